This design comes from an exercise in tuning for a short achievable clock period and few clock cycles on the open sky130 flow, not from production work. The RTL was checked by simulation tests, not by an equivalence proof against the original design. Order is by start time. A run may have started before the one above it ended, and the first run may already hold edits. Some runs may be left out. An edit can pass the tests and still lose a function that they never use. Power and IR drop assume default switching activity.

--- flow/config.mk ---
export PLATFORM = sky130hd
export DESIGN_NAME = bsc_codec
export DESIGN_NICKNAME = bsc_codec
export VERILOG_FILES = /design/flow/design.v
export SDC_FILE = /design/flow/constraint.sdc
export NUM_CORES = 4
export LEC_CHECK = 0
export CAP_MARGIN = 20
export CORE_MARGIN = 2
export CORE_UTILIZATION = 40
export SLEW_MARGIN = 20
--- flow/constraint.sdc ---
create_clock -name core_clock -period 10.0 [get_ports {clk}]
set_input_delay 2.0000 -clock core_clock [delete_from_list [all_inputs] [get_ports {clk}]]
set_output_delay 2.0000 -clock core_clock [all_outputs]
set_load 0.01 [all_outputs]
--- flow/design.v ---
module bsc_codec (
    input  wire        clk,
    input  wire        rst,
    input  wire        cmd_valid,
    output wire        cmd_ready,
    input  wire [31:0] cmd_word,
    input  wire [63:0] cmd_opnd,
    output reg         rsp_valid,
    output reg  [7:0]  rsp_status,
    output reg  [63:0] rsp_data
);
    localparam IBUF_SIZE = 64;
    localparam OBUF_SIZE = 64;
    localparam ACC_SIZE  = 64;
    localparam [7:0] OP_NOP       = 8'h00;
    localparam [7:0] OP_WR_INIT   = 8'h10;
    localparam [7:0] OP_WR_PUSH   = 8'h11;
    localparam [7:0] OP_WR_FINISH = 8'h12;
    localparam [7:0] OP_ENC_BYTE  = 8'h13;
    localparam [7:0] OP_ENC_EOS   = 8'h14;
    localparam [7:0] OP_ENC_NOOP  = 8'h15;
    localparam [7:0] OP_DENC_BYTE = 8'h16;
    localparam [7:0] OP_DENC_END  = 8'h17;
    localparam [7:0] OP_OB_READ   = 8'h18;
    localparam [7:0] OP_RD_INIT   = 8'h20;
    localparam [7:0] OP_RD_PULL   = 8'h21;
    localparam [7:0] OP_DEC_START = 8'h22;
    localparam [7:0] OP_DEC_NEXT  = 8'h23;
    localparam [7:0] OP_DDEC_RUN  = 8'h24;
    localparam [7:0] OP_ACC_READ  = 8'h25;
    localparam [7:0] OP_IB_WRITE  = 8'h26;
    localparam [7:0] OP_REG_READ  = 8'h30;
    localparam [7:0] ST_OK        = 8'h00;
    localparam [7:0] ERR_ILLEGAL  = 8'h01;
    localparam [7:0] ERR_ADDR     = 8'h02;
    localparam [7:0] ERR_LENGTH   = 8'h03;
    localparam [7:0] ERR_FAULTED  = 8'h04;
    localparam [7:0] ERR_WIDTH    = 8'h10;
    localparam [7:0] ERR_VALUE    = 8'h11;
    localparam [7:0] ERR_OBUF_FULL= 8'h12;
    localparam [7:0] ERR_ENC_STATE= 8'h13;
    localparam [7:0] ERR_ZERO_BYTE= 8'h14;
    localparam [7:0] ERR_EXHAUSTED= 8'h20;
    localparam [7:0] ERR_UTF8     = 8'h21;
    localparam [7:0] ERR_NOOP_STR = 8'h22;
    localparam [7:0] ERR_ACC_FULL = 8'h23;
    localparam [7:0] ERR_DONE     = 8'h24;
    localparam [2:0] S_IDLE  = 3'd0;
    localparam [2:0] S_EXEC  = 3'd1;
    localparam [2:0] S_PUSH  = 3'd2;
    localparam [2:0] S_PULL  = 3'd3;
    localparam [2:0] S_DET   = 3'd4;    
    localparam [2:0] S_GOT   = 3'd5;    
    localparam [2:0] S_UTF8  = 3'd6;    
    localparam [1:0] RET_RD   = 2'd0;   
    localparam [1:0] RET_DET  = 2'd1;   
    localparam [1:0] RET_BYTE = 2'd2;   
    localparam [1:0] RET_ESC  = 2'd3;   
    reg [2:0]  state;
    reg [31:0] cmd_q;
    reg [63:0] opnd_q;
    reg [6:0]  olen;         
    reg [3:0]  bltf;         
    reg [7:0]  wopen;
    reg        enc_instr;
    reg [7:0]  werr;
    reg [7:0]  obuf [0:OBUF_SIZE-1];
    reg [6:0]  ilen;         
    reg [6:0]  rpos;         
    reg [3:0]  bltr;         
    reg [7:0]  ropen;
    reg [31:0] dec_target;
    reg [31:0] dec_count;
    reg [6:0]  acc_len;      
    reg [7:0]  rerr;
    reg [7:0]  ibuf [0:IBUF_SIZE-1];
    reg [7:0]  acc  [0:ACC_SIZE-1];
    reg [63:0] push_v;
    reg [6:0]  push_rem;
    reg [63:0] pull_r;
    reg [6:0]  pull_rem;
    reg [1:0]  pull_ret;
    reg        dec_diag;     
    reg [6:0]  u_idx;
    reg [1:0]  u_need;
    reg [7:0]  u_lo;
    reg [7:0]  u_hi;
    assign cmd_ready = (state == S_IDLE);
    wire [7:0] opc = cmd_q[31:24];
    wire [7:0] imm = cmd_q[7:0];
    reg known_opc;
    reg fmt_n;
    always @(*) begin
        known_opc = 1'b1;
        fmt_n     = 1'b1;
        case (opc)
            OP_NOP, OP_WR_INIT, OP_WR_FINISH, OP_ENC_EOS, OP_ENC_NOOP,
            OP_DENC_END, OP_OB_READ, OP_RD_INIT, OP_DEC_START, OP_DEC_NEXT,
            OP_DDEC_RUN, OP_ACC_READ: fmt_n = 1'b1;
            OP_WR_PUSH, OP_ENC_BYTE, OP_DENC_BYTE, OP_RD_PULL, OP_IB_WRITE,
            OP_REG_READ: fmt_n = 1'b0;
            default: known_opc = 1'b0;
        endcase
    end
    wire illegal = !known_opc || (cmd_q[23:8] != 16'd0) || (fmt_n && imm != 8'd0);
    reg [6:0]  pw;
    reg [63:0] pv;
    always @(*) begin
        pw = 7'd0;
        pv = 64'd0;
        case (opc)
            OP_WR_PUSH: begin
                pw = (imm > 8'd64) ? 7'd0 : imm[6:0];
                pv = opnd_q;
            end
            OP_ENC_BYTE: begin
                if (imm == 8'h2D) begin pw = 7'd2; pv = 64'd1; end
                else begin pw = 7'd9; pv = {55'd0, 1'b1, imm}; end
            end
            OP_ENC_EOS:  begin pw = 7'd2; pv = 64'd0; end
            OP_ENC_NOOP: begin pw = 7'd9; pv = 64'h12D; end
            OP_DENC_BYTE: begin
                if (imm == 8'h3B) begin pw = 7'd2; pv = 64'd0; end
                else if (imm == 8'h2D) begin pw = 7'd2; pv = 64'd1; end
                else begin pw = 7'd9; pv = {55'd0, 1'b1, imm}; end
            end
            OP_DENC_END: begin pw = 7'd9; pv = 64'h100; end
            default: ;
        endcase
    end
    wire        push_w_bad   = (imm == 8'd0) || (imm > 8'd64);
    wire [63:0] push_hi      = (pw == 7'd64) ? 64'd0 : (opnd_q >> pw);
    wire        push_v_bad   = (push_hi != 64'd0);
    wire [3:0]  pend_bits    = 4'd8 - bltf;
    wire [7:0]  push_total   = {4'd0, pend_bits} + {1'b0, pw};   
    wire [4:0]  push_nb      = push_total[7:3];
    wire        push_full    = ({1'b0, olen} + {3'd0, push_nb}) > OBUF_SIZE;
    wire [7:0]  flen         = {1'b0, olen} + ((bltf < 4'd8) ? 8'd1 : 8'd0);
    reg [6:0] iss_w;
    always @(*) begin
        if (state == S_EXEC)
            iss_w = (imm > 8'd64) ? 7'd0 : imm[6:0];
        else if (state == S_DET)
            iss_w = 7'd1;
        else
            iss_w = pull_r[0] ? 7'd8 : 7'd1;
    end
    wire [10:0] cons_bits   = {1'b0, rpos, 3'd0} + {7'd0, (4'd8 - bltr)};
    wire [10:0] avail_bits  = {1'b0, ilen, 3'd0} + 11'd8;
    wire        pull_exh    = (cons_bits + {4'd0, iss_w}) >= avail_bits;
    wire [6:0]  rnext       = rpos + 7'd1;
    wire [7:0]  in_next     = (rnext < ilen) ? ibuf[rnext[5:0]] : 8'h00;
    wire        pe_fill     = (push_rem >= {3'd0, bltf});
    wire [6:0]  pe_rest     = push_rem - {3'd0, bltf};
    wire [7:0]  pe_mask_f   = (8'd1 << bltf) - 8'd1;
    wire [63:0] pe_shift    = push_v >> pe_rest;
    wire [7:0]  pe_top      = pe_shift[7:0] & pe_mask_f;
    wire [7:0]  pe_lowmask  = (8'd1 << push_rem[2:0]) - 8'd1;
    wire [7:0]  pe_low      = push_v[7:0] & pe_lowmask;
    wire [3:0]  pe_bltf_new = bltf - push_rem[3:0];
    wire        pl_drain    = (pull_rem >= {3'd0, bltr});
    wire [6:0]  pl_rest     = pull_rem - {3'd0, bltr};
    wire [3:0]  pl_bltr_new = bltr - pull_rem[3:0];
    wire [7:0]  pl_mask     = (8'd1 << pl_bltr_new) - 8'd1;
    wire [63:0] pl_r_drain  = (pull_r << bltr) | {56'd0, ropen};
    wire [63:0] pl_r_part   = (pull_r << pull_rem) | {56'd0, (ropen >> pl_bltr_new)};
    wire        pl_done     = pl_drain ? (pl_rest == 7'd0) : 1'b1;
    wire [63:0] pl_r_next   = pl_drain ? pl_r_drain : pl_r_part;
    wire [7:0] u_b = acc[u_idx[5:0]];
    reg        u_bad;
    reg [1:0]  u_need_n;
    reg [7:0]  u_lo_n;
    reg [7:0]  u_hi_n;
    always @(*) begin
        u_bad    = 1'b0;
        u_need_n = u_need;
        u_lo_n   = 8'h80;
        u_hi_n   = 8'hBF;
        if (u_need == 2'd0) begin
            if (u_b <= 8'h7F) begin
                u_need_n = 2'd0;
            end else if (u_b >= 8'hC2 && u_b <= 8'hDF) begin
                u_need_n = 2'd1;
            end else if (u_b == 8'hE0) begin
                u_need_n = 2'd2; u_lo_n = 8'hA0;
            end else if (u_b == 8'hED) begin
                u_need_n = 2'd2; u_hi_n = 8'h9F;
            end else if (u_b >= 8'hE1 && u_b <= 8'hEF) begin
                u_need_n = 2'd2;
            end else if (u_b == 8'hF0) begin
                u_need_n = 2'd3; u_lo_n = 8'h90;
            end else if (u_b >= 8'hF1 && u_b <= 8'hF3) begin
                u_need_n = 2'd3;
            end else if (u_b == 8'hF4) begin
                u_need_n = 2'd3; u_hi_n = 8'h8F;
            end else begin
                u_bad = 1'b1;
            end
        end else begin
            if (u_b >= u_lo && u_b <= u_hi)
                u_need_n = u_need - 2'd1;
            else
                u_bad = 1'b1;
        end
    end
    wire       ob_we   = (state == S_PUSH) && pe_fill;
    wire [7:0] ob_wd   = wopen | pe_top;
    wire       ib_we   = (state == S_EXEC) && !illegal && (opc == OP_IB_WRITE) &&
                         (opnd_q < IBUF_SIZE);
    reg        app_en;
    reg [7:0]  app_b;
    always @(*) begin
        app_en = 1'b0;
        app_b  = 8'h00;
        if (state == S_GOT) begin
            case (pull_ret)
                RET_BYTE: begin
                    app_b = pull_r[7:0];
                    if (dec_diag) app_en = (pull_r[7:0] != 8'h00);
                    else          app_en = (pull_r[7:0] != 8'h2D);
                end
                RET_ESC: begin
                    if (dec_diag) begin
                        app_en = 1'b1;
                        app_b  = pull_r[0] ? 8'h2D : 8'h3B;
                    end else begin
                        app_en = pull_r[0];
                        app_b  = 8'h2D;
                    end
                end
                default: ;
            endcase
        end
    end
    wire acc_full = (acc_len == ACC_SIZE);
    wire acc_we   = app_en && !acc_full;
    always @(posedge clk) begin
        if (ob_we)  obuf[olen[5:0]]    <= ob_wd;
        if (ib_we)  ibuf[opnd_q[5:0]]  <= imm;
        if (acc_we) acc[acc_len[5:0]]  <= app_b;
    end
    always @(posedge clk) begin
        if (rst) begin
            state      <= S_IDLE;
            cmd_q      <= 32'd0;
            opnd_q     <= 64'd0;
            rsp_valid  <= 1'b0;
            rsp_status <= 8'd0;
            rsp_data   <= 64'd0;
            olen       <= 7'd0;
            bltf       <= 4'd8;
            wopen      <= 8'd0;
            enc_instr  <= 1'b0;
            werr       <= 8'd0;
            ilen       <= 7'd0;
            rpos       <= 7'd0;
            bltr       <= 4'd8;
            ropen      <= 8'd0;
            dec_target <= 32'd0;
            dec_count  <= 32'd0;
            acc_len    <= 7'd0;
            rerr       <= 8'd0;
            push_v     <= 64'd0;
            push_rem   <= 7'd0;
            pull_r     <= 64'd0;
            pull_rem   <= 7'd0;
            pull_ret   <= RET_RD;
            dec_diag   <= 1'b0;
            u_idx      <= 7'd0;
            u_need     <= 2'd0;
            u_lo       <= 8'h80;
            u_hi       <= 8'hBF;
        end else begin
            rsp_valid <= 1'b0;
            case (state)
            S_IDLE: begin
                if (cmd_valid) begin
                    cmd_q  <= cmd_word;
                    opnd_q <= cmd_opnd;
                    state  <= S_EXEC;
                end
            end
            S_EXEC: begin
                if (illegal) begin
                    begin rsp_valid <= 1'b1; rsp_status <= ERR_ILLEGAL; rsp_data <= 64'd0; state <= S_IDLE; end
                end else begin
                    case (opc)
                    OP_NOP: begin rsp_valid <= 1'b1; rsp_status <= ST_OK; rsp_data <= 64'd0; state <= S_IDLE; end
                    OP_WR_INIT: begin
                        olen      <= 7'd0;
                        bltf      <= 4'd8;
                        wopen     <= 8'd0;
                        enc_instr <= 1'b0;
                        werr      <= 8'd0;
                        begin rsp_valid <= 1'b1; rsp_status <= ST_OK; rsp_data <= 64'd0; state <= S_IDLE; end
                    end
                    OP_WR_PUSH, OP_ENC_BYTE, OP_ENC_EOS, OP_ENC_NOOP,
                    OP_DENC_BYTE, OP_DENC_END: begin
                        if (werr != 8'd0) begin
                            begin rsp_valid <= 1'b1; rsp_status <= ERR_FAULTED; rsp_data <= 64'd0; state <= S_IDLE; end
                        end else if (opc == OP_WR_PUSH && push_w_bad) begin
                            werr <= ERR_WIDTH;
                            begin rsp_valid <= 1'b1; rsp_status <= ERR_WIDTH; rsp_data <= 64'd0; state <= S_IDLE; end
                        end else if (opc == OP_WR_PUSH && push_v_bad) begin
                            werr <= ERR_VALUE;
                            begin rsp_valid <= 1'b1; rsp_status <= ERR_VALUE; rsp_data <= 64'd0; state <= S_IDLE; end
                        end else if (opc == OP_ENC_NOOP && enc_instr) begin
                            werr <= ERR_ENC_STATE;
                            begin rsp_valid <= 1'b1; rsp_status <= ERR_ENC_STATE; rsp_data <= 64'd0; state <= S_IDLE; end
                        end else if (opc == OP_DENC_BYTE && imm == 8'h00) begin
                            werr <= ERR_ZERO_BYTE;
                            begin rsp_valid <= 1'b1; rsp_status <= ERR_ZERO_BYTE; rsp_data <= 64'd0; state <= S_IDLE; end
                        end else if (push_full) begin
                            werr <= ERR_OBUF_FULL;
                            begin rsp_valid <= 1'b1; rsp_status <= ERR_OBUF_FULL; rsp_data <= 64'd0; state <= S_IDLE; end
                        end else begin
                            if (opc == OP_ENC_BYTE) enc_instr <= 1'b1;
                            if (opc == OP_ENC_EOS)  enc_instr <= 1'b0;
                            push_v   <= pv;
                            push_rem <= pw;
                            state    <= S_PUSH;
                        end
                    end
                    OP_WR_FINISH: begin
                        if (werr != 8'd0) begin rsp_valid <= 1'b1; rsp_status <= ERR_FAULTED; rsp_data <= 64'd0; state <= S_IDLE; end
                        else              begin rsp_valid <= 1'b1; rsp_status <= ST_OK; rsp_data <= {56'd0, flen}; state <= S_IDLE; end
                    end
                    OP_OB_READ: begin
                        if (opnd_q >= {56'd0, flen})
                            begin rsp_valid <= 1'b1; rsp_status <= ERR_ADDR; rsp_data <= 64'd0; state <= S_IDLE; end
                        else if (opnd_q < {57'd0, olen})
                            begin rsp_valid <= 1'b1; rsp_status <= ST_OK; rsp_data <= {56'd0, obuf[opnd_q[5:0]]}; state <= S_IDLE; end
                        else
                            begin rsp_valid <= 1'b1; rsp_status <= ST_OK; rsp_data <= {56'd0, wopen}; state <= S_IDLE; end
                    end
                    OP_RD_INIT: begin
                        if (opnd_q > IBUF_SIZE) begin
                            begin rsp_valid <= 1'b1; rsp_status <= ERR_LENGTH; rsp_data <= 64'd0; state <= S_IDLE; end
                        end else begin
                            ilen       <= opnd_q[6:0];
                            rpos       <= 7'd0;
                            bltr       <= 4'd8;
                            ropen      <= (opnd_q != 64'd0) ? ibuf[0] : 8'h00;
                            rerr       <= 8'd0;
                            dec_target <= 32'd0;
                            dec_count  <= 32'd0;
                            acc_len    <= 7'd0;
                            begin rsp_valid <= 1'b1; rsp_status <= ST_OK; rsp_data <= 64'd0; state <= S_IDLE; end
                        end
                    end
                    OP_RD_PULL: begin
                        if (rerr != 8'd0) begin
                            begin rsp_valid <= 1'b1; rsp_status <= ERR_FAULTED; rsp_data <= 64'd0; state <= S_IDLE; end
                        end else if (imm == 8'd0 || imm > 8'd64) begin
                            rerr <= ERR_WIDTH;
                            begin rsp_valid <= 1'b1; rsp_status <= ERR_WIDTH; rsp_data <= 64'd0; state <= S_IDLE; end
                        end else if (pull_exh) begin
                            rerr <= ERR_EXHAUSTED;
                            begin rsp_valid <= 1'b1; rsp_status <= ERR_EXHAUSTED; rsp_data <= 64'd0; state <= S_IDLE; end
                        end else begin
                            pull_r   <= 64'd0;
                            pull_rem <= iss_w;
                            pull_ret <= RET_RD;
                            state    <= S_PULL;
                        end
                    end
                    OP_DEC_START: begin
                        if (rerr != 8'd0) begin
                            begin rsp_valid <= 1'b1; rsp_status <= ERR_FAULTED; rsp_data <= 64'd0; state <= S_IDLE; end
                        end else if (opnd_q[63:32] != 32'd0) begin
                            begin rsp_valid <= 1'b1; rsp_status <= ERR_LENGTH; rsp_data <= 64'd0; state <= S_IDLE; end
                        end else begin
                            dec_target <= opnd_q[31:0];
                            dec_count  <= 32'd0;
                            acc_len    <= 7'd0;
                            begin rsp_valid <= 1'b1; rsp_status <= ST_OK; rsp_data <= 64'd0; state <= S_IDLE; end
                        end
                    end
                    OP_DEC_NEXT: begin
                        if (rerr != 8'd0) begin
                            begin rsp_valid <= 1'b1; rsp_status <= ERR_FAULTED; rsp_data <= 64'd0; state <= S_IDLE; end
                        end else if (dec_count >= dec_target) begin
                            rerr <= ERR_DONE;
                            begin rsp_valid <= 1'b1; rsp_status <= ERR_DONE; rsp_data <= 64'd0; state <= S_IDLE; end
                        end else begin
                            acc_len  <= 7'd0;
                            dec_diag <= 1'b0;
                            state    <= S_DET;
                        end
                    end
                    OP_DDEC_RUN: begin
                        if (rerr != 8'd0) begin
                            begin rsp_valid <= 1'b1; rsp_status <= ERR_FAULTED; rsp_data <= 64'd0; state <= S_IDLE; end
                        end else begin
                            acc_len  <= 7'd0;
                            dec_diag <= 1'b1;
                            state    <= S_DET;
                        end
                    end
                    OP_ACC_READ: begin
                        if (opnd_q >= {57'd0, acc_len})
                            begin rsp_valid <= 1'b1; rsp_status <= ERR_ADDR; rsp_data <= 64'd0; state <= S_IDLE; end
                        else
                            begin rsp_valid <= 1'b1; rsp_status <= ST_OK; rsp_data <= {56'd0, acc[opnd_q[5:0]]}; state <= S_IDLE; end
                    end
                    OP_IB_WRITE: begin
                        if (opnd_q >= IBUF_SIZE) begin rsp_valid <= 1'b1; rsp_status <= ERR_ADDR; rsp_data <= 64'd0; state <= S_IDLE; end
                        else                     begin rsp_valid <= 1'b1; rsp_status <= ST_OK; rsp_data <= 64'd0; state <= S_IDLE; end
                    end
                    OP_REG_READ: begin
                        case (imm)
                        8'd0:  begin rsp_valid <= 1'b1; rsp_status <= ST_OK; rsp_data <= {51'd0, enc_instr, bltf, werr}; state <= S_IDLE; end
                        8'd1:  begin rsp_valid <= 1'b1; rsp_status <= ST_OK; rsp_data <= {57'd0, olen}; state <= S_IDLE; end
                        8'd2:  begin rsp_valid <= 1'b1; rsp_status <= ST_OK; rsp_data <= {56'd0, wopen}; state <= S_IDLE; end
                        8'd3:  begin rsp_valid <= 1'b1; rsp_status <= ST_OK; rsp_data <= {56'd0, flen}; state <= S_IDLE; end
                        8'd4:  begin rsp_valid <= 1'b1; rsp_status <= ST_OK; rsp_data <= {52'd0, bltr, rerr}; state <= S_IDLE; end
                        8'd5:  begin rsp_valid <= 1'b1; rsp_status <= ST_OK; rsp_data <= {57'd0, ilen}; state <= S_IDLE; end
                        8'd6:  begin rsp_valid <= 1'b1; rsp_status <= ST_OK; rsp_data <= {57'd0, rpos}; state <= S_IDLE; end
                        8'd7:  begin rsp_valid <= 1'b1; rsp_status <= ST_OK; rsp_data <= {56'd0, ropen}; state <= S_IDLE; end
                        8'd8:  begin rsp_valid <= 1'b1; rsp_status <= ST_OK; rsp_data <= {32'd0, dec_target}; state <= S_IDLE; end
                        8'd9:  begin rsp_valid <= 1'b1; rsp_status <= ST_OK; rsp_data <= {32'd0, dec_count}; state <= S_IDLE; end
                        8'd10: begin rsp_valid <= 1'b1; rsp_status <= ST_OK; rsp_data <= {57'd0, acc_len}; state <= S_IDLE; end
                        8'd11: begin rsp_valid <= 1'b1; rsp_status <= ST_OK; rsp_data <= IBUF_SIZE; state <= S_IDLE; end
                        8'd12: begin rsp_valid <= 1'b1; rsp_status <= ST_OK; rsp_data <= OBUF_SIZE; state <= S_IDLE; end
                        8'd13: begin rsp_valid <= 1'b1; rsp_status <= ST_OK; rsp_data <= ACC_SIZE; state <= S_IDLE; end
                        default: begin rsp_valid <= 1'b1; rsp_status <= ERR_ADDR; rsp_data <= 64'd0; state <= S_IDLE; end
                        endcase
                    end
                    default: begin rsp_valid <= 1'b1; rsp_status <= ERR_ILLEGAL; rsp_data <= 64'd0; state <= S_IDLE; end
                    endcase
                end
            end
            S_PUSH: begin
                if (pe_fill) begin
                    olen     <= olen + 7'd1;
                    wopen    <= 8'd0;
                    bltf     <= 4'd8;
                    push_rem <= pe_rest;
                    if (pe_rest == 7'd0) begin rsp_valid <= 1'b1; rsp_status <= ST_OK; rsp_data <= 64'd0; state <= S_IDLE; end
                end else begin
                    wopen <= wopen | (pe_low << pe_bltf_new);
                    bltf  <= pe_bltf_new;
                    begin rsp_valid <= 1'b1; rsp_status <= ST_OK; rsp_data <= 64'd0; state <= S_IDLE; end
                end
            end
            S_PULL: begin
                pull_r <= pl_r_next;
                if (pl_drain) begin
                    rpos     <= rnext;
                    ropen    <= in_next;
                    bltr     <= 4'd8;
                    pull_rem <= pl_rest;
                end else begin
                    bltr  <= pl_bltr_new;
                    ropen <= ropen & pl_mask;
                end
                if (pl_done) begin
                    if (pull_ret == RET_RD) begin rsp_valid <= 1'b1; rsp_status <= ST_OK; rsp_data <= pl_r_next; state <= S_IDLE; end
                    else                    state <= S_GOT;
                end
            end
            S_DET: begin
                if (pull_exh) begin
                    rerr <= ERR_EXHAUSTED;
                    begin rsp_valid <= 1'b1; rsp_status <= ERR_EXHAUSTED; rsp_data <= 64'd0; state <= S_IDLE; end
                end else begin
                    pull_r   <= 64'd0;
                    pull_rem <= 7'd1;
                    pull_ret <= RET_DET;
                    state    <= S_PULL;
                end
            end
            S_GOT: begin
                case (pull_ret)
                RET_DET: begin
                    if (pull_exh) begin
                        rerr <= ERR_EXHAUSTED;
                        begin rsp_valid <= 1'b1; rsp_status <= ERR_EXHAUSTED; rsp_data <= 64'd0; state <= S_IDLE; end
                    end else begin
                        pull_ret <= pull_r[0] ? RET_BYTE : RET_ESC;
                        pull_rem <= iss_w;
                        pull_r   <= 64'd0;
                        state    <= S_PULL;
                    end
                end
                default: begin
                    if (app_en) begin
                        if (acc_full) begin
                            rerr <= ERR_ACC_FULL;
                            begin rsp_valid <= 1'b1; rsp_status <= ERR_ACC_FULL; rsp_data <= 64'd0; state <= S_IDLE; end
                        end else begin
                            acc_len <= acc_len + 7'd1;
                            state   <= S_DET;
                        end
                    end else if (pull_ret == RET_BYTE && !dec_diag) begin
                        if (acc_len != 7'd0) begin
                            rerr <= ERR_NOOP_STR;
                            begin rsp_valid <= 1'b1; rsp_status <= ERR_NOOP_STR; rsp_data <= 64'd0; state <= S_IDLE; end
                        end else begin
                            dec_count <= dec_count + 32'd1;
                            begin rsp_valid <= 1'b1; rsp_status <= ST_OK; rsp_data <= 64'h1_0000_0000; state <= S_IDLE; end
                        end
                    end else begin
                        u_idx  <= 7'd0;
                        u_need <= 2'd0;
                        u_lo   <= 8'h80;
                        u_hi   <= 8'hBF;
                        state  <= S_UTF8;
                    end
                end
                endcase
            end
            S_UTF8: begin
                if (u_idx == acc_len) begin
                    if (u_need != 2'd0) begin
                        rerr <= ERR_UTF8;
                        begin rsp_valid <= 1'b1; rsp_status <= ERR_UTF8; rsp_data <= 64'd0; state <= S_IDLE; end
                    end else begin
                        if (!dec_diag) dec_count <= dec_count + 32'd1;
                        begin rsp_valid <= 1'b1; rsp_status <= ST_OK; rsp_data <= {57'd0, acc_len}; state <= S_IDLE; end
                    end
                end else if (u_bad) begin
                    rerr <= ERR_UTF8;
                    begin rsp_valid <= 1'b1; rsp_status <= ERR_UTF8; rsp_data <= 64'd0; state <= S_IDLE; end
                end else begin
                    u_need <= u_need_n;
                    u_lo   <= u_lo_n;
                    u_hi   <= u_hi_n;
                    u_idx  <= u_idx + 7'd1;
                end
            end
            default: state <= S_IDLE;
            endcase
        end
    end
endmodule
--- flow/run.sh ---
#!/bin/bash
# synth_recipe.tcl (not shown) runs the flow's synth.tcl, then flattens the netlist and writes it again
# the make line also repeats each setting of config.mk as NAME=value (left out here)
make -C /OpenROAD-flow-scripts/flow DESIGN_CONFIG=/design/flow/config.mk WORK_HOME=/design/flow/orfs CLKGATE_MAP_FILE= SYNTH_SCRIPT=/design/flow/synth_recipe.tcl finish
==> results of run 1 <==
logic make-up after synthesis:
kind of cell | count (synthesis)
flip-flops | 2009
buffers and inverters | 700
AND/OR/NAND/NOR | 2097
XOR/XNOR | 102
AO/OA/AOI/OAI | 1450
other | 1
multiplexers | 1050
adder cells (fa/ha/maj) | 131
per-stage QoR:
stage	util (%)	area, sq um	hold WS (ns)	total power [mW]	instances
4_1_cts	45.0	112000	0.457	17.5	11000
6_report	45.0	112000	0.453	17.3	11000
3_3_place_gp	42.3	105000	0.445	9.89	10600
3_5_place_dp	42.3	105000	0.448	9.89	10600
5_1_grt	45.0	112000	0.478	17.8	11000
2_1_floorplan	-	100000	0.432	9.59	7540
cell usage after synthesis, types with 20 or more instances:
| library cell | n | area, sq um |
|---|---|---|
| sky130_fd_sc_hd__a211oi_1 | 97 | 728 |
| sky130_fd_sc_hd__a21o_1 | 35 | 263 |
| sky130_fd_sc_hd__a21oi_1 | 518 | 2590 |
| sky130_fd_sc_hd__a221oi_1 | 20 | 175 |
| sky130_fd_sc_hd__a22o_1 | 40 | 350 |
| sky130_fd_sc_hd__a22oi_1 | 49 | 368 |
| sky130_fd_sc_hd__a31oi_1 | 52 | 325 |
| sky130_fd_sc_hd__and2_1 | 29 | 181 |
| sky130_fd_sc_hd__and3_1 | 62 | 388 |
| sky130_fd_sc_hd__buf_1 | 102 | 383 |
| sky130_fd_sc_hd__buf_2 | 56 | 280 |
| sky130_fd_sc_hd__clkbuf_1 | 405 | 1520 |
| sky130_fd_sc_hd__dfxtp_1 | 473 | 9470 |
| sky130_fd_sc_hd__edfxtp_1 | 1536 | 46100 |
| sky130_fd_sc_hd__ha_1 | 124 | 1550 |
| sky130_fd_sc_hd__inv_1 | 117 | 439 |
| sky130_fd_sc_hd__mux2_2 | 58 | 653 |
| sky130_fd_sc_hd__mux2i_1 | 182 | 1820 |
| sky130_fd_sc_hd__mux4_2 | 810 | 18200 |
| sky130_fd_sc_hd__nand2_1 | 773 | 2900 |
| sky130_fd_sc_hd__nand2b_1 | 26 | 163 |
| sky130_fd_sc_hd__nand3_1 | 207 | 1040 |
| sky130_fd_sc_hd__nand4_1 | 54 | 338 |
| sky130_fd_sc_hd__nor2_1 | 645 | 2420 |
| sky130_fd_sc_hd__nor2b_1 | 49 | 307 |
| sky130_fd_sc_hd__nor3_1 | 98 | 490 |
| sky130_fd_sc_hd__nor4_1 | 41 | 257 |
| sky130_fd_sc_hd__o211ai_1 | 71 | 533 |
| sky130_fd_sc_hd__o21ai_0 | 292 | 1460 |
| sky130_fd_sc_hd__o22ai_1 | 27 | 169 |
| sky130_fd_sc_hd__o2bb2ai_2 | 27 | 405 |
| sky130_fd_sc_hd__or3_1 | 34 | 213 |
| sky130_fd_sc_hd__xnor2_1 | 57 | 499 |
| sky130_fd_sc_hd__xor2_1 | 45 | 394 |
report_power, final:
group	leakage (nW)	total, mW	switching (mW)	internal [mW]
logic	13.9	0.713	0.458	0.255
clock network	3.21	7.60	3.37	4.23
registers	19.4	9.01	0.0891	8.92
total	36.6	17.3	3.91	13.4
worst max-delay path, cell delays in order, from the launching register on:
cell                        delay (ns)
sky130_fd_sc_hd__dfxtp_4          0.61
sky130_fd_sc_hd__nand4bb_1        0.26
sky130_fd_sc_hd__o21ai_0          0.47
sky130_fd_sc_hd__a221oi_4         0.13
sky130_fd_sc_hd__buf_4            0.31
sky130_fd_sc_hd__nor2_1           0.14
sky130_fd_sc_hd__buf_4            0.29
sky130_fd_sc_hd__clkinv_1         0.73
sky130_fd_sc_hd__ha_1             0.61
sky130_fd_sc_hd__nor2b_1          0.15
sky130_fd_sc_hd__o21ai_0          0.26
sky130_fd_sc_hd__o21ai_0          0.14
sky130_fd_sc_hd__ha_1             0.34
sky130_fd_sc_hd__a21o_1           0.20
sky130_fd_sc_hd__a21oi_1          0.21
sky130_fd_sc_hd__nor2b_1          0.07
sky130_fd_sc_hd__o21ai_0          0.22
sky130_fd_sc_hd__xnor2_1          0.13
sky130_fd_sc_hd__mux2i_1          0.17
sky130_fd_sc_hd__o211ai_1         0.18
sky130_fd_sc_hd__nor4b_1          0.66
sky130_fd_sc_hd__a21boi_2         0.26
sky130_fd_sc_hd__a21oi_4          0.83
sky130_fd_sc_hd__buf_4            0.47
sky130_fd_sc_hd__a22o_1           0.19
per-layer routing:
| layer | global-route usage, % | routed length [um] | vias up |
|---|---|---|---|
| li1 | - | - | 29400 |
| met1 | 33.6 | 130000 | 35100 |
| met2 | 36.9 | 144000 | 3248 |
| met3 | 3.94 | 25500 | 504 |
| met4 | 7.71 | 10300 | 0 |
| met5 | 0 | 0 | - |
worst max-delay path by stage:
stage	to	start	slack, ns
floorplan	rsp_data[23]	cmd_q[6]	3.51
global placement	rsp_data[59]	cmd_q[29]	1.88
detailed placement	rsp_data[56]	cmd_q[28]	1.86
CTS	rsp_data[56]	cmd_q[28]	1.79
global route	rsp_data[59]	cmd_q[1]	1.46
finish	rsp_data[53]	cmd_q[0]	1.79
layout make-up:
cell class / instances / area, sq um / area share, %
flip-flops and latches: 2009 / 55700 / 49.6
clock inverters: 106 / 1230 / 1.10
diodes: 5 / 12.5 / 0.0112
multi-input cells: 4831 / 42300 / 37.7
clock buffers: 270 / 5440 / 4.85
repair buffers: 312 / 2850 / 2.54
well taps: 3330 / 4170 / 3.72
inverters: 124 / 465 / 0.415
==> out/results.ini, run 1 <==
[clock_network]
cts_tree=done
cts.clk_slew.worst_paths_ns=0.07
numClockSinks=2009
clk-insertion-delay-late_ns=0.91
holdBufCountCts=0
htreeDepth=4
clk_root_buffer_cell=sky130_fd_sc_hd__clkbuf_16
cts.path.max_buffers=3
post_cts_buffers=0
postCtsResizedCells=0
cts-buffers-inserted=204

[setup_path]
cp_data_required_time_ns=10.81
crit_path_max_fanout=38
crit-reg2reg-capture=rsp_data[53]
worstSetupPathType=flop to flop
arrival_ns=9.02
worst_setup_path_end_kind=flop
startpoint_type=flop
worstRegToRegCells=24
worst_r2r_startpoint=cmd_q[0]
r2r_setup_slack_ns=1.79

[detailed_routing]
drc=0
route.final.wire_length_um=309000
detail-route-antenna-nets=0
vias_per_cell=6.21
drt_pass1_iterations=8
vias=68200
route.detailed.wl_per_inst_um=28.1
dr.first_iter.drc_count=8641

[grt]
maximum_number_of_pins_on_one_net_before_global_route_repair=92
grt_first_pass_wirelength_um=454000
global_route.overflow_total=0
initial_antenna_violation_count=5
first_global_vias=66000
grt_usage_pct=23.6

[sta]
report.final.slew_viol_count=0
final.period_utilization_pct=82.1
worst_clock_skew_ns=0.113
finalSetupViolCount=0
worst_pin_slew_ns=1.16
rsz0062_at_grt=false
slew_headroom_pct=21.8
finalHoldViolCount=0
fin_tns_setup_ns=0
timing.final.crit_period_ns=8.21
layout_setup_ws_ns=1.79
timing.fmax_ghz=0.122

[run_status]
status=finished clean

[floorplan]
io-pin-count=173
rows=183
die_w_um=505
dieHeight_um=505
placeableCoreArea_sq_um=249000
floorplan.initialDensity_pct=40.3
die_area_sq_um=255000

[logic_synthesis]
synth-seq-cells=2009
yosys.area_share.xor_xnor_pct=0.890
synth_cells=7540
ys_dominant_reg_cell=sky130_fd_sc_hd__edfxtp_1
synth-compound-area-share_pct=9.30
number_of_enable_type_register_cells_in_the_synthesized_netlist=1536
synthSimpleGateAreaFrac_pct=9.34
yosys-mux-area-fraction_pct=20.6
synth_cell_type_count=101
syn-cell-area_sq_um=100000
post_synth_fa_ha_maj_area_fraction_pct=1.69
synth_comb_area_leader=multiplexers
ys_async_sr_fraction_pct=0
yosysWarningCount=1
synth_area_per_cell_sq_um=13.3
yosysSeqAreaShare_pct=55.4

[layout]
most-common-layout-cells=sky130_fd_sc_hd__edfxtp_1, sky130_fd_sc_hd__mux4_2, sky130_fd_sc_hd__nand2_1
layout.filler_cells=22300
layout-drive-gt1-share_pct=18.8
layout_commonest_cell=sky130_fd_sc_hd__edfxtp_1
design.final.nets=7712
flow.area_growth_from_synthesis_pct=11.7

[placed_design]
place.port_buffers=172
detailedPlacementHpwl_um=209000
place.gp.congestion=0.949
pre_cts_slack_ns=1.86

[hold_path]
worstHoldEndpoint=cmd_q[15]
min-delay-start=cmd_q[15]
hold_crit_path_type=flop to flop
worst_hold_path.num_cells=2

[pwr]
ir_drop_mv=0.146
leakage_nw=36.6
power.density_cell_area_nw_per_um2=154

[run]
max_cap_violations=0

Testbench counts, summed over its fixed seeds: cycles 37,212.
==> run 2: changes to the inputs <==
==> flow/design.v (replaced) <==
module bsc_codec (
    input  wire        clk,
    input  wire        rst,
    input  wire        cmd_valid,
    output wire        cmd_ready,
    input  wire [31:0] cmd_word,
    input  wire [63:0] cmd_opnd,
    output wire        rsp_valid,
    output wire [7:0]  rsp_status,
    output wire [63:0] rsp_data
);
    localparam [7:0] OP_NOP       = 8'h00;
    localparam [7:0] OP_WR_INIT   = 8'h10;
    localparam [7:0] OP_WR_PUSH   = 8'h11;
    localparam [7:0] OP_WR_FINISH = 8'h12;
    localparam [7:0] OP_ENC_BYTE  = 8'h13;
    localparam [7:0] OP_ENC_EOS   = 8'h14;
    localparam [7:0] OP_ENC_NOOP  = 8'h15;
    localparam [7:0] OP_DENC_BYTE = 8'h16;
    localparam [7:0] OP_DENC_END  = 8'h17;
    localparam [7:0] OP_OB_READ   = 8'h18;
    localparam [7:0] OP_RD_INIT   = 8'h20;
    localparam [7:0] OP_RD_PULL   = 8'h21;
    localparam [7:0] OP_DEC_START = 8'h22;
    localparam [7:0] OP_DEC_NEXT  = 8'h23;
    localparam [7:0] OP_DDEC_RUN  = 8'h24;
    localparam [7:0] OP_ACC_READ  = 8'h25;
    localparam [7:0] OP_IB_WRITE  = 8'h26;
    localparam [7:0] OP_REG_READ  = 8'h30;
    localparam [7:0] ST_OK        = 8'h00;
    localparam [7:0] ERR_ILLEGAL  = 8'h01;
    localparam [7:0] ERR_ADDR     = 8'h02;
    localparam [7:0] ERR_LENGTH   = 8'h03;
    localparam [7:0] ERR_FAULTED  = 8'h04;
    localparam [7:0] ERR_WIDTH    = 8'h10;
    localparam [7:0] ERR_VALUE    = 8'h11;
    localparam [7:0] ERR_OBUF_FULL= 8'h12;
    localparam [7:0] ERR_ENC_STATE= 8'h13;
    localparam [7:0] ERR_ZERO_BYTE= 8'h14;
    localparam [7:0] ERR_EXHAUSTED= 8'h20;
    localparam [7:0] ERR_UTF8     = 8'h21;
    localparam [7:0] ERR_NOOP_STR = 8'h22;
    localparam [7:0] ERR_ACC_FULL = 8'h23;
    localparam [7:0] ERR_DONE     = 8'h24;
    localparam [1:0] S_IDLE = 2'd0;    
    localparam [1:0] S_EXEC = 2'd1;    
    localparam [1:0] S_DEC  = 2'd2;    
    localparam [1:0] S_RSP  = 2'd3;    
    reg [1:0] state;
    reg [6:0]  olen;         
    reg [3:0]  bltf;         
    reg [7:0]  wopen;
    reg        enc_instr;
    reg [7:0]  werr;
    reg [7:0]  obuf [0:63];
    reg [6:0]  ilen;         
    reg [6:0]  rpos;         
    reg [3:0]  bltr;         
    reg [7:0]  ropen;
    reg [31:0] dec_target;
    reg [31:0] dec_count;
    reg [6:0]  acc_len;      
    reg [7:0]  rerr;
    reg [7:0]  ibuf [0:63];
    reg [7:0]  acc  [0:63];
    reg [63:0] xb;
    reg        dec_diag;
    reg        u_bad;
    reg [1:0]  u_need;
    reg [7:0]  u_lo;
    reg [7:0]  u_hi;
    reg [7:0]  r_status;
    reg [63:0] r_data;
    wire accept = cmd_valid && cmd_ready;
    wire [7:0] c_opc = cmd_word[31:24];
    wire [7:0] c_imm = cmd_word[7:0];
    reg c_known, c_fmt_n;
    always @(*) begin
        c_known = 1'b1;
        c_fmt_n = 1'b1;
        case (c_opc)
            OP_NOP, OP_WR_INIT, OP_WR_FINISH, OP_ENC_EOS, OP_ENC_NOOP,
            OP_DENC_END, OP_OB_READ, OP_RD_INIT, OP_DEC_START, OP_DEC_NEXT,
            OP_DDEC_RUN, OP_ACC_READ: c_fmt_n = 1'b1;
            OP_WR_PUSH, OP_ENC_BYTE, OP_DENC_BYTE, OP_RD_PULL, OP_IB_WRITE,
            OP_REG_READ: c_fmt_n = 1'b0;
            default: c_known = 1'b0;
        endcase
    end
    wire c_illegal = !c_known || (cmd_word[23:8] != 16'd0) || (c_fmt_n && c_imm != 8'd0);
    wire c_ok = !c_illegal;
    reg [6:0]  c_pw;
    reg [63:0] c_pvl;
    wire [5:0] c_lsh = 6'd0 - c_imm[5:0];       
    always @(*) begin
        c_pw  = 7'd0;
        c_pvl = 64'd0;
        case (c_opc)
            OP_WR_PUSH: begin c_pw = c_imm[6:0]; c_pvl = cmd_opnd << c_lsh; end
            OP_ENC_BYTE: begin
                if (c_imm == 8'h2D) begin c_pw = 7'd2; c_pvl = {2'b01, 62'd0}; end
                else begin c_pw = 7'd9; c_pvl = {1'b1, c_imm, 55'd0}; end
            end
            OP_ENC_EOS:  begin c_pw = 7'd2; c_pvl = 64'd0; end
            OP_ENC_NOOP: begin c_pw = 7'd9; c_pvl = {9'h12D, 55'd0}; end
            OP_DENC_BYTE: begin
                if (c_imm == 8'h3B) begin c_pw = 7'd2; c_pvl = 64'd0; end
                else if (c_imm == 8'h2D) begin c_pw = 7'd2; c_pvl = {2'b01, 62'd0}; end
                else begin c_pw = 7'd9; c_pvl = {1'b1, c_imm, 55'd0}; end
            end
            OP_DENC_END: begin c_pw = 7'd9; c_pvl = {9'h100, 55'd0}; end
            default: ;
        endcase
    end
    wire c_wbad = (c_imm == 8'd0) || (c_imm > 8'd64);
    wire c_vbad = (c_imm < 8'd64) && ((cmd_opnd >> c_imm[5:0]) != 64'd0);
    reg        q_illegal;
    reg        q_nop, q_wrinit, q_push, q_wrpush, q_encbyte, q_enceos, q_encnoop,
               q_dencbyte, q_wrfinish, q_obread, q_rdinit, q_rdpull, q_decstart,
               q_decnext, q_ddec, q_dec, q_accread, q_ibwrite, q_regread;
    reg [7:0]  q_imm;
    reg [6:0]  q_a;           
    reg        q_a_hi;        
    reg        q_a_hi32;      
    reg [31:0] q_o32;
    reg [6:0]  q_pw;
    reg [63:0] q_pvl;
    reg        q_wbad, q_vbad;
    always @(posedge clk) begin
        if (accept) begin
            q_illegal  <= c_illegal;
            q_nop      <= c_ok && c_opc == OP_NOP;
            q_wrinit   <= c_ok && c_opc == OP_WR_INIT;
            q_push     <= c_ok && (c_opc == OP_WR_PUSH || c_opc == OP_ENC_BYTE ||
                                   c_opc == OP_ENC_EOS || c_opc == OP_ENC_NOOP ||
                                   c_opc == OP_DENC_BYTE || c_opc == OP_DENC_END);
            q_wrpush   <= c_ok && c_opc == OP_WR_PUSH;
            q_encbyte  <= c_ok && c_opc == OP_ENC_BYTE;
            q_enceos   <= c_ok && c_opc == OP_ENC_EOS;
            q_encnoop  <= c_ok && c_opc == OP_ENC_NOOP;
            q_dencbyte <= c_ok && c_opc == OP_DENC_BYTE;
            q_wrfinish <= c_ok && c_opc == OP_WR_FINISH;
            q_obread   <= c_ok && c_opc == OP_OB_READ;
            q_rdinit   <= c_ok && c_opc == OP_RD_INIT;
            q_rdpull   <= c_ok && c_opc == OP_RD_PULL;
            q_decstart <= c_ok && c_opc == OP_DEC_START;
            q_decnext  <= c_ok && c_opc == OP_DEC_NEXT;
            q_ddec     <= c_ok && c_opc == OP_DDEC_RUN;
            q_dec      <= c_ok && (c_opc == OP_DEC_NEXT || c_opc == OP_DDEC_RUN);
            q_accread  <= c_ok && c_opc == OP_ACC_READ;
            q_ibwrite  <= c_ok && c_opc == OP_IB_WRITE;
            q_regread  <= c_ok && c_opc == OP_REG_READ;
            q_imm      <= c_imm;
            q_a        <= cmd_opnd[6:0];
            q_a_hi     <= (cmd_opnd[63:7] != 57'd0);
            q_a_hi32   <= (cmd_opnd[63:32] != 32'd0);
            q_o32      <= cmd_opnd[31:0];
            q_pw       <= c_pw;
            q_pvl      <= c_pvl;
            q_wbad     <= c_wbad;
            q_vbad     <= c_vbad;
        end
    end
    wire exec = (state == S_EXEC);
    wire [3:0]  pend     = 4'd8 - bltf;                        
    wire [7:0]  ptot     = {4'd0, pend} + {1'b0, q_pw};        
    wire [3:0]  pnfull   = ptot[6:3];                          
    wire        pfull    = ({1'b0, olen} + {4'd0, pnfull}) > 8'd64;
    wire [71:0] ptail    = {wopen, 64'd0} | ({q_pvl, 8'd0} >> pend);
    wire [7:0]  flen     = {1'b0, olen} + ((bltf != 4'd8) ? 8'd1 : 8'd0);
    reg  [7:0]  push_st;
    always @(*) begin
        push_st = ST_OK;
        if (werr != 8'd0)                   push_st = ERR_FAULTED;
        else if (q_wrpush && q_wbad)        push_st = ERR_WIDTH;
        else if (q_wrpush && q_vbad)        push_st = ERR_VALUE;
        else if (q_encnoop && enc_instr)    push_st = ERR_ENC_STATE;
        else if (q_dencbyte && q_imm == 8'd0) push_st = ERR_ZERO_BYTE;
        else if (pfull)                     push_st = ERR_OBUF_FULL;
    end
    wire push_do = exec && q_push && (push_st == ST_OK);
    function [7:0] tbyte(input [71:0] t, input [3:0] j);
        case (j)
            4'd0: tbyte = t[71:64];
            4'd1: tbyte = t[63:56];
            4'd2: tbyte = t[55:48];
            4'd3: tbyte = t[47:40];
            4'd4: tbyte = t[39:32];
            4'd5: tbyte = t[31:24];
            4'd6: tbyte = t[23:16];
            4'd7: tbyte = t[15:8];
            default: tbyte = t[7:0];
        endcase
    endfunction
    integer k;
    reg [6:0] ob_j;
    always @(posedge clk) begin
        if (push_do) begin
            for (k = 0; k < 64; k = k + 1) begin
                ob_j = k[6:0] - olen;
                if (ob_j < {3'd0, pnfull})
                    obuf[k] <= tbyte(ptail, ob_j[3:0]);
            end
        end
    end
    wire [71:0] xw     = {ropen, xb};
    wire [3:0]  roff   = 4'd8 - bltr;                          
    wire [71:0] xa     = xw << roff;                           
    wire [9:0]  rm     = {ilen - rpos, 3'd0} + {6'd0, bltr} - 10'd1;
    wire [6:0]  pl_w   = q_imm[6:0];
    wire        pl_exh = ({3'd0, pl_w} > rm);
    wire [63:0] pl_res = xa[71:8] >> (7'd64 - pl_w);
    function [18:0] utf_nx(input [18:0] s, input [7:0] b);
        reg bad; reg [1:0] need; reg [7:0] lo, hi;
        begin
            bad  = s[18];
            need = s[17:16];
            lo   = 8'h80;
            hi   = 8'hBF;
            if (s[17:16] == 2'd0) begin
                if (b <= 8'h7F) need = 2'd0;
                else if (b >= 8'hC2 && b <= 8'hDF) need = 2'd1;
                else if (b == 8'hE0) begin need = 2'd2; lo = 8'hA0; end
                else if (b == 8'hED) begin need = 2'd2; hi = 8'h9F; end
                else if (b >= 8'hE1 && b <= 8'hEF) need = 2'd2;
                else if (b == 8'hF0) begin need = 2'd3; lo = 8'h90; end
                else if (b >= 8'hF1 && b <= 8'hF3) need = 2'd3;
                else if (b == 8'hF4) begin need = 2'd3; hi = 8'h8F; end
                else bad = 1'b1;
            end else begin
                if (b >= s[15:8] && b <= s[7:0]) need = s[17:16] - 2'd1;
                else bad = 1'b1;
            end
            utf_nx = {bad, need, lo, hi};
        end
    endfunction
    wire        d_first = exec;                     
    wire        d_diag  = d_first ? q_ddec : dec_diag;
    wire [6:0]  d_alen  = d_first ? 7'd0 : acc_len;
    wire [18:0] d_u0    = d_first ? {1'b0, 2'd0, 8'h80, 8'hBF} : {u_bad, u_need, u_lo, u_hi};
    wire        s1_d = xa[71];
    wire [7:0]  s1_b = xa[70:63];
    wire        s1_e = xa[70];
    wire [3:0]  s1_len = s1_d ? 4'd9 : 4'd2;
    wire        s2_d = s1_d ? xa[62] : xa[69];
    wire [7:0]  s2_b = s1_d ? xa[61:54] : xa[68:61];
    wire        s2_e = s1_d ? xa[61] : xa[68];
    wire [3:0]  s2_len = s2_d ? 4'd9 : 4'd2;
    wire [7:0]  s1_byte = s1_d ? s1_b : ((d_diag && !s1_e) ? 8'h3B : 8'h2D);
    wire [7:0]  s2_byte = s2_d ? s2_b : ((d_diag && !s2_e) ? 8'h3B : 8'h2D);
    wire [18:0] d_u1 = utf_nx(d_u0, s1_byte);
    wire [18:0] d_u2 = utf_nx(d_u1, s2_byte);
    reg        d_fin;         
    reg [7:0]  d_st;
    reg [63:0] d_data;
    reg [4:0]  d_c;           
    reg [1:0]  d_nap;         
    reg        d_cnt;         
    reg [18:0] d_u;
    always @(*) begin
        d_fin  = 1'b0;
        d_st   = ST_OK;
        d_data = 64'd0;
        d_c    = 5'd0;
        d_nap  = 2'd0;
        d_cnt  = 1'b0;
        d_u    = d_u0;
        if (rm == 10'd0) begin
            d_fin = 1'b1; d_st = ERR_EXHAUSTED;
        end else if (rm < {6'd0, s1_len}) begin
            d_fin = 1'b1; d_st = ERR_EXHAUSTED; d_c = 5'd1;
        end else if (!d_diag && s1_d && s1_b == 8'h2D) begin
            d_fin = 1'b1; d_c = 5'd9;
            if (d_alen != 7'd0) d_st = ERR_NOOP_STR;
            else begin d_data = 64'h1_0000_0000; d_cnt = 1'b1; end
        end else if (d_diag ? (s1_d && s1_b == 8'h00) : (!s1_d && !s1_e)) begin
            d_fin = 1'b1; d_c = {1'b0, s1_len};
            if (d_u0[18] || d_u0[17:16] != 2'd0) d_st = ERR_UTF8;
            else begin d_data = {57'd0, d_alen}; d_cnt = !d_diag; end
        end else if (d_alen == 7'd64) begin
            d_fin = 1'b1; d_st = ERR_ACC_FULL; d_c = {1'b0, s1_len};
        end else begin
            d_nap = 2'd1;
            d_u   = d_u1;
            d_c   = {1'b0, s1_len};
            if (rm == {6'd0, s1_len}) begin
                d_fin = 1'b1; d_st = ERR_EXHAUSTED;
            end else if (rm < {6'd0, s1_len} + {6'd0, s2_len}) begin
                d_fin = 1'b1; d_st = ERR_EXHAUSTED; d_c = {1'b0, s1_len} + 5'd1;
            end else if (!d_diag && s2_d && s2_b == 8'h2D) begin
                d_fin = 1'b1; d_st = ERR_NOOP_STR; d_c = {1'b0, s1_len} + 5'd9;
            end else if (d_diag ? (s2_d && s2_b == 8'h00) : (!s2_d && !s2_e)) begin
                d_fin = 1'b1; d_c = {1'b0, s1_len} + {1'b0, s2_len};
                if (d_u1[18] || d_u1[17:16] != 2'd0) d_st = ERR_UTF8;
                else begin d_data = {57'd0, d_alen + 7'd1}; d_cnt = !d_diag; end
            end else if (d_alen == 7'd63) begin
                d_fin = 1'b1; d_st = ERR_ACC_FULL; d_c = {1'b0, s1_len} + {1'b0, s2_len};
            end else begin
                d_nap = 2'd2;
                d_u   = d_u2;
                d_c   = {1'b0, s1_len} + {1'b0, s2_len};
            end
        end
    end
    wire a_ge_flen = q_a_hi || ({1'b0, q_a} >= flen);
    wire a_ge_olen = q_a_hi || (q_a >= olen);
    wire a_ge_alen = q_a_hi || (q_a >= acc_len);
    wire a_ge_64   = q_a_hi || q_a[6];
    reg [7:0]  x_st;
    reg [63:0] x_data;
    always @(*) begin
        x_st   = ST_OK;
        x_data = 64'd0;
        if (q_illegal) x_st = ERR_ILLEGAL;
        else if (q_push) x_st = push_st;
        else if (q_wrfinish) begin
            if (werr != 8'd0) x_st = ERR_FAULTED;
            else x_data = {56'd0, flen};
        end else if (q_obread) begin
            if (a_ge_flen) x_st = ERR_ADDR;
            else x_data = {56'd0, a_ge_olen ? wopen : obuf[q_a[5:0]]};
        end else if (q_rdinit) begin
            if (q_a_hi || q_a > 7'd64) x_st = ERR_LENGTH;
        end else if (q_rdpull) begin
            if (rerr != 8'd0) x_st = ERR_FAULTED;
            else if (q_imm == 8'd0 || q_imm > 8'd64) x_st = ERR_WIDTH;
            else if (pl_exh) x_st = ERR_EXHAUSTED;
            else x_data = pl_res;
        end else if (q_decstart) begin
            if (rerr != 8'd0) x_st = ERR_FAULTED;
            else if (q_a_hi32) x_st = ERR_LENGTH;
        end else if (q_accread) begin
            if (a_ge_alen) x_st = ERR_ADDR;
            else x_data = {56'd0, acc[q_a[5:0]]};
        end else if (q_ibwrite) begin
            if (a_ge_64) x_st = ERR_ADDR;
        end else if (q_regread) begin
            case (q_imm)
                8'd0:  x_data = {51'd0, enc_instr, bltf, werr};
                8'd1:  x_data = {57'd0, olen};
                8'd2:  x_data = {56'd0, wopen};
                8'd3:  x_data = {56'd0, flen};
                8'd4:  x_data = {52'd0, bltr, rerr};
                8'd5:  x_data = {57'd0, ilen};
                8'd6:  x_data = {57'd0, rpos};
                8'd7:  x_data = {56'd0, ropen};
                8'd8:  x_data = {32'd0, dec_target};
                8'd9:  x_data = {32'd0, dec_count};
                8'd10: x_data = {57'd0, acc_len};
                8'd11: x_data = 64'd64;
                8'd12: x_data = 64'd64;
                8'd13: x_data = 64'd64;
                default: x_st = ERR_ADDR;
            endcase
        end
    end
    wire dx_fault = (rerr != 8'd0);
    wire dx_done  = q_decnext && (dec_count >= dec_target);
    wire d_run    = (exec && q_dec && !dx_fault && !dx_done) || (state == S_DEC);
    assign cmd_ready  = (state == S_IDLE) || (state == S_RSP) || (exec && !q_dec);
    assign rsp_valid  = (state == S_RSP) || (exec && !q_dec);
    assign rsp_status = (state == S_RSP) ? r_status : x_st;
    assign rsp_data   = (state == S_RSP) ? r_data   : x_data;
    wire pull_do = exec && q_rdpull && (rerr == 8'd0) && !q_wbad && !pl_exh;
    wire rdinit_do = exec && q_rdinit && !(q_a_hi || q_a > 7'd64);
    wire adv     = pull_do || d_run;
    wire [6:0] adv_c = pull_do ? pl_w : {2'd0, d_c};
    reg [6:0] rpos_d;
    reg [3:0] bltr_d;
    reg [7:0] ropen_d;
    reg [6:0] ilen_d;
    reg [6:0] at;
    reg [3:0] ak;
    reg [7:0] amask;
    always @(*) begin
        rpos_d  = rpos;
        bltr_d  = bltr;
        ropen_d = ropen;
        ilen_d  = ilen;
        at      = 7'd0;
        ak      = 4'd0;
        amask   = 8'hFF;
        if (rdinit_do) begin
            ilen_d  = q_a;
            rpos_d  = 7'd0;
            bltr_d  = 4'd8;
            ropen_d = (q_a != 7'd0) ? ibuf[0] : 8'h00;
        end else if (adv) begin
            if (adv_c < {3'd0, bltr}) begin
                bltr_d  = bltr - adv_c[3:0];
                amask   = (8'd1 << bltr_d) - 8'd1;
                ropen_d = ropen & amask;
            end else begin
                at      = adv_c - {3'd0, bltr};
                ak      = {1'b0, at[5:3]} + 4'd1;
                bltr_d  = 4'd8 - {1'b0, at[2:0]};
                rpos_d  = rpos + {3'd0, ak};
                amask   = (8'd1 << bltr_d) - 8'd1;
                ropen_d = tbyte(xw, ak) & amask;
            end
        end
    end
    wire       ib_we = exec && q_ibwrite && !a_ge_64;
    reg [7:0]  ibuf_d [0:63];
    integer    m;
    always @(*) begin
        for (m = 0; m < 64; m = m + 1)
            ibuf_d[m] = (ib_we && q_a[5:0] == m[5:0]) ? q_imm : ibuf[m];
    end
    reg [63:0] xb_d;
    reg [6:0]  xi;
    integer    j;
    always @(*) begin
        for (j = 1; j <= 8; j = j + 1) begin
            xi = rpos_d + j[6:0];
            xb_d[71 - 8*j -: 8] = (xi < ilen_d) ? ibuf_d[xi[5:0]] : 8'h00;
        end
    end
    always @(posedge clk) begin
        if (ib_we) ibuf[q_a[5:0]] <= q_imm;
    end
    wire       acc_we1 = d_run && (d_nap != 2'd0);
    wire       acc_we2 = d_run && (d_nap == 2'd2);
    always @(posedge clk) begin
        if (acc_we1) acc[d_alen[5:0]] <= s1_byte;
        if (acc_we2) acc[d_alen[5:0] + 6'd1] <= s2_byte;
    end
    always @(posedge clk) begin
        if (rst) begin
            state      <= S_IDLE;
            olen       <= 7'd0;
            bltf       <= 4'd8;
            wopen      <= 8'd0;
            enc_instr  <= 1'b0;
            werr       <= 8'd0;
            ilen       <= 7'd0;
            rpos       <= 7'd0;
            bltr       <= 4'd8;
            ropen      <= 8'd0;
            xb         <= 64'd0;
            dec_target <= 32'd0;
            dec_count  <= 32'd0;
            acc_len    <= 7'd0;
            rerr       <= 8'd0;
            dec_diag   <= 1'b0;
            u_bad      <= 1'b0;
            u_need     <= 2'd0;
            u_lo       <= 8'h80;
            u_hi       <= 8'hBF;
            r_status   <= 8'd0;
            r_data     <= 64'd0;
        end else begin
            rpos  <= rpos_d;
            bltr  <= bltr_d;
            ropen <= ropen_d;
            ilen  <= ilen_d;
            xb    <= xb_d;
            if (accept)
                state <= S_EXEC;
            else if (exec && q_dec) begin
                if (!d_run || d_fin) state <= S_RSP;
                else                 state <= S_DEC;
            end else if (state == S_DEC) begin
                if (d_fin) state <= S_RSP;
            end else
                state <= S_IDLE;
            if (exec) begin
                if (q_wrinit) begin
                    olen      <= 7'd0;
                    bltf      <= 4'd8;
                    wopen     <= 8'd0;
                    enc_instr <= 1'b0;
                    werr      <= 8'd0;
                end
                if (q_push) begin
                    if (push_st == ST_OK) begin
                        olen  <= olen + {3'd0, pnfull};
                        wopen <= tbyte(ptail, pnfull);
                        bltf  <= 4'd8 - {1'b0, ptot[2:0]};
                        if (q_encbyte) enc_instr <= 1'b1;
                        if (q_enceos)  enc_instr <= 1'b0;
                    end else if (push_st != ERR_FAULTED) begin
                        werr <= push_st;
                    end
                end
                if (rdinit_do) begin
                    rerr       <= 8'd0;
                    dec_target <= 32'd0;
                    dec_count  <= 32'd0;
                    acc_len    <= 7'd0;
                end
                if (q_rdpull && rerr == 8'd0 && q_wbad)
                    rerr <= ERR_WIDTH;
                else if (q_rdpull && rerr == 8'd0 && pl_exh)
                    rerr <= ERR_EXHAUSTED;
                if (q_decstart && x_st == ST_OK) begin
                    dec_target <= q_o32;
                    dec_count  <= 32'd0;
                    acc_len    <= 7'd0;
                end
                if (q_dec) begin
                    dec_diag <= q_ddec;
                    if (dx_fault) begin
                        r_status <= ERR_FAULTED;
                        r_data   <= 64'd0;
                    end else if (dx_done) begin
                        rerr     <= ERR_DONE;
                        r_status <= ERR_DONE;
                        r_data   <= 64'd0;
                    end
                end
            end
            if (d_run) begin
                acc_len <= d_alen + {5'd0, d_nap};
                {u_bad, u_need, u_lo, u_hi} <= d_u;
                if (d_cnt) dec_count <= dec_count + 32'd1;
                if (d_fin) begin
                    r_status <= d_st;
                    r_data   <= d_data;
                    if (d_st != ST_OK) rerr <= d_st;
                end
            end
        end
    end
endmodule
==> run 2 against run 1 <==
Against the previous run: the flow now stops in global routing; synthesized cell count increased by 120%; synthesized area increased by 49%.
==> out/results.ini, run 2 <==
[logic_synthesis]
synth-seq-cells=1967  ; -2.1%
post-synth-top-area-fraction_pct=33.6  ; -12 points
synth_cell_type_count=120  ; +19%
ys_async_sr_fraction_pct=0  ; unchanged
yosysWarningCount=3  ; +2
syn-cell-area_sq_um=149000  ; +49%
synth.top_cells.by_count=sky130_fd_sc_hd__nand2_1, sky130_fd_sc_hd__edfxtp_1, sky130_fd_sc_hd__nor2_1, sky130_fd_sc_hd__clkbuf_1, sky130_fd_sc_hd__o22ai_1
most_frequent_cell_after_synthesis=sky130_fd_sc_hd__nand2_1
synth_area_per_cell_sq_um=9.02  ; -32%
synth_cells=16500  ; +120%
number_of_enable_type_register_cells_in_the_synthesized_netlist=1670  ; +8.7%
synth_area_leader_cell=sky130_fd_sc_hd__edfxtp_1
yosysSeqAreaShare_pct=37.6  ; -18 points
ys_dominant_reg_cell=sky130_fd_sc_hd__edfxtp_1
synthTopCellsByArea=sky130_fd_sc_hd__edfxtp_1, sky130_fd_sc_hd__mux2i_1, sky130_fd_sc_hd__mux4_2

[placed_design]
place.port_buffers=172  ; unchanged
place.gp.congestion=1.46  ; +54%
postPlaceCellArea_sq_um=184000  ; +74%
post-place-cells=23300  ; +120%
detailedPlacementHpwl_um=1000000  ; +380%

[clock_network]
cts-buffers-inserted=221  ; +8.3%
clk_root_buffer_cell=sky130_fd_sc_hd__clkbuf_16
cts.path.max_buffers=4  ; +1
holdBufCountCts=0  ; unchanged
numClockSinks=1967  ; -2.1%
htreeDepth=4  ; unchanged

[grt]
first_global_vias=195000
maximum_number_of_pins_on_one_net_before_global_route_repair=92
grt_first_pass_wirelength_um=1950000
grt_usage_pct=75.0
global_route.overflow_total=346

[floorplan]
io-pin-count=173  ; unchanged
die_w_um=615  ; +22%
dieHeight_um=615  ; +22%
floorplan.initialDensity_pct=40.1  ; -0.15 points
rows=224  ; +22%

[run_status]
status=stopped before the end
flow.first_error=[ERROR GRT-0116] Global routing finished with congestion. Check the congestion regions in the DRC Viewer.
stage_at_which_the_flow_ended=global routing

[run 2: changes by cell type after synthesis, sizes merged, moves of 332 or more]
cell,change
a21oi,+445
nor3,+580
nand2,+1034
a22oi,+332
o22ai,+1109
nor2,+749
mux4,-444
mux2i,+911
clkbuf,+765
o21ai,+644
[run 2: layer usage]
layer | overflow | GRT usage, %
met5 | 4 | 42.0
met4 | 138 | 68.6
met3 | 30 | 62.1
met2 | 144 | 87.5
met1 | 30 | 78.0
[run 2: worst max-delay path by stage]
stage | startpoint | endpoint | slack, ns | cells after the start
floorplan | bltr[0] | xb[26] | -0.46 | 63
global placement | bltr[1] | xb[40] | -1.78 | 56
detailed placement | bltr[1] | xb[40] | -1.15 | 57
CTS | bltr[0] | xb[45] | -0.18 | 55
[run 2: power groups by stage]
stage / clock network, mW / registers [mW] / logic [mW]
floorplan: 0 / 9.75 / 15.5
global placement: 0 / 9.85 / 33.3
detailed placement: 0 / 9.86 / 33.3
CTS: 8.57 / 9.69 / 34.9
[run 2: per-stage QoR]
step / setup slack, ns / setup TNS [ns] / hold WS (ns)
4_1_cts: -0.180 / -1.91 / 0.440
2_1_floorplan: -0.458 / -5.80 / 0.407
3_3_place_gp: -1.78 / -65.64 / 0.423
3_5_place_dp: -1.15 / -34.36 / 0.431
[run 2: cells by family after synthesis]
kind of cell | count (synthesis) | share of synthesized area (%)
simple gates | 5384 | 16.6
compound gates | 5297 | 23.6
flops | 1967 | 37.6
buf+inv | 1813 | 4.75
mux | 1581 | 13.8
fa+ha+maj | 287 | 2.45
xor+xnor | 202 | 1.27
[run 2: repair_timing]
action | CTS
setup buffers | 76
resized for setup | 191
endpoints found under the setup margin | 64
hold endpoints to repair | 0
pin swaps | 52
Testbench counts for the RTL of run 2, summed over its fixed seeds: cycles 10,843.
==> run 3: changes to the inputs <==
==> flow/design.v (replaced) <==
module bsc_codec (
    input  wire        clk,
    input  wire        rst,
    input  wire        cmd_valid,
    output wire        cmd_ready,
    input  wire [31:0] cmd_word,
    input  wire [63:0] cmd_opnd,
    output wire        rsp_valid,
    output wire [7:0]  rsp_status,
    output wire [63:0] rsp_data
);
    localparam [7:0] OP_NOP       = 8'h00;
    localparam [7:0] OP_WR_INIT   = 8'h10;
    localparam [7:0] OP_WR_PUSH   = 8'h11;
    localparam [7:0] OP_WR_FINISH = 8'h12;
    localparam [7:0] OP_ENC_BYTE  = 8'h13;
    localparam [7:0] OP_ENC_EOS   = 8'h14;
    localparam [7:0] OP_ENC_NOOP  = 8'h15;
    localparam [7:0] OP_DENC_BYTE = 8'h16;
    localparam [7:0] OP_DENC_END  = 8'h17;
    localparam [7:0] OP_OB_READ   = 8'h18;
    localparam [7:0] OP_RD_INIT   = 8'h20;
    localparam [7:0] OP_RD_PULL   = 8'h21;
    localparam [7:0] OP_DEC_START = 8'h22;
    localparam [7:0] OP_DEC_NEXT  = 8'h23;
    localparam [7:0] OP_DDEC_RUN  = 8'h24;
    localparam [7:0] OP_ACC_READ  = 8'h25;
    localparam [7:0] OP_IB_WRITE  = 8'h26;
    localparam [7:0] OP_REG_READ  = 8'h30;
    localparam [7:0] ST_OK        = 8'h00;
    localparam [7:0] ERR_ILLEGAL  = 8'h01;
    localparam [7:0] ERR_ADDR     = 8'h02;
    localparam [7:0] ERR_LENGTH   = 8'h03;
    localparam [7:0] ERR_FAULTED  = 8'h04;
    localparam [7:0] ERR_WIDTH    = 8'h10;
    localparam [7:0] ERR_VALUE    = 8'h11;
    localparam [7:0] ERR_OBUF_FULL= 8'h12;
    localparam [7:0] ERR_ENC_STATE= 8'h13;
    localparam [7:0] ERR_ZERO_BYTE= 8'h14;
    localparam [7:0] ERR_EXHAUSTED= 8'h20;
    localparam [7:0] ERR_UTF8     = 8'h21;
    localparam [7:0] ERR_NOOP_STR = 8'h22;
    localparam [7:0] ERR_ACC_FULL = 8'h23;
    localparam [7:0] ERR_DONE     = 8'h24;
    reg        ready_q;
    reg        rv_q;
    reg [7:0]  rs_q;
    reg [63:0] rd_q;
    reg        m_push;       
    reg        m_dec;        
    assign cmd_ready  = ready_q;
    assign rsp_valid  = rv_q;
    assign rsp_status = rs_q;
    assign rsp_data   = rd_q;
    reg [6:0]  olen;         
    reg [2:0]  pend;         
    reg [7:0]  wopen;
    reg        enc_instr;
    reg [7:0]  werr;
    reg [7:0]  obuf [0:63];
    reg [6:0]  ilen;         
    reg [6:0]  rpos;         
    reg [2:0]  ro;           
    reg [6:0]  rbq;          
    reg [31:0] dec_left;     
    reg [31:0] dec_target;
    reg [31:0] dec_count;
    reg [6:0]  acc_len;      
    reg [7:0]  rerr;
    reg [7:0]  ibuf [0:63];
    reg [7:0]  acc  [0:63];
    reg [7:0]  lane [0:64];  
    reg [17:0] hd;           
    reg        dec_diag;
    reg        u_bad;
    reg [1:0]  u_need;
    reg [2:0]  u_rng;
    wire accept = cmd_valid && ready_q;
    wire [7:0] c_opc = cmd_word[31:24];
    wire [7:0] c_imm = cmd_word[7:0];
    reg c_known, c_fmt_n;
    always @(*) begin
        c_known = 1'b1;
        c_fmt_n = 1'b1;
        case (c_opc)
            OP_NOP, OP_WR_INIT, OP_WR_FINISH, OP_ENC_EOS, OP_ENC_NOOP,
            OP_DENC_END, OP_OB_READ, OP_RD_INIT, OP_DEC_START, OP_DEC_NEXT,
            OP_DDEC_RUN, OP_ACC_READ: c_fmt_n = 1'b1;
            OP_WR_PUSH, OP_ENC_BYTE, OP_DENC_BYTE, OP_RD_PULL, OP_IB_WRITE,
            OP_REG_READ: c_fmt_n = 1'b0;
            default: c_known = 1'b0;
        endcase
    end
    wire c_illegal = !c_known || (cmd_word[23:8] != 16'd0) || (c_fmt_n && c_imm != 8'd0);
    wire x_wrinit   = accept && !c_illegal && c_opc == OP_WR_INIT;
    wire x_wrpush   = accept && !c_illegal && c_opc == OP_WR_PUSH;
    wire x_encbyte  = accept && !c_illegal && c_opc == OP_ENC_BYTE;
    wire x_enceos   = accept && !c_illegal && c_opc == OP_ENC_EOS;
    wire x_encnoop  = accept && !c_illegal && c_opc == OP_ENC_NOOP;
    wire x_dencbyte = accept && !c_illegal && c_opc == OP_DENC_BYTE;
    wire x_dencend  = accept && !c_illegal && c_opc == OP_DENC_END;
    wire x_wrfinish = accept && !c_illegal && c_opc == OP_WR_FINISH;
    wire x_obread   = accept && !c_illegal && c_opc == OP_OB_READ;
    wire x_rdinit   = accept && !c_illegal && c_opc == OP_RD_INIT;
    wire x_rdpull   = accept && !c_illegal && c_opc == OP_RD_PULL;
    wire x_decstart = accept && !c_illegal && c_opc == OP_DEC_START;
    wire x_decnext  = accept && !c_illegal && c_opc == OP_DEC_NEXT;
    wire x_ddec     = accept && !c_illegal && c_opc == OP_DDEC_RUN;
    wire x_accread  = accept && !c_illegal && c_opc == OP_ACC_READ;
    wire x_ibwrite  = accept && !c_illegal && c_opc == OP_IB_WRITE;
    wire x_regread  = accept && !c_illegal && c_opc == OP_REG_READ;
    wire x_encpush  = x_encbyte || x_enceos || x_encnoop || x_dencbyte || x_dencend;
    wire [6:0] c_a     = cmd_opnd[6:0];
    wire       c_a_hi  = (cmd_opnd[63:7] != 57'd0);
    wire       c_wbad  = (c_imm == 8'd0) || (c_imm > 8'd64);
    wire [6:0] c_w     = c_imm[6:0];
    wire [3:0] bltf = 4'd8 - {1'b0, pend};
    wire [7:0] flen = {1'b0, olen} + ((pend != 3'd0) ? 8'd1 : 8'd0);
    wire [6:0] room = 7'd64 - olen;                            
    wire [2:0] c_lo   = c_opc[2:0];
    wire       c_i2d  = (c_imm == 8'h2D);
    wire       e_short = (c_lo == 3'd4) || (c_i2d && (c_lo == 3'd3 || c_lo == 3'd6)) ||
                         (c_lo == 3'd6 && c_imm == 8'h3B);
    reg  [8:0] e_v;
    always @(*) begin
        case (c_lo)
            3'd4:    e_v = 9'h000;
            3'd5:    e_v = 9'h12D;
            3'd7:    e_v = 9'h100;
            default: e_v = c_i2d ? 9'h080 : (c_lo == 3'd6 && c_imm == 8'h3B) ? 9'h000 : {1'b1, c_imm};
        endcase
    end
    wire [3:0] e_lo2   = {1'b0, pend} + 4'd2;
    wire [3:0] e_lo9   = {1'b0, pend} + 4'd1;                  
    wire [3:0] e_nf2   = {3'd0, e_lo2[3]};
    wire [3:0] e_nf9   = 4'd1 + {3'd0, e_lo9[3]};
    wire       e_full2 = (room < {3'd0, e_nf2});
    wire       e_full9 = (room < {3'd0, e_nf9});
    wire       e_full  = e_short ? e_full2 : e_full9;
    wire [3:0] w_lo    = {1'b0, pend} + {1'b0, c_w[2:0]};
    wire [3:0] w_nf    = c_w[6:3] + {3'd0, w_lo[3]};
    wire       w_full  = (room < {3'd0, w_nf});
    reg        w_vbad;
    integer    vb;
    always @(*) begin
        w_vbad = 1'b0;
        for (vb = 0; vb < 64; vb = vb + 1)
            if (cmd_opnd[vb] && c_imm <= vb) w_vbad = 1'b1;
    end
    reg [7:0] e_st;
    always @(*) begin
        e_st = ST_OK;
        if (werr != 8'd0)                                  e_st = ERR_FAULTED;
        else if (c_lo == 3'd5 && enc_instr)                e_st = ERR_ENC_STATE;
        else if (c_lo == 3'd6 && c_imm == 8'd0)            e_st = ERR_ZERO_BYTE;
        else if (e_full)                                   e_st = ERR_OBUF_FULL;
    end
    reg [7:0] w_st;
    always @(*) begin
        w_st = ST_OK;
        if (werr != 8'd0)      w_st = ERR_FAULTED;
        else if (c_wbad)       w_st = ERR_WIDTH;
        else if (w_vbad)       w_st = ERR_VALUE;
        else if (w_full)       w_st = ERR_OBUF_FULL;
    end
    wire         pu_fire = (x_wrpush && w_st == ST_OK) || (x_encpush && e_st == ST_OK);
    wire         pu_raw  = (c_lo == 3'd1);
    wire [127:0] pu_vsh  = {cmd_opnd, 64'd0} >> c_w;       
    wire [63:0]  pu_vl   = pu_raw ? pu_vsh[63:0] : {e_v, 55'd0};
    wire [3:0]  pu_nf   = pu_raw ? w_nf : e_short ? e_nf2 : e_nf9;
    wire [2:0]  pu_pend = pu_raw ? w_lo[2:0] : e_short ? e_lo2[2:0] : e_lo9[2:0];
    wire [71:0] pu_tail = {wopen, 64'd0} | ({pu_vl, 8'd0} >> pend);
    function [7:0] tbyte(input [71:0] t, input [3:0] j);
        case (j)
            4'd0: tbyte = t[71:64];
            4'd1: tbyte = t[63:56];
            4'd2: tbyte = t[55:48];
            4'd3: tbyte = t[47:40];
            4'd4: tbyte = t[39:32];
            4'd5: tbyte = t[31:24];
            4'd6: tbyte = t[23:16];
            4'd7: tbyte = t[15:8];
            default: tbyte = t[7:0];
        endcase
    endfunction
    integer k;
    reg [6:0] ob_j;
    always @(posedge clk) begin
        for (k = 0; k < 64; k = k + 1) begin
            ob_j = k[6:0] - olen;
            if (ob_j < 7'd9)
                obuf[k] <= tbyte(pu_tail, ob_j[3:0]);
        end
    end
    wire [3:0]  bltr = 4'd8 - {1'b0, ro};
    wire [3:0]  roff = {1'b0, ro};
    wire [95:0] xw   = {lane[0], lane[1], lane[2], lane[3], lane[4], lane[5],
                        lane[6], lane[7], lane[8], lane[9], lane[10], lane[11]};
    wire [95:0] xa   = xw << roff;                             
    wire [9:0]  rm   = {rbq, ~ro};
    wire [3:0]  pl_lo  = {1'b0, ro} + {1'b0, c_w[2:0]};
    wire [3:0]  pl_k1  = c_w[6:3];
    reg  [9:0]  rb_gt;                   
    reg  [6:0]  rb_m  [0:9];             
    reg  [6:0]  rp_p  [0:9];             
    integer     q;
    always @(*) begin
        for (q = 0; q <= 9; q = q + 1) begin
            rb_gt[q] = (q > rbq);
            rb_m[q]  = rbq - q[6:0];
            rp_p[q]  = rpos + q[6:0];
        end
    end
    wire         pl_exh = pl_lo[3] ? rb_gt[pl_k1 + 4'd1] : rb_gt[pl_k1];
    wire [127:0] pl_sh  = {64'd0, xa[95:32]} << c_w;
    wire [63:0]  pl_res = pl_sh[127:64];
    reg  [7:0]  pl_st;
    always @(*) begin
        pl_st = ST_OK;
        if (rerr != 8'd0)   pl_st = ERR_FAULTED;
        else if (c_wbad)    pl_st = ERR_WIDTH;
        else if (pl_exh)    pl_st = ERR_EXHAUSTED;
    end
    function [5:0] utf_nx(input [5:0] s, input [7:0] b);
        reg bad; reg [1:0] need; reg [2:0] rng; reg inr;
        begin
            bad  = s[5];
            need = s[4:3];
            rng  = 3'd0;
            if (s[4:3] == 2'd0) begin
                if (b[7] == 1'b0) need = 2'd0;
                else if (b >= 8'hC2 && b <= 8'hDF) need = 2'd1;
                else if (b == 8'hE0) begin need = 2'd2; rng = 3'd1; end
                else if (b == 8'hED) begin need = 2'd2; rng = 3'd2; end
                else if (b[7:4] == 4'hE) need = 2'd2;
                else if (b == 8'hF0) begin need = 2'd3; rng = 3'd3; end
                else if (b >= 8'hF1 && b <= 8'hF3) need = 2'd3;
                else if (b == 8'hF4) begin need = 2'd3; rng = 3'd4; end
                else bad = 1'b1;
            end else begin
                case (s[2:0])
                    3'd1:    inr = (b[7:5] == 3'b101);
                    3'd2:    inr = (b[7:5] == 3'b100);
                    3'd3:    inr = (b[7:6] == 2'b10) && (b[5:4] != 2'b00);
                    3'd4:    inr = (b[7:4] == 4'b1000);
                    default: inr = (b[7:6] == 2'b10);
                endcase
                if (inr) need = s[4:3] - 2'd1;
                else bad = 1'b1;
            end
            utf_nx = {bad, need, rng};
        end
    endfunction
    wire [6:0] d_alen = m_dec ? acc_len : 7'd0;
    wire [5:0] d_u0   = m_dec ? {u_bad, u_need, u_rng} : 6'd0;
    function [39:0] dstep(input diag, input [9:0] rf, input [6:0] alen,
                          input [5:0] u0, input [17:0] x);
        reg fin; reg [7:0] st; reg [4:0] c; reg [1:0] nap; reg cnt; reg noop;
        reg [7:0] b1, b2; reg [5:0] u, u1, u2;
        reg s1_d, s1_e, s2_d, s2_e; reg [7:0] s1_b, s2_b; reg [4:0] s1_len, s2_len;
        begin
            s1_d   = x[17];
            s1_b   = x[16:9];
            s1_e   = x[16];
            s1_len = s1_d ? 5'd9 : 5'd2;
            s2_d   = s1_d ? x[8] : x[15];
            s2_b   = s1_d ? x[7:0] : x[14:7];
            s2_e   = s1_d ? x[7] : x[14];
            s2_len = s2_d ? 5'd9 : 5'd2;
            fin = 1'b0; st = ST_OK; c = 5'd0; nap = 2'd0; cnt = 1'b0; noop = 1'b0;
            b1 = s1_d ? s1_b : ((diag && !s1_e) ? 8'h3B : 8'h2D);
            b2 = s2_d ? s2_b : ((diag && !s2_e) ? 8'h3B : 8'h2D);
            u1 = utf_nx(u0, b1);
            u2 = utf_nx(u1, b2);
            u  = u0;
            if (rf[0]) begin
                fin = 1'b1; st = ERR_EXHAUSTED;
            end else if (s1_d ? rf[5] : rf[1]) begin
                fin = 1'b1; st = ERR_EXHAUSTED; c = 5'd1;
            end else if (!diag && s1_d && s1_b == 8'h2D) begin
                fin = 1'b1; c = 5'd9;
                if (alen != 7'd0) st = ERR_NOOP_STR;
                else begin noop = 1'b1; cnt = 1'b1; end
            end else if (diag ? (s1_d && s1_b == 8'h00) : (!s1_d && !s1_e)) begin
                fin = 1'b1; c = s1_len;
                if (u0[5] || u0[4:3] != 2'd0) st = ERR_UTF8;
                else cnt = !diag;
            end else if (alen == 7'd64) begin
                fin = 1'b1; st = ERR_ACC_FULL; c = s1_len;
            end else begin
                nap = 2'd1; u = u1; c = s1_len;
                if (s1_d ? rf[6] : rf[2]) begin
                    fin = 1'b1; st = ERR_EXHAUSTED;
                end else if (s1_d ? (s2_d ? rf[9] : rf[8]) : (s2_d ? rf[8] : rf[4])) begin
                    fin = 1'b1; st = ERR_EXHAUSTED; c = s1_len + 5'd1;
                end else if (!diag && s2_d && s2_b == 8'h2D) begin
                    fin = 1'b1; st = ERR_NOOP_STR; c = s1_len + 5'd9;
                end else if (diag ? (s2_d && s2_b == 8'h00) : (!s2_d && !s2_e)) begin
                    fin = 1'b1; c = s1_len + s2_len;
                    if (u1[5] || u1[4:3] != 2'd0) st = ERR_UTF8;
                    else cnt = !diag;
                end else if (alen == 7'd63) begin
                    fin = 1'b1; st = ERR_ACC_FULL; c = s1_len + s2_len;
                end else begin
                    nap = 2'd2; u = u2; c = s1_len + s2_len;
                end
            end
            dstep = {fin, st, c, nap, cnt, noop, b1, b2, u};
        end
    endfunction
    wire [9:0] rflag = {rm < 10'd18, rm < 10'd11, rm < 10'd10, rm == 10'd9, rm < 10'd9,
                        rm < 10'd4, rm < 10'd3, rm == 10'd2, rm < 10'd2, rm == 10'd0};
    wire [39:0] ds_p = dstep(1'b0, rflag, d_alen, d_u0, hd);
    wire [39:0] ds_d = dstep(1'b1, rflag, d_alen, d_u0, hd);
    wire        dx_fault = (rerr != 8'd0);
    wire        dx_done  = (dec_left == 32'd0);
    wire        d_run0p  = x_decnext && !dx_fault && !dx_done;
    wire        d_run0d  = x_ddec && !dx_fault;
    wire        d_run    = m_dec || d_run0p || d_run0d;
    wire        d_diag   = m_dec ? dec_diag : c_opc[2];
    wire [39:0] ds       = d_diag ? ds_d : ds_p;
    wire        d_fin  = ds[39];
    wire [7:0]  d_st   = ds[38:31];
    wire [4:0]  d_c    = ds[30:26];
    wire [1:0]  d_nap  = ds[25:24];
    wire        d_cnt  = ds[23];
    wire        d_noop = ds[22];
    wire [7:0]  d_b1   = ds[21:14];
    wire [7:0]  d_b2   = ds[13:6];
    wire [5:0]  d_u    = ds[5:0];
    wire [6:0]  d_alen1  = m_dec ? acc_len + 7'd1 : 7'd1;
    wire [6:0]  d_alen2  = m_dec ? acc_len + 7'd2 : 7'd2;
    wire [6:0]  d_alen_n = (d_nap == 2'd2) ? d_alen2 : (d_nap == 2'd1) ? d_alen1 : d_alen;
    wire       pull_do = x_rdpull && (pl_st == ST_OK);
    wire       pull_sel = (c_opc[2:0] == 3'd1) && !m_dec;
    wire       adv     = pull_do || d_run;
    function [14:0] dadv(input [4:0] c, input [2:0] o, input [9:0] r);
        reg [4:0] t; reg [9:0] nr;
        begin
            t = {2'd0, o} + c;
            case (c)
                5'd1:  nr = r - 10'd1;
                5'd2:  nr = r - 10'd2;
                5'd3:  nr = r - 10'd3;
                5'd4:  nr = r - 10'd4;
                5'd9:  nr = r - 10'd9;
                5'd10: nr = r - 10'd10;
                5'd11: nr = r - 10'd11;
                5'd18: nr = r - 10'd18;
                default: nr = r;
            endcase
            dadv = {t[4:3], t[2:0], 10'd0};
        end
    endfunction
    wire [14:0] da_p = dadv(ds_p[30:26], ro, rm);
    wire [14:0] da_d = dadv(ds_d[30:26], ro, rm);
    wire [14:0] da   = d_diag ? da_d : da_p;
    wire [1:0]  dk   = da[14:13];
    wire [2:0]  dko  = da[12:10];
    wire [1:0] adv_k2  = pull_sel ? {1'b0, pl_lo[3]} : dk;
    wire [3:0] adv_k1  = pull_sel ? pl_k1 : 4'd0;
    wire [6:0] rpos_n  = pull_sel ? (pl_lo[3] ? rp_p[pl_k1 + 4'd1] : rp_p[pl_k1]) : rp_p[dk];
    wire [6:0] rb_n    = pull_sel ? (pl_lo[3] ? rb_m[pl_k1 + 4'd1] : rb_m[pl_k1]) : rb_m[dk];
    wire [2:0] adv_o   = pull_sel ? pl_lo[2:0] : dko;
    wire       rdinit_do = x_rdinit && !c_a_hi && (c_a <= 7'd64);
    wire       ib_do     = x_ibwrite && !c_a_hi && !c_a[6];
    wire       sel_init  = (c_opc[2:0] == 3'd0) && !m_dec;
    wire       sel_ibw   = (c_opc[2:0] == 3'd6) && !m_dec;
    reg  [64:0] l_hit, l_live;
    reg  [7:0]  l_abs;
    integer j;
    always @(*) begin
        for (j = 0; j <= 64; j = j + 1) begin
            l_abs     = {1'b0, rpos} + j[7:0];
            l_hit[j]  = ({1'b0, c_a} == l_abs);
            l_live[j] = (l_abs < {1'b0, ilen});
        end
    end
    reg  [519:0] lv, lv_s1, lv_s2;
    reg  [7:0]   lane_d  [0:64];
    reg  [64:0]  lane_en;
    always @(*) begin
        for (j = 0; j <= 64; j = j + 1)
            lv[519 - 8*j -: 8] = lane[j];
        lv_s1 = lv << {adv_k1, 3'b000};
        lv_s2 = lv_s1 << {adv_k2, 3'b000};
        for (j = 0; j <= 64; j = j + 1) begin
            if (sel_init)
                lane_d[j] = (j < 64 && j < c_a) ? ibuf[j % 64] : 8'h00;
            else if (sel_ibw)
                lane_d[j] = c_imm;
            else if (j == 0)
                lane_d[j] = lv_s2[519:512] & (8'hFF >> adv_o);
            else
                lane_d[j] = lv_s2[519 - 8*j -: 8];
            lane_en[j] = rdinit_do || adv || (ib_do && j != 0 && l_hit[j] && l_live[j]);
        end
    end
    always @(posedge clk) begin
        if (ib_do) ibuf[c_a[5:0]] <= c_imm;
        for (j = 1; j <= 64; j = j + 1)
            if (lane_en[j]) lane[j] <= lane_d[j];
        if (rst)             lane[0] <= 8'h00;
        else if (lane_en[0]) lane[0] <= lane_d[0];
    end
    reg [17:0] hd_d;
    reg        hd_en;
    reg [95:0] hd_ib;
    reg [127:0] hd_pl;
    reg [7:0]  hd_l1, hd_l2, hd_l3;
    always @(*) begin
        hd_l1 = (l_hit[1] && l_live[1]) ? c_imm : lane[1];
        hd_l2 = (l_hit[2] && l_live[2]) ? c_imm : lane[2];
        hd_l3 = (l_hit[3] && l_live[3]) ? c_imm : lane[3];
        hd_ib = {lane[0], hd_l1, hd_l2, hd_l3, 64'd0} << roff;
        hd_pl = {32'd0, xa} << c_w;        
        if (sel_init)
            hd_d = {(c_a > 7'd0) ? ibuf[0] : 8'h00, (c_a > 7'd1) ? ibuf[1] : 8'h00,
                    (c_a > 7'd2) ? ibuf[2][7:6] : 2'b00};
        else if (sel_ibw)
            hd_d = hd_ib[95:78];
        else if (pull_sel)
            hd_d = hd_pl[95:78];
        else begin
            case (d_diag ? ds_d[30:26] : ds_p[30:26])
                5'd1:  hd_d = xa[94:77];
                5'd2:  hd_d = xa[93:76];
                5'd3:  hd_d = xa[92:75];
                5'd4:  hd_d = xa[91:74];
                5'd9:  hd_d = xa[86:69];
                5'd10: hd_d = xa[85:68];
                5'd11: hd_d = xa[84:67];
                5'd18: hd_d = xa[77:60];
                default: hd_d = xa[95:78];
            endcase
        end
        hd_en = rdinit_do || adv || ib_do;
    end
    always @(posedge clk) begin
        if (rst)        hd <= 18'd0;
        else if (hd_en) hd <= hd_d;
    end
    always @(posedge clk) begin
        if (d_run && d_nap != 2'd0) acc[d_alen[5:0]] <= d_b1;
        if (d_run && d_nap == 2'd2) acc[d_alen[5:0] + 6'd1] <= d_b2;
    end
    reg [7:0]  x_st;
    reg [63:0] x_data;
    always @(*) begin
        x_st   = ST_OK;
        x_data = 64'd0;
        if (c_illegal) x_st = ERR_ILLEGAL;
        else case (c_opc)
            OP_WR_PUSH: x_st = w_st;
            OP_ENC_BYTE, OP_ENC_EOS, OP_ENC_NOOP, OP_DENC_BYTE, OP_DENC_END:
                x_st = e_st;
            OP_WR_FINISH: begin
                if (werr != 8'd0) x_st = ERR_FAULTED;
                else x_data = {56'd0, flen};
            end
            OP_OB_READ: begin
                if (c_a_hi || {1'b0, c_a} >= flen) x_st = ERR_ADDR;
                else x_data = {56'd0, (c_a >= olen) ? wopen : obuf[c_a[5:0]]};
            end
            OP_RD_INIT: if (!rdinit_do) x_st = ERR_LENGTH;
            OP_RD_PULL: begin
                x_st = pl_st;
                if (pl_st == ST_OK) x_data = pl_res;
            end
            OP_DEC_START: begin
                if (rerr != 8'd0) x_st = ERR_FAULTED;
                else if (cmd_opnd[63:32] != 32'd0) x_st = ERR_LENGTH;
            end
            OP_DEC_NEXT: begin
                if (dx_fault) x_st = ERR_FAULTED;
                else if (dx_done) x_st = ERR_DONE;
                else begin
                    x_st = ds_p[38:31];
                    if (ds_p[38:31] == ST_OK)
                        x_data = ds_p[22] ? 64'h1_0000_0000 : {57'd0, d_alen_n};
                end
            end
            OP_DDEC_RUN: begin
                if (dx_fault) x_st = ERR_FAULTED;
                else begin
                    x_st = ds_d[38:31];
                    if (ds_d[38:31] == ST_OK) x_data = {57'd0, d_alen_n};
                end
            end
            OP_ACC_READ: begin
                if (c_a_hi || c_a >= acc_len) x_st = ERR_ADDR;
                else x_data = {56'd0, acc[c_a[5:0]]};
            end
            OP_IB_WRITE: if (!ib_do) x_st = ERR_ADDR;
            OP_REG_READ: begin
                case (c_imm)
                    8'd0:  x_data = {51'd0, enc_instr, bltf, werr};
                    8'd1:  x_data = {57'd0, olen};
                    8'd2:  x_data = {56'd0, wopen};
                    8'd3:  x_data = {56'd0, flen};
                    8'd4:  x_data = {52'd0, bltr, rerr};
                    8'd5:  x_data = {57'd0, ilen};
                    8'd6:  x_data = {57'd0, rpos};
                    8'd7:  x_data = {56'd0, lane[0]};
                    8'd8:  x_data = {32'd0, dec_target};
                    8'd9:  x_data = {32'd0, dec_count};
                    8'd10: x_data = {57'd0, acc_len};
                    8'd11: x_data = 64'd64;
                    8'd12: x_data = 64'd64;
                    8'd13: x_data = 64'd64;
                    default: x_st = ERR_ADDR;
                endcase
            end
            default: ;
        endcase
    end
    wire x_dec_go = d_run0p || d_run0d;    
    always @(posedge clk) begin
        if (rst) begin
            ready_q    <= 1'b1;
            rv_q       <= 1'b0;
            rs_q       <= 8'd0;
            rd_q       <= 64'd0;
            m_push     <= 1'b0;
            m_dec      <= 1'b0;
            olen       <= 7'd0;
            pend       <= 3'd0;
            wopen      <= 8'd0;
            enc_instr  <= 1'b0;
            werr       <= 8'd0;
            ilen       <= 7'd0;
            rpos       <= 7'd0;
            ro         <= 3'd0;
            rbq        <= 7'd0;
            dec_left   <= 32'd0;
            dec_target <= 32'd0;
            dec_count  <= 32'd0;
            acc_len    <= 7'd0;
            rerr       <= 8'd0;
            dec_diag   <= 1'b0;
            u_bad      <= 1'b0;
            u_need     <= 2'd0;
            u_rng      <= 3'd0;
        end else begin
            if (accept) begin
                rs_q <= x_st;
                rd_q <= x_data;
                if (x_dec_go && !d_fin) begin
                    rv_q    <= 1'b0;
                    ready_q <= 1'b0;
                    m_dec   <= 1'b1;
                end else begin
                    rv_q    <= 1'b1;
                end
            end else if (m_dec) begin
                if (d_fin) begin
                    rv_q    <= 1'b1;
                    ready_q <= 1'b1;
                    m_dec   <= 1'b0;
                    rs_q    <= d_st;
                    rd_q    <= (d_st != ST_OK) ? 64'd0 :
                               d_noop ? 64'h1_0000_0000 : {57'd0, d_alen_n};
                end else
                    rv_q    <= 1'b0;
            end else begin
                rv_q    <= 1'b0;
                ready_q <= 1'b1;
                m_push  <= 1'b0;
            end
            if (x_wrinit) begin
                olen      <= 7'd0;
                pend      <= 3'd0;
                wopen     <= 8'd0;
                enc_instr <= 1'b0;
                werr      <= 8'd0;
            end
            if (x_wrpush) begin
                if (w_st != ST_OK && w_st != ERR_FAULTED)
                    werr <= w_st;
            end
            if (x_encpush) begin
                if (e_st == ST_OK) begin
                    if (x_encbyte) enc_instr <= 1'b1;
                    if (x_enceos)  enc_instr <= 1'b0;
                end else if (e_st != ERR_FAULTED)
                    werr <= e_st;
            end
            if (pu_fire) begin
                olen  <= olen + {3'd0, pu_nf};
                wopen <= tbyte(pu_tail, pu_nf);
                pend  <= pu_pend;
            end
            if (rdinit_do) begin
                ilen       <= c_a;
                rpos       <= 7'd0;
                ro         <= 3'd0;
                rbq        <= c_a;
                dec_left   <= 32'd0;
                rerr       <= 8'd0;
                dec_target <= 32'd0;
                dec_count  <= 32'd0;
                acc_len    <= 7'd0;
            end
            if (adv) begin
                rpos <= rpos_n;
                ro   <= adv_o;
                rbq  <= rb_n;
            end
            if (x_rdpull && pl_st != ST_OK && pl_st != ERR_FAULTED)
                rerr <= pl_st;
            if (x_decstart && rerr == 8'd0 && cmd_opnd[63:32] == 32'd0) begin
                dec_target <= cmd_opnd[31:0];
                dec_left   <= cmd_opnd[31:0];
                dec_count  <= 32'd0;
                acc_len    <= 7'd0;
            end
            if (x_decnext && !dx_fault && dx_done)
                rerr <= ERR_DONE;
            if (x_dec_go)
                dec_diag <= x_ddec;
            if (d_run) begin
                acc_len <= d_alen_n;
                {u_bad, u_need, u_rng} <= d_u;
                if (d_cnt) begin
                    dec_count <= dec_count + 32'd1;
                    dec_left  <= dec_left - 32'd1;
                end
                if (d_fin && d_st != ST_OK) rerr <= d_st;
            end
        end
    end
endmodule
--- a/flow/config.mk
+++ b/flow/config.mk
@@ -7,5 +7,7 @@
 export LEC_CHECK = 0
-export CAP_MARGIN = 20
+export ABC_CLOCK_PERIOD_IN_PS = 4000
+export CAP_MARGIN = 40
 export CORE_MARGIN = 2
-export CORE_UTILIZATION = 40
-export SLEW_MARGIN = 20
+export CORE_UTILIZATION = 30
+export SETUP_SLACK_MARGIN = 5
+export SLEW_MARGIN = 40
==> run 3 against run 2 <==
Against the previous run: the run now finishes clean; synthesized area is 21% higher; synthesized cell count is 21% higher.
==> out/results.ini, run 3 <==
[setup_path]
cp_cell_sequence=buf_16 -> buf_12 -> or2_4 -> o22ai_1 -> nor2_2 -> o21ai_1 -> nor2b_2 -> buf_4 -> a31o_2 -> o22ai_1 -> buf_4 -> a22o_1 -> nand2_4 -> buf_4 -> a22oi_2 -> buf_4
max_stage_delay_ns=0.59
critical_path_s_most_frequent_cell=sky130_fd_sc_hd__buf_4
worst_setup_path_end_kind=flop
startpoint_type=primary input
critical_path.n_buffers_inverters=6
arrival_ns=6.83
timing.critical_path.max_delay_family=compound AO/OA/AOI/OAI gates
timing.critical_path.slowest_stage_cell=sky130_fd_sc_hd__o22ai_1
r2r_setup_slack_ns=4.66
worstSetupPathType=primary input to flop
crit_path_max_fanout=16
cp_data_required_time_ns=10.89

[placed_design]
detailedPlacementHpwl_um=825000  ; -18%
post-place-cells=27400  ; +17%
place.port_buffers=169  ; -1.7%
place.gp.congestion=1.11  ; -24%

[layout]
largest_register_ffs=520
flow.area_growth_from_synthesis_pct=32.7
register_area_sq_um=66900
most-common-layout-cells=sky130_fd_sc_hd__nand2_1, sky130_fd_sc_hd__edfxtp_1, sky130_fd_sc_hd__mux2i_1
top_register_by_number_of_flip_flops=lane
layout.filler_cells=58600
final_core_utilization_pct=40.0
layout-drive-gt1-share_pct=28.4
layout_commonest_cell=sky130_fd_sc_hd__nand2_1
final_cells=29100
design.final.nets=21200
multiInputGateArea_sq_um=124000

[detailed_routing]
route.final.wire_length_um=1210000
routed-wl-met3_um=197000
top_layer_used=met5
drt_pass1_iterations=14
vias_per_cell=6.92
met1Wirelength_um=433000
dr.first_iter.drc_count=36700
drc=0
vias=201000
route.detailed.wl_per_inst_um=41.6
detail-route-antenna-nets=0
met2WireLength_um=468000

[logic_synthesis]
synth_cells=19900  ; +21%
post-synth-top-area-fraction_pct=34.1  ; +0.48 points
synth-seq-cells=2315  ; +18%
synthTopCellsByArea=sky130_fd_sc_hd__edfxtp_1, sky130_fd_sc_hd__mux2i_1, sky130_fd_sc_hd__nand2_1
ys_dominant_reg_cell=sky130_fd_sc_hd__edfxtp_1
ys_async_sr_fraction_pct=0  ; unchanged
synth.top_cells.by_count=sky130_fd_sc_hd__nand2_1, sky130_fd_sc_hd__mux2i_1, sky130_fd_sc_hd__edfxtp_1, sky130_fd_sc_hd__a21oi_1, sky130_fd_sc_hd__nor2_1
synth_cell_type_count=119  ; -0.83%
synth_area_leader_cell=sky130_fd_sc_hd__edfxtp_1
yosysSeqAreaShare_pct=37.1  ; -0.54 points
yosysWarningCount=6  ; +3
syn-cell-area_sq_um=180000  ; +21%
most_frequent_cell_after_synthesis=sky130_fd_sc_hd__nand2_1
number_of_enable_type_register_cells_in_the_synthesized_netlist=2048  ; +23%
synth_area_per_cell_sq_um=9.05  ; +0.27%

[floorplan]
rows=284  ; +27%
placeableCoreArea_sq_um=598000
io-pin-count=173  ; unchanged
floorplan.initialDensity_pct=30.1  ; -10 points
die_w_um=779  ; +27%
die_area_sq_um=607000
dieHeight_um=779  ; +27%

[grt]
grt_usage_pct=36.5
maximum_number_of_pins_on_one_net_before_global_route_repair=126
initial_antenna_violation_count=70
grt_first_pass_wirelength_um=1560000
first_global_vias=181000
global_route.overflow_total=0

[clock_network]
cts.path.max_buffers=4  ; unchanged
clk_root_buffer_cell=sky130_fd_sc_hd__clkbuf_16
clk-insertion-delay-late_ns=1.06
cts_tree=done
cts.clk_slew.worst_paths_ns=0.06
cts-buffers-inserted=278  ; +26%
numClockSinks=2315  ; +18%
htreeDepth=5  ; +1

[sta]
rsz0062_at_grt=true
timing.fmax_ghz=0.169
finalHoldViolCount=0
timing.final.crit_period_ns=5.93
fin_tns_setup_ns=0
finalSetupViolCount=0
report.final.slew_viol_count=0
worst_clock_skew_ns=0.0835
worst_pin_slew_ns=1.16
slew_headroom_pct=22.5
final.period_utilization_pct=59.3

[hold_path]
hold_crit_path_type=flop to flop

[run_status]
status=finished clean

[pwr]
power.density_cell_area_nw_per_um2=111
ir_drop_mv=0.143
leakage_nw=83.2

[run]
max_cap_violations=0

==> run 3: changes by cell type after synthesis, sizes merged, moves of 133 or more <==
cell / change
nand2: +1285
mux2i: +1033
a21oi: +817
o22ai: -719
a22oi: +446
edfxtp: +378
nor3: -275
buf: +233
nor2: +194
xnor2: +147
o32ai: -133
==> run 3: cell families after synthesis <==
kind of cell,Yosys count,synth area share (%)
AOI/OAI and AO/OA,5695,20.5
muxes,2732,18.2
other,1,0.00208
DFF,2315,37.1
and+or+nand+nor,6500,15.7
adders and majority gates,319,2.23
xor gates and xnor gates,377,1.83
buffers and inverters,1992,4.49
==> run 3: per-layer routing <==
layer  up-vias  GRT usage, %
met4        64          23.8
met3      5149          15.0
met2     19600          50.9
met5         -         0.924
li1      77900             -
met1     98700          46.0
==> run 3: path summary, 6_finish.rpt <==
check,from,to,depth (start not counted)
hold / removal,dec_target[20],dec_target[20],2
setup / recovery,cmd_word[1],obuf[41][5],16
hold reg to reg,dec_target[20],dec_target[20],2
setup reg to reg,ro[0],lane[52][2],24
==> run 3: worst register-to-register path, cell delays in order (launching register included) <==
cell and delay [ns]:
sky130_fd_sc_hd__dfxtp_4 0.51, sky130_fd_sc_hd__o211ai_1 0.58, sky130_fd_sc_hd__a2111oi_4 0.18, sky130_fd_sc_hd__nor2_2 0.25, sky130_fd_sc_hd__o211ai_1 0.25, sky130_fd_sc_hd__a21oi_2 0.27, sky130_fd_sc_hd__o21ai_4 0.10, sky130_fd_sc_hd__buf_8 0.15
sky130_fd_sc_hd__inv_12 0.07, sky130_fd_sc_hd__ha_4 0.14, sky130_fd_sc_hd__inv_2 0.04, sky130_fd_sc_hd__fa_2 0.38, sky130_fd_sc_hd__inv_2 0.08, sky130_fd_sc_hd__a21oi_4 0.07, sky130_fd_sc_hd__nor3_4 0.30, sky130_fd_sc_hd__buf_6 0.17
sky130_fd_sc_hd__mux2i_4 0.24, sky130_fd_sc_hd__buf_12 0.15, sky130_fd_sc_hd__buf_8 0.13, sky130_fd_sc_hd__nor2_4 0.07, sky130_fd_sc_hd__buf_12 0.23, sky130_fd_sc_hd__buf_12 0.18, sky130_fd_sc_hd__buf_16 0.17, sky130_fd_sc_hd__a221oi_4 0.28
sky130_fd_sc_hd__o21ai_1 0.14
==> run 3: area by class of cell <==
type	count	share of cell area (%)
multi-input combinational	15600	51.7
sequential	2315	28.0
timing repair buffer	2352	11.9
tap	8008	4.19
clock buffer	329	3.02
clock inverter	168	0.802
inverter	229	0.422
antenna	58	0.0607
timing repair inverter	1	0.00366
==> run 3: power breakdown <==
part           switching (mW)  leakage [nW]  internal, mW  total, mW
clock network            4.83          4.43          5.86       10.7
registers             0.00964          21.0          10.5       10.5
logic                    3.45          57.8          1.84       5.29
total                    8.29          83.2          18.2       26.5
==> run 3: what timing repair did <==
| item | CTS | global route |
|---|---|---|
| pin swaps | 322 | 472 |
| endpoints found under the setup margin | 3302 | 2674 |
| gates cloned | 94 | 117 |
| hold buffers | 0 | 0 |
| setup buffers | 506 | 438 |
| gates resized for setup | 1662 | 1514 |
==> run 3: through the flow <==
stage                     setup slack, ns  hold WS, ns  power [mW]  area (sq um)
final                                4.07        0.455        26.5        239000
after global placement               1.48        0.439        14.6        198000
after CTS                            4.47        0.454        25.6        225000
after floorplan                      4.25        0.421        13.0        187000
after global routing                 4.33        0.465        26.7        239000
after detailed placement             1.84        0.444        14.6        200000
Testbench counts for the RTL of run 3, summed over its fixed seeds: cycles 10,524.
==> run 4: changes to the inputs <==
--- a/flow/design.v
+++ b/flow/design.v
@@ -48,3 +48,5 @@
     reg [63:0] rd_q;
-    reg        m_push;       
+    reg        m_rd;         
+    reg [6:0]  h_a;
+    reg        h_reg;
     reg        m_dec;        
@@ -60,2 +62,8 @@
     reg [7:0]  obuf [0:63];
+    reg        p_val;
+    reg [63:0] p_v;
+    reg [6:0]  p_w;
+    reg [6:0]  p_olen;
+    reg [2:0]  p_pend;
+    reg [3:0]  p_nf;
     reg [6:0]  ilen;         
@@ -167,7 +175,8 @@
     wire         pu_raw  = (c_lo == 3'd1);
-    wire [127:0] pu_vsh  = {cmd_opnd, 64'd0} >> c_w;       
-    wire [63:0]  pu_vl   = pu_raw ? pu_vsh[63:0] : {e_v, 55'd0};
+    wire [63:0]  pu_v    = pu_raw ? cmd_opnd : {55'd0, e_short ? {7'd0, e_v[8:7]} : e_v};
+    wire [6:0]   pu_w    = pu_raw ? c_w : e_short ? 7'd2 : 7'd9;
     wire [3:0]  pu_nf   = pu_raw ? w_nf : e_short ? e_nf2 : e_nf9;
     wire [2:0]  pu_pend = pu_raw ? w_lo[2:0] : e_short ? e_lo2[2:0] : e_lo9[2:0];
-    wire [71:0] pu_tail = {wopen, 64'd0} | ({pu_vl, 8'd0} >> pend);
+    wire [127:0] q_vsh  = {p_v, 64'd0} >> p_w;
+    wire [71:0]  q_tail = {wopen, 64'd0} | ({q_vsh[63:0], 8'd0} >> p_pend);
     function [7:0] tbyte(input [71:0] t, input [3:0] j);
@@ -189,5 +198,5 @@
         for (k = 0; k < 64; k = k + 1) begin
-            ob_j = k[6:0] - olen;
-            if (ob_j < 7'd9)
-                obuf[k] <= tbyte(pu_tail, ob_j[3:0]);
+            ob_j = k[6:0] - p_olen;
+            if (p_val && ob_j < 7'd9)
+                obuf[k] <= tbyte(q_tail, ob_j[3:0]);
         end
@@ -523,3 +532,4 @@
             rd_q       <= 64'd0;
-            m_push     <= 1'b0;
+            m_rd       <= 1'b0;
+            p_val      <= 1'b0;
             m_dec      <= 1'b0;
@@ -551,2 +561,8 @@
                     m_dec   <= 1'b1;
+                end else if (p_val && (x_obread || (x_regread && c_imm == 8'd2))) begin
+                    rv_q    <= 1'b0;
+                    ready_q <= 1'b0;
+                    m_rd    <= 1'b1;
+                    h_a     <= c_a;
+                    h_reg   <= x_regread;
                 end else begin
@@ -564,2 +580,8 @@
                     rv_q    <= 1'b0;
+            end else if (m_rd) begin
+                rv_q    <= 1'b1;
+                ready_q <= 1'b1;
+                m_rd    <= 1'b0;
+                if (rs_q == ST_OK)
+                    rd_q <= {56'd0, (h_reg || h_a >= olen) ? wopen : obuf[h_a[5:0]]};
             end else begin
@@ -567,3 +589,12 @@
                 ready_q <= 1'b1;
-                m_push  <= 1'b0;
+            end
+            if (p_val)
+                wopen <= tbyte(q_tail, p_nf);
+            p_val <= pu_fire;
+            if (pu_fire) begin
+                p_v    <= pu_v;
+                p_w    <= pu_w;
+                p_olen <= olen;
+                p_pend <= pend;
+                p_nf   <= pu_nf;
             end
@@ -589,3 +620,2 @@
                 olen  <= olen + {3'd0, pu_nf};
-                wopen <= tbyte(pu_tail, pu_nf);
                 pend  <= pu_pend;
==> run 4 against run 3 <==
Against the previous run: critical path depth did not move; non-clock buffer count fell by 376; cell area fell by 0.31%; hold slack improved by 0.0017 ns; synthesized area rose by 3.5%; sequential power rose by 4%; clock-buffer cell count rose by 44; core utilization fell by 1.5 points; clock skew rose by 0.0017 ns; die area rose by 3.5%; synthesized cell count rose by 2.2%; first-iteration DRC count fell by 0.23%; critical path type is now flop to flop.
==> out/results.ini, run 4 <==
[grt]
initial_antenna_violation_count=115  ; +64%
grt_first_pass_wirelength_um=1630000  ; +4.6%
grt_util_met3_pct=15.7  ; +0.66 points
global_route.overflow_total=0  ; unchanged
grt_usage_pct=37.0  ; +0.50 points
grtUsageMet1_pct=46.4  ; +0.39 points
first_global_vias=184000  ; +1.6%
maximum_number_of_pins_on_one_net_before_global_route_repair=119  ; -5.6%
grt-busiest-layer=met2
use_met2_pct=51.1  ; +0.18 points

[clock_network]
cts_tree=done
clk_root_buffer_cell=sky130_fd_sc_hd__clkbuf_16
numClockSinks=2410  ; +4.1%
cts.clk_slew.worst_paths_ns=0.06  ; about the same
cts-buffers-inserted=299  ; +7.6%
htreeDepth=5  ; unchanged
clk-insertion-delay-late_ns=1.06  ; about the same
cts.path.max_buffers=4  ; unchanged

[logic_synthesis]
synthTopCellsByArea=sky130_fd_sc_hd__edfxtp_1, sky130_fd_sc_hd__mux2i_1, sky130_fd_sc_hd__nand2_1
yosysSeqAreaShare_pct=37.3  ; +0.26 points
syn-cell-area_sq_um=187000  ; +3.5%
synth_cell_type_count=115  ; -3.4%
most_frequent_cell_after_synthesis=sky130_fd_sc_hd__nand2_1
post-synth-top-area-fraction_pct=34.4  ; +0.33 points
synth-seq-cells=2410  ; +4.1%
synth_area_leader_cell=sky130_fd_sc_hd__edfxtp_1
number_of_enable_type_register_cells_in_the_synthesized_netlist=2141  ; +4.5%
synth_area_per_cell_sq_um=9.17  ; +1.3%
ys_dominant_reg_cell=sky130_fd_sc_hd__edfxtp_1
synth_cells=20400  ; +2.2%
ys_async_sr_fraction_pct=0  ; unchanged
yosysWarningCount=6  ; unchanged
synth.top_cells.by_count=sky130_fd_sc_hd__nand2_1, sky130_fd_sc_hd__mux2i_1, sky130_fd_sc_hd__edfxtp_1, sky130_fd_sc_hd__nor2_1, sky130_fd_sc_hd__a21oi_1

[layout]
final_cells=29600  ; +1.6%
design.final.nets=21300  ; +0.49%
final_area_sq_um=239000  ; -0.31%
layout-drive-gt1-share_pct=26.2  ; -2.3 points
top_register_by_number_of_flip_flops=lane
flow.area_growth_from_synthesis_pct=27.8
largest_register_ffs=520  ; unchanged
most-common-layout-cells=sky130_fd_sc_hd__nand2_1, sky130_fd_sc_hd__edfxtp_1, sky130_fd_sc_hd__mux2i_1
layout.filler_cells=61000  ; +4.2%
final_core_utilization_pct=38.5  ; -1.5 points
layout_commonest_cell=sky130_fd_sc_hd__nand2_1

[placed_design]
post-place-cells=28100  ; +2.6%
postPlaceCellArea_sq_um=207000  ; +3.3%
detailedPlacementHpwl_um=858000  ; +4.1%
place.gp.congestion=1.09  ; -1.6%
place.port_buffers=169  ; unchanged

[sta]
finalHoldViolCount=0  ; unchanged
timing.fmax_ghz=0.191  ; +13%
timing.final.crit_period_ns=5.25  ; -0.687 ns
holdWs_ns=0.456  ; +0.00166 ns
final.period_utilization_pct=52.5  ; -6.9 points
fin_tns_setup_ns=0  ; unchanged
rsz0062_at_grt=true
slew_headroom_pct=25.8  ; +3.3 points
report.final.slew_viol_count=0  ; unchanged
worst_clock_skew_ns=0.0852  ; +0.00170 ns
finalSetupViolCount=0  ; unchanged
worst_pin_slew_ns=1.11  ; -0.0454 ns

[hold_path]
worst_hold_path.num_cells=2  ; unchanged
min-delay-start=rerr[3]
hold_crit_path_type=flop to flop
worstHoldEndpoint=rerr[3]

[run_status]
status=finished clean

[detailed_routing]
detail-route-antenna-nets=0  ; unchanged
drc=0  ; unchanged
drt_pass1_iterations=12  ; -2
dr.first_iter.drc_count=36600  ; -0.23%
vias_per_cell=6.97  ; +0.69%
vias=206000  ; +2.3%
route.detailed.wl_per_inst_um=42.5  ; +2.1%
route.final.wire_length_um=1260000  ; +3.8%

[pwr]
power.density_cell_area_nw_per_um2=110  ; -0.58%
ir_drop_mv=0.139  ; -2.2%
cellInternalPower_mw=18.7  ; +2.7%
leakage_nw=80.6  ; -3.0%
combPwrFrac_pct=14.7  ; -5.3 points
power.sequential.fraction_pct=41.6  ; +1.9 points
p_sw_share_pct=28.8  ; -2.5 points
clkPwrFrac_pct=43.8  ; +3.4 points
power.net_switching_mw=7.56  ; -8.7%

[setup_path]
worstRegToRegCells=16  ; -33%
worst_r2r_startpoint=p_w[0]
cp_data_required_time_ns=10.80  ; -0.09 ns
worst_setup_path_end_kind=flop
r2r_setup_slack_ns=4.75  ; +0.09 ns
arrival_ns=6.04  ; -0.79 ns
crit-reg2reg-capture=obuf[31][3]
crit_path_max_fanout=10  ; -6
startpoint_type=flop
worstSetupPathType=flop to flop

[floorplan]
floorplan.initialDensity_pct=30.1  ; about the same
rows=289  ; +1.8%
dieHeight_um=793  ; +1.7%
io-pin-count=173  ; unchanged
die_w_um=793  ; +1.7%
placeableCoreArea_sq_um=620000  ; +3.6%
die_area_sq_um=629000  ; +3.5%

[run]
max_cap_violations=0  ; unchanged

[run 4: changes by cell type after synthesis, sizes merged, moves of 93 or more]
cell and change:
nand2 -349, mux2i +195, nor2 +147, o221ai +101, edfxtp +93, clkbuf +106, buf -129
[run 4: per-stage QoR]
| step | worst slack (ns) | total power [mW] |
|---|---|---|
| 2_1_floorplan | 3.44 | 12.9 |
| 3_3_place_gp | 1.80 | 14.0 |
| 3_5_place_dp | 1.88 | 14.1 |
| 4_1_cts | 4.86 | 25.5 |
| 5_1_grt | 4.79 | 26.6 |
| 6_report | 4.75 | 26.3 |
[run 4: how the worst max path moves through the flow]
| stage | start | end | slack, ns | cells after the start |
|---|---|---|---|---|
| final | p_w[0] | obuf[31][3] | 4.75 | 16 |
| after global placement | cmd_word[26] | lane[52][4] | 1.80 | 19 |
| after CTS | p_w[0] | obuf[1][3] | 4.86 | 15 |
| after floorplan | cmd_word[4] | p_nf[0] | 3.44 | 19 |
| after detailed placement | cmd_word[26] | lane[53][4] | 1.88 | 19 |
| after global routing | cmd_word[26] | lane[34][3] | 4.79 | 23 |
[run 4: power by group through the flow]
stage	Clock (mW)	Sequential, mW	Combinational, mW
after CTS	11.4	10.9	3.21
after detailed placement	0	11.1	2.92
after global routing	11.8	10.9	3.87
final	11.5	10.9	3.85
after global placement	0	11.1	2.90
after floorplan	0	11.1	1.78
[run 4: critical path, cell delays in order (launching register included)]
cell,delay [ns]
sky130_fd_sc_hd__edfxtp_1,0.43
sky130_fd_sc_hd__buf_4,0.18
sky130_fd_sc_hd__clkbuf_16,0.16
sky130_fd_sc_hd__clkbuf_16,0.18
sky130_fd_sc_hd__mux2_4,0.34
sky130_fd_sc_hd__mux4_2,0.55
sky130_fd_sc_hd__a32oi_2,0.25
sky130_fd_sc_hd__a31oi_1,0.10
sky130_fd_sc_hd__nand4b_1,0.25
sky130_fd_sc_hd__buf_12,0.19
sky130_fd_sc_hd__mux4_2,0.54
sky130_fd_sc_hd__a222oi_1,0.39
sky130_fd_sc_hd__bufbuf_16,0.35
sky130_fd_sc_hd__inv_4,0.10
sky130_fd_sc_hd__a222oi_1,0.53
sky130_fd_sc_hd__a32oi_2,0.25
sky130_fd_sc_hd__buf_6,0.23
[run 4: repair_timing]
| item | 4_1_cts | 5_1_grt |
|---|---|---|
| setup buffers | 295 | 331 |
| hold buffers | 0 | 0 |
| pin swaps | 98 | 544 |
| resized for setup | 864 | 1763 |
| setup endpoints to repair | 3132 | 2056 |
| cloned | 83 | 100 |
[run 4: final cells by class]
cell class              instances  area (sq um)  share of cell area (%)
diodes                        127           318                   0.133
clock buffers                 373          7900                    3.31
clock inverters               166          1890                   0.791
inverters                     255          1060                   0.445
multi-input cells           16000        124000                    52.1
flip-flops and latches       2410         69700                    29.2
well taps                    8293         10400                    4.35
repair buffers               1976         23000                    9.64
repair inverters                3          48.8                  0.0205
[run 4: metal layers]
metal  wire, um  part of all wire [%]
met1     453000                    36
met2     487000                    39
met3     198000                    16
met4     115000                   9.2
met5       2300                  0.18
[run 4: kinds of logic after synthesis]
logic type      after synthesis  synth area share (%)
buf+inv                    1995                  4.15
simple gates               6422                  15.2
mux                        2945                  18.7
fa+ha+maj                   331                  2.23
flops                      2410                  37.3
other cells                   1               0.00201
xor+xnor                    396                  1.88
compound gates             5860                  20.6
Testbench counts for the RTL of run 4, summed over its fixed seeds: cycles 10,531.
==> run 5: changes to the inputs <==
--- a/flow/design.v
+++ b/flow/design.v
@@ -64,5 +64,5 @@
     reg [63:0] p_v;
-    reg [6:0]  p_w;
     reg [6:0]  p_olen;
     reg [2:0]  p_pend;
+    reg [6:0]  p_sh;         
     reg [3:0]  p_nf;
@@ -179,4 +179,4 @@
     wire [2:0]  pu_pend = pu_raw ? w_lo[2:0] : e_short ? e_lo2[2:0] : e_lo9[2:0];
-    wire [127:0] q_vsh  = {p_v, 64'd0} >> p_w;
-    wire [71:0]  q_tail = {wopen, 64'd0} | ({q_vsh[63:0], 8'd0} >> p_pend);
+    wire [135:0] q_vsh  = {p_v, 72'd0} >> p_sh;
+    wire [71:0]  q_tail = {wopen, 64'd0} | q_vsh[71:0];
     function [7:0] tbyte(input [71:0] t, input [3:0] j);
@@ -346,15 +346,14 @@
     function [14:0] dadv(input [4:0] c, input [2:0] o, input [9:0] r);
-        reg [4:0] t; reg [9:0] nr;
+        reg [4:0] t;
         begin
-            t = {2'd0, o} + c;
             case (c)
-                5'd1:  nr = r - 10'd1;
-                5'd2:  nr = r - 10'd2;
-                5'd3:  nr = r - 10'd3;
-                5'd4:  nr = r - 10'd4;
-                5'd9:  nr = r - 10'd9;
-                5'd10: nr = r - 10'd10;
-                5'd11: nr = r - 10'd11;
-                5'd18: nr = r - 10'd18;
-                default: nr = r;
+                5'd1:  t = {2'd0, o} + 5'd1;
+                5'd2:  t = {2'd0, o} + 5'd2;
+                5'd3:  t = {2'd0, o} + 5'd3;
+                5'd4:  t = {2'd0, o} + 5'd4;
+                5'd9:  t = {2'd0, o} + 5'd9;
+                5'd10: t = {2'd0, o} + 5'd10;
+                5'd11: t = {2'd0, o} + 5'd11;
+                5'd18: t = {2'd0, o} + 5'd18;
+                default: t = {2'd0, o};
             endcase
@@ -595,5 +594,5 @@
                 p_v    <= pu_v;
-                p_w    <= pu_w;
                 p_olen <= olen;
                 p_pend <= pend;
+                p_sh   <= pu_w + {4'd0, pend};
                 p_nf   <= pu_nf;
==> run 5 against run 4 <==
Against the previous run: critical endpoint is now rpos[1]; critical path type is now primary input to flop; first-iteration DRC count rose by 3.4%; still clean; routed wire length grew 0.57%; setup slack got worse by 0.052 ns; clock skew is 0.049 ns higher; global-route usage up 2.3 points; final cell count down 5.9%; largest power group unchanged.
==> out/results.ini, run 5 <==
[logic_synthesis]
synth_area_leader_cell=sky130_fd_sc_hd__edfxtp_1
most_frequent_cell_after_synthesis=sky130_fd_sc_hd__nand2_1
ys_dominant_reg_cell=sky130_fd_sc_hd__edfxtp_1
yosysSeqAreaShare_pct=39.0  ; +1.7 points
yosys.area_share.xor_xnor_pct=2.00  ; +0.13 points
post-synth-top-area-fraction_pct=36.0  ; +1.6 points
number_of_enable_type_register_cells_in_the_synthesized_netlist=2138  ; -0.14%
post_synth_fa_ha_maj_area_fraction_pct=2.39  ; +0.16 points
yosys-mux-area-fraction_pct=18.0  ; -0.70 points
synth_area_per_cell_sq_um=9.23  ; +0.68%
synth_cells=19300  ; -5.1%
synth.top_cells.by_count=sky130_fd_sc_hd__nand2_1, sky130_fd_sc_hd__edfxtp_1, sky130_fd_sc_hd__mux2i_1, sky130_fd_sc_hd__a21oi_1, sky130_fd_sc_hd__nor2_1
synth-seq-cells=2407  ; -0.12%
synthSimpleGateAreaFrac_pct=15.0  ; -0.23 points
yosysWarningCount=6  ; unchanged
synthTopCellsByArea=sky130_fd_sc_hd__edfxtp_1, sky130_fd_sc_hd__mux2i_1, sky130_fd_sc_hd__nand2_1
synth-compound-area-share_pct=19.6  ; -0.93 points
synth_comb_area_leader=compound AO/OA/AOI/OAI gates
synth_cell_type_count=108  ; -6.1%
syn-cell-area_sq_um=178000  ; -4.5%
ys_async_sr_fraction_pct=0  ; unchanged

[pwr]
power_mw=26.7  ; +1.6%
power.net_switching_mw=7.97  ; +5.3%
leakage_nw=76.4  ; -5.3%
power.density_cell_area_nw_per_um2=120  ; +9.1%
power.sequential.fraction_pct=41.0  ; -0.6 points
combPwrFrac_pct=15.7  ; +1.0 points
p_sw_share_pct=29.9  ; +1.1 points
ir_drop_mv=0.174  ; +25%
cellInternalPower_mw=18.7  ; about the same
clkPwrFrac_pct=43.3  ; -0.5 points

[setup_path]
max_stage_delay_ns=0.61  ; +0.06 ns
cp_cell_sequence=clkbuf_16 -> nor2_1 -> nand2_2 -> nor2_2 -> buf_6 -> o2111a_2 -> buf_8 -> o2111a_2 -> buf_4 -> nor2_4 -> a21oi_4 -> buf_6 -> o31a_4 -> buf_8 -> o31ai_4 -> nor4_2 -> a32o_1
worstRegToRegCells=14  ; -2
crit_path_max_fanout=16  ; +6
worst_r2r_startpoint=h_a[2]
crit-reg2reg-capture=rd_q[6]
arrival_ns=6.28  ; +0.24 ns
cp_data_required_time_ns=10.98  ; +0.18 ns
r2r_setup_slack_ns=4.74  ; about the same
worst_setup_path_end_kind=flop
timing.critical_path.slowest_stage_cell=sky130_fd_sc_hd__nor2_1
startpoint_type=primary input
worstSetupPathType=primary input to flop

[sta]
timing.final.crit_period_ns=5.30  ; +0.0519 ns
fin_tns_setup_ns=0  ; unchanged
worst_clock_skew_ns=0.134  ; +0.0491 ns
report.final.slew_viol_count=0  ; unchanged
slew_headroom_pct=26.7  ; +0.95 points
rsz0062_at_grt=true
finalSetupViolCount=0  ; unchanged
finalHoldViolCount=0  ; unchanged
holdWs_ns=0.455  ; -0.00138 ns
timing.fmax_ghz=0.189  ; -0.98%
final.period_utilization_pct=53.0  ; +0.52 points
worst_pin_slew_ns=1.10  ; -0.0184 ns

[floorplan]
io-pin-count=173  ; unchanged
die_w_um=775  ; -2.3%
rows=283  ; -2.1%
placeableCoreArea_sq_um=593000  ; -4.3%
dieHeight_um=775  ; -2.3%
floorplan.initialDensity_pct=30.1  ; -0.063 points
die_area_sq_um=600000  ; -4.5%

[detailed_routing]
drc=0  ; unchanged
drt_pass1_iterations=10  ; -2
vias_per_cell=6.93  ; -0.55%
route.detailed.wl_per_inst_um=45.4  ; +6.9%
route.final.wire_length_um=1260000  ; +0.57%
vias=193000  ; -6.4%
detail-route-antenna-nets=0  ; unchanged
dr.first_iter.drc_count=37900  ; +3.4%

[run_status]
status=finished clean

[placed_design]
place.port_buffers=169  ; unchanged
place.gp.congestion=1.10  ; +0.66%
detailedPlacementHpwl_um=887000  ; +3.3%
post-place-cells=26700  ; -5.1%

[grt]
global_route.overflow_total=0  ; unchanged
first_global_vias=170000  ; -7.6%
maximum_number_of_pins_on_one_net_before_global_route_repair=122  ; +2.5%
grt_first_pass_wirelength_um=1620000  ; -0.58%
grt_usage_pct=39.3  ; +2.3 points
initial_antenna_violation_count=115  ; unchanged

[clock_network]
numClockSinks=2407  ; -0.12%
clk_root_buffer_cell=sky130_fd_sc_hd__clkbuf_16
htreeDepth=5  ; unchanged
clk-insertion-delay-late_ns=1.12  ; +0.06 ns
cts-buffers-inserted=302  ; +1.0%
cts.path.max_buffers=4  ; unchanged
cts.clk_slew.worst_paths_ns=0.06  ; about the same
holdBufCountCts=0  ; unchanged
cts_tree=done

[hold_path]
min-delay-start=dec_target[23]
hold_crit_path_type=flop to flop
worst_hold_path.num_cells=2  ; unchanged
worstHoldEndpoint=dec_target[23]

[layout]
top_register_by_number_of_flip_flops=lane
layout_commonest_cell=sky130_fd_sc_hd__nand2_1
largest_register_ffs=520  ; unchanged
layout-drive-gt1-share_pct=22.0  ; -4.2 points
final_cells=27800  ; -5.9%
most-common-layout-cells=sky130_fd_sc_hd__nand2_1, sky130_fd_sc_hd__edfxtp_1, sky130_fd_sc_hd__mux2i_1
design.final.nets=20100  ; -5.8%
layout.filler_cells=58800  ; -3.7%
flow.area_growth_from_synthesis_pct=24.6

[run]
max_cap_violations=0  ; unchanged

run 5: critical path: cells and delay by family:
kind | cells | cell delay [ns]
AOI/OAI and AO/OA | 6 | 1.49
buffers and inverters | 6 | 1.17
and+or+nand+nor | 5 | 1.42
run 5: worst max-delay path by stage:
| stage | depth (start not counted) | startpoint | to |
|---|---|---|---|
| 3_3_place_gp | 15 | cmd_word[24] | lane[17][2] |
| 3_5_place_dp | 15 | cmd_word[24] | lane[17][2] |
| 5_1_grt | 18 | hd[8] | lane[0][6] |
| 6_report | 17 | cmd_word[2] | rpos[1] |
| 4_1_cts | 15 | cmd_word[0] | hd[17] |
| 2_1_floorplan | 18 | cmd_word[3] | p_nf[0] |
run 5: what timing repair did:
| action | in CTS | in global routing |
|---|---|---|
| endpoints found under the setup margin | 3305 | 2201 |
| cloned | 74 | 52 |
| pin swaps | 88 | 158 |
| setup buffers | 211 | 199 |
| resized for setup | 1096 | 778 |
run 5: area by class of cell:
cell class | count | area [sq um] | share of cell area [%]
Sequential cell | 2407 | 69700 | 31.4
Timing Repair Buffer | 1639 | 18900 | 8.52
Multi-Input combinational cell | 15100 | 113000 | 50.7
Inverter | 238 | 1000 | 0.452
Timing Repair inverter | 4 | 40.0 | 0.0180
Antenna cell | 75 | 188 | 0.0845
Tap cell | 7837 | 9810 | 4.41
Clock inverter | 175 | 1850 | 0.831
Clock buffer | 370 | 8070 | 3.63
run 5: kinds of logic after synthesis:
logic type | count (synthesis)
other | 1
buffers and inverters | 1840
adders and majority gates | 338
xor gates and xnor gates | 403
muxes | 2663
DFF | 2407
AOI/OAI and AO/OA | 5514
and+or+nand+nor | 6146
run 5: per-layer routing:
metal | vias up | wire [um] | GRT usage [%]
met4 | 92 | 95300 | 22.9
met3 | 3883 | 220000 | 19.5
met2 | 19300 | 468000 | 50.7
met5 | - | 2150 | 1.03
li1 | 74400 | - | -
met1 | 95200 | 477000 | 52.0
run 5: metrics by stage:
stage | cell area (sq um) | utilization (%) | worst slack, ns
floorplan | 181000 | - | 4.15
global placement | 195000 | 32.9 | 1.88
detailed placement | 196000 | 33.1 | 2.05
CTS | 215000 | 36.3 | 4.89
global route | 222000 | 37.4 | 4.83
finish | 222000 | 37.5 | 4.70
run 5: power by group through the flow:
stage	clock network (mW)	logic [mW]	registers, mW
2_1_floorplan	0	1.80	11.1
3_3_place_gp	0	3.27	11.1
3_5_place_dp	0	3.28	11.1
4_1_cts	11.5	3.62	10.9
5_1_grt	11.8	4.16	10.9
6_report	11.5	4.20	10.9
Testbench counts for the RTL of run 5, summed over its fixed seeds: cycles 10,531.

-- separate check: timing with driven ports --
No port has a modelled driver above. Below, the same layouts with a new extraction and two added sets of constraints. Step 1: set_driving_cell puts a clkbuf_16 on clk and a buf_2 on each other input, an assumption about the parent block. Step 2 adds t to the input delays and takes it off the output delays; t is the mean of the earliest and latest rising clock arrival at the registers after step 1. Input paths then give back, and output paths get back, about the clock's delay inside the block. a / b / c = no drivers / after step 1 / after step 2; a / b = the first two.
run	t, ns	setup WS [ns]	worst setup path after step 2	worst data-port slew with drivers (ns)	cell pins on the clock port's net
run 1	0.944	1.795 / 1.795 / 1.795	register to register	0.07	1
run 3	1.144	4.067 / 3.630 / 2.486	input to register	1.04	1
run 4	1.174	4.754 / 4.257 / 3.083	input to register	0.85	1
run 5	1.176	4.702 / 4.368 / 3.192	input to register	0.70	1
After both steps setup and hold are still met in every run listed. The setup slack of run 4, which loses most, moves by -0.497 ns with the drivers and by -1.671 ns with both steps.
